Background: an optimization exercise with open tools, aiming at a short achievable clock period. Do not read the settings as production practice.
The runs stand in the order in which they began. Some may have run side by side, so a run need not build on the results above it, and the first need not be the original design.
Some runs may be left out. An edit can pass the tests and still lose a function that they never use.
No run shown here included a check of the RTL's function; only the layout flow was run.
No activity file was given, so power comes from the tool's default toggle rates.

`flow/design.v`:
```
module xv11_framer (
    input  wire         clk,
    input  wire         rst,           
    input  wire         variant,       
    input  wire         poll,
    input  wire         in_valid,
    input  wire [7:0]   in_byte,
    input  wire         in_fail,
    output wire         busy,
    output wire         done,
    output wire         failed,
    output reg          wr_valid,
    output reg  [6:0]   wr_group,
    output reg  [127:0] wr_data,
    output reg  [15:0]  speed_raw,
    output reg  [22:0]  speed_sum,
    output reg  [6:0]   good_packets
);
    localparam [1:0] PH_IDLE   = 2'd0,
                     PH_SEARCH = 2'd1,
                     PH_SPEED  = 2'd2,
                     PH_FILL   = 2'd3;
    localparam [1:0] RES_NONE  = 2'd0,
                     RES_SCAN  = 2'd1,
                     RES_FAIL  = 2'd2;
    localparam [1:0] W_HUNT = 2'd0,    
                     W_HDR  = 2'd1,    
                     W_PKT  = 2'd2,    
                     W_STOP = 2'd3;    
    localparam [10:0] P_LAST     = 11'd1979;   
    localparam [10:0] P_LAST_HDR = 11'd1958;   
    localparam [10:0] L_LAST     = 11'd1439;   
    reg  [1:0]  phase;
    reg  [1:0]  result;
    reg         legacy;
    reg  [1:0]  start_count;
    reg  [10:0] fill_count;
    reg  [1:0]  wstate;
    reg  [4:0]  pkt_off;
    reg  [6:0]  pkt_idx;
    reg  [7:0]  buffer [0:17];
    assign busy   = (phase != PH_IDLE);
    assign done   = (result == RES_SCAN);
    assign failed = (result == RES_FAIL);
    wire take_poll = (phase == PH_IDLE) && poll;
    wire take_fail = (phase != PH_IDLE) && in_fail;
    wire take_byte = (phase != PH_IDLE) && !in_fail && in_valid;
    wire is_fa  = (in_byte == 8'hFA);
    wire is_idx = (in_byte >= 8'hA0) && (in_byte <= 8'hF9);
    wire hdr_ok = (fill_count <= P_LAST_HDR);
    reg [7:0] lsync_byte;
    always @(*) begin
        case (start_count)
            2'd0: lsync_byte = 8'h5A;
            2'd1: lsync_byte = 8'hA5;
            2'd2: lsync_byte = 8'h00;
            default: lsync_byte = 8'hC0;
        endcase
    end
    reg        buf_we;
    reg [4:0]  buf_addr;
    always @(*) begin
        buf_we   = 1'b0;
        buf_addr = 5'd0;
        if (take_byte && phase == PH_FILL) begin
            if (legacy) begin
                buf_we   = 1'b1;
                buf_addr = {1'b0, fill_count[3:0]} + 5'd2;
            end else if (wstate == W_PKT && !is_fa && pkt_off <= 5'd19) begin
                buf_we   = 1'b1;
                buf_addr = pkt_off - 5'd2;
            end
        end
    end
    reg [7:0] nbuf [0:17];
    integer j;
    always @(*) begin
        for (j = 0; j < 18; j = j + 1)
            nbuf[j] = (buf_we && {27'd0, buf_addr} == j) ? in_byte : buffer[j];
    end
    reg [127:0] group_data;
    always @(*) begin
        for (j = 0; j < 16; j = j + 1)
            group_data[8*j +: 8] = nbuf[j + 2];
    end
    always @(posedge clk) begin
        if (buf_we)
            buffer[buf_addr] <= in_byte;
    end
    always @(posedge clk) begin
        if (rst) begin
            phase       <= PH_IDLE;
            result      <= RES_NONE;
            start_count <= 2'd0;
            wr_valid    <= 1'b0;
        end else begin
            wr_valid <= 1'b0;
            if (take_poll) begin
                legacy       <= variant;
                phase        <= PH_SEARCH;
                result       <= RES_NONE;
                start_count  <= 2'd0;
                speed_sum    <= 23'd0;
                good_packets <= 7'd0;
            end else if (take_fail) begin
                phase       <= PH_IDLE;
                result      <= RES_FAIL;
                start_count <= 2'd0;
            end else if (take_byte) begin
                case (phase)
                PH_SEARCH: begin
                    if (legacy) begin
                        if (in_byte == lsync_byte) begin
                            if (start_count == 2'd3) begin
                                start_count <= 2'd0;
                                fill_count  <= 11'd0;
                                phase       <= PH_SPEED;
                            end else begin
                                start_count <= start_count + 2'd1;
                            end
                        end else begin
                            start_count <= 2'd0;
                        end
                    end else begin
                        if (start_count == 2'd0 && in_byte == 8'hFA) begin
                            start_count <= 2'd1;
                        end else if (start_count == 2'd1 && in_byte == 8'hA0) begin
                            start_count <= 2'd0;
                            fill_count  <= 11'd2;
                            phase       <= PH_FILL;
                            wstate      <= W_PKT;
                            pkt_idx     <= 7'd0;
                            pkt_off     <= 5'd2;
                        end else begin
                            start_count <= 2'd0;
                        end
                    end
                end
                PH_SPEED: begin
                    if (fill_count[0] == 1'b0) begin
                        speed_raw[7:0] <= in_byte;
                        fill_count     <= 11'd1;
                    end else begin
                        speed_raw[15:8] <= in_byte;
                        fill_count      <= 11'd0;
                        phase           <= PH_FILL;
                    end
                end
                PH_FILL: begin
                    if (legacy) begin
                        if (fill_count[3:0] == 4'd15) begin
                            wr_valid <= 1'b1;
                            wr_group <= fill_count[10:4];
                            wr_data  <= group_data;
                        end
                        if (fill_count == L_LAST) begin
                            phase  <= PH_IDLE;
                            result <= RES_SCAN;
                        end else begin
                            fill_count <= fill_count + 11'd1;
                        end
                    end else begin
                        case (wstate)
                        W_HUNT: begin
                            if (is_fa && hdr_ok)
                                wstate <= W_HDR;
                        end
                        W_HDR: begin
                            if (is_idx) begin
                                wstate  <= W_PKT;
                                pkt_idx <= in_byte[6:0] - 7'h20;   
                                pkt_off <= 5'd2;
                            end else if (is_fa && hdr_ok) begin
                                wstate <= W_HDR;
                            end else begin
                                wstate <= W_HUNT;
                            end
                        end
                        W_PKT: begin
                            if (is_fa) begin
                                wstate <= hdr_ok ? W_HDR : W_HUNT;
                            end else if (pkt_off == 5'd21) begin
                                wr_valid     <= 1'b1;
                                wr_group     <= pkt_idx;
                                wr_data      <= group_data;
                                speed_sum    <= speed_sum + {7'd0, nbuf[1], nbuf[0]};
                                good_packets <= good_packets + 7'd1;
                                wstate       <= (pkt_idx == 7'd89) ? W_STOP : W_HUNT;
                            end else begin
                                pkt_off <= pkt_off + 5'd1;
                            end
                        end
                        default: ;
                        endcase
                        if (fill_count == P_LAST) begin
                            phase  <= PH_IDLE;
                            result <= RES_SCAN;
                        end else begin
                            fill_count <= fill_count + 11'd1;
                        end
                    end
                end
                default: ;
                endcase
            end
        end
    end
endmodule
```
`flow/run.sh`:
```
#!/bin/bash
# synth_recipe.tcl (not shown) runs the flow's synth.tcl, then flattens the netlist and writes it again
# the make line also repeats each setting of config.mk as NAME=value (left out here)
make -C /OpenROAD-flow-scripts/flow DESIGN_CONFIG=/design/flow/config.mk WORK_HOME=/design/flow/orfs CLKGATE_MAP_FILE= SYNTH_SCRIPT=/design/flow/synth_recipe.tcl finish
```
`flow/config.mk`:
```
export PLATFORM = sky130hd
export DESIGN_NAME = xv11_framer
export DESIGN_NICKNAME = xv11_framer
export VERILOG_FILES = /design/flow/design.v
export SDC_FILE = /design/flow/constraint.sdc
export NUM_CORES = 4
export LEC_CHECK = 0
export CAP_MARGIN = 20
export CORE_MARGIN = 2
export CORE_UTILIZATION = 40
export SLEW_MARGIN = 20
```
`flow/constraint.sdc`:
```
create_clock -name core_clock -period 4.8 [get_ports {clk}]
set_input_delay 0.9600 -clock core_clock [delete_from_list [all_inputs] [get_ports {clk}]]
set_output_delay 0.9600 -clock core_clock [all_outputs]
set_load 0.01 [all_outputs]
```
==> results.sh, run 1 <==
export IMPL_status="timing/DRC/antenna clean"
export IMPL_worstPathRequired_ns=5.08
export IMPL_core_area_um2=37760
export IMPL_fmax_mhz=218.4
export IMPL_path_max_fanout=7
export IMPL_synth_top_cell_by_area="edfxtp_1"
export IMPL_cp_common_cell="buf_4"
export IMPL_hpwl_um=22090
export IMPL_gp_congestion=0.8181
export IMPL_via_per_inst=4.982
export IMPL_antenna_found_initial=2
export IMPL_postSynthCellCount=974
export IMPL_slowest_delay_ns=0.41
export IMPL_root_buffer="clkbuf_16"
export IMPL_worst_pin_slew_ns=1.072
export IMPL_synth_flop_cell="edfxtp_1"
export IMPL_drc=0
export IMPL_syn_area_per_cell_um2=15.79
export IMPL_finalSetupTns_ns=0
export IMPL_clkTransAtPathRegs_ns=0.06
export IMPL_crit_arrival_ns=4.86
export IMPL_synth_compound_area_frac=0.04433
export IMPL_syn_nets=1025
export IMPL_start_util=0.4074
export IMPL_synthDistinctLibCells=70
export IMPL_die_width_um=200.1
export IMPL_first_pass_iters=5
export IMPL_p_leak_nw=7.008
export IMPL_dieArea_um2=40040
export IMPL_path_buf_inv=4
export IMPL_synth_adder_area_share=0.03059
export IMPL_pwr_density_cell_nw_per_um2=344.6
export IMPL_maxCapViolations=0
export IMPL_yosys_top_cells_area="edfxtp_1, mux2_2, ha_1"
export IMPL_finalSetupViolCount=0
export IMPL_dr_first_iter_drc_count=646
export IMPL_slew_violations=0
export IMPL_syn_to_final_growth_pct=28.86
export IMPL_synth_mux_area_frac=0.1171
export IMPL_vias=8973
export IMPL_postRouteAntennaNets=0
export IMPL_skew_ns=0.01400
export IMPL_synthXorXnorAreaFrac=0.01879
export IMPL_grt_pass1_vias=9134
export IMPL_clock_latency_ns=0.52
export IMPL_yosys_area_share_simple=0.07525
export IMPL_track_usage=0.1750
export IMPL_drive_gt1_frac=0.2597
export IMPL_finalHoldViolCount=0
export IMPL_fin_util=0.5250
export IMPL_clock_path_buffers=3
export IMPL_grt_pass1_wl_um=53160
export IMPL_fillCellCount=3140
export IMPL_rsz0062_at_grt="false"
export IMPL_boundaryPins=199
export IMPL_synth_comb_area_leader="multiplexers"
export IMPL_synth_edf_count=351
export IMPL_synth_warnings=2
export IMPL_antenna_cells=0
export IMPL_cts_sinks=358
export IMPL_cts_tree="done"
export IMPL_synth_area_um2=15380
export IMPL_fin_total_pwr_mw=6.830
export IMPL_endpoint_kind="flip-flop"
export IMPL_final_nets=1314
export IMPL_finalCritPeriodShare=0.9539
export IMPL_wl_per_cell_um=19.39
export IMPL_min_period_ns=4.579
export IMPL_crit_family="simple AND/OR/NAND/NOR gates"
export IMPL_ys_ff_latch=358
export IMPL_grt_max_degree=136
export IMPL_cts_buffers_inserted=39
export IMPL_holdBufCountCts=0
export IMPL_async_flop_share=0
export IMPL_wirelength_um=34920
export IMPL_synth_top_cell_area_share=0.6853
export IMPL_hp_class="flip-flop to flip-flop"
export IMPL_htree_levels=2
export IMPL_vdd_drop_max_mv=0.2293
export IMPL_slowest_stage="clkdlybuf4s50_1"
export IMPL_num_rows=71
export IMPL_maxSlewHeadroom=0.2834
export IMPL_grt_overflow=0
export IMPL_yosysSeqAreaShare=0.6944
export IMPL_path_cells="clkdlybuf4s50_1 > nand2b_1 > or2_4 > nor2_1 > o32ai_2 > and2_1 > nand2_2 > mux2_2 > ha_1 > inv_1 > fa_1 > nor2b_1 > o31a_1 > o41ai_1 > buf_4 > o31ai_4 > buf_4 > a311o_1 > and3_1"
export IMPL_cp_start_kind="input pin"
export IMPL_die_height_um=200.1
export IMPL_port_buffers=198
export IMPL_crit_type="input pin to flip-flop"
-- through the flow --
stage / instances / hold WS, ns / setup WS, ns / cell area (um^2)
6_report: 1801 / 0.5115 / 0.2213 / 19820
2_1_floorplan: 974 / 0.4556 / -1.576 / 15400
5_1_grt: 1801 / 0.5249 / 0.05846 / 19820
3_5_place_dp: 1729 / 0.4967 / -0.6271 / 18500
4_1_cts: 1797 / 0.5142 / 0.005778 / 19770
3_3_place_gp: 1729 / 0.4935 / -0.3912 / 18500
-- repair_timing --
action | in CTS | in global routing
setup buffers | 0 | 4
gates cloned | 0 | 0
gates resized for setup | 1 | 5
endpoints found under the setup margin | 3 | 5
-- worst reg2reg max path: cells and delay by family (launching register included) --
family	cells	cell delay (ns)
compound gates	8	1.76
flops	1	0.42
buf+inv	4	0.55
mux	1	0.36
simple gates	3	0.51
fa+ha+maj	2	0.53
-- cell usage after synthesis (all sizes together), types with 3 or more instances --
cell type,n
nor4,3
ha,36
nand2,38
mux2,152
a211oi,5
nand2b,9
nand3,22
nor2b,11
clkbuf,29
nor3,10
nor4b,5
xor2,18
and3,13
and2,5
o21ai,16
a21o,11
nor2,61
mux2i,6
nand4,8
a31oi,4
nand4b,5
or2,4
xnor2,15
or3,8
inv,30
edfxtp,351
buf,14
a21oi,33
nor4bb,3
o31a,3
nor3b,6
o21a,4
dfxtp,7
-- logic make-up after synthesis --
group,after synthesis
AO/OA/AOI/OAI,99
flip-flops,358
XOR/XNOR,33
multiplexers,158
adder cells (fa/ha/maj),37
buffers and inverters,73
AND/OR/NAND/NOR,216
-- flip-flops by register name, indices dropped and copies added (netlist names) --
register	count
result	2
wstate	2
buffer	144
legacy	1
wr_group	7
fill_count	11
speed_sum	23
start_count	2
good_packets	7
phase	2
pkt_off	5
speed_raw	16
wr_data	128
pkt_idx	7
wr_valid	1
-- cells in the final DEF (no fill, tap or decap), types with 9 or more instances in the layout --
cell / count
a21o_1: 11
a21oi_1: 31
and3_1: 13
buf_4: 92
clkbuf_16: 41
clkdlybuf4s50_1: 190
edfxtp_1: 351
ha_1: 36
inv_1: 30
mux2_2: 144
nand2_1: 36
nand2b_1: 9
nand3_1: 21
nor2_1: 59
nor2b_1: 10
o21ai_0: 16
xnor2_1: 15
xor2_1: 18
-- power by group --
part	total, mW	switching, mW	internal, mW
logic	0.402	0.232	0.171
registers	3.49	0.0324	3.45
clock network	2.94	1.17	1.77
-- final cells by class --
class                      instances  area [um^2]  share of cell area
clock buffer                      49         1056             0.05328
clock inverter                    19        201.4             0.01016
inverter                          30        112.6            0.005681
multi-input combinational        543         4478              0.2259
sequential                       358        10680              0.5389
tap                              511        639.4             0.03226
timing repair buffer             291         2653              0.1338
-- metal layers --
layer / GRT usage / wire [um] / up-vias / part of all wire
met2: 0.2981 / 16980 / 198 / 0.49
met3: 0.02453 / 1313 / 54 / 0.038
met5: 0 / 0 / - / 0
met4: 0.04966 / 756 / 0 / 0.022
li1: - / - / 4295 / -
met1: 0.2351 / 15870 / 4426 / 0.45
-- path summary, 6_finish.rpt --
check        startpoint            end  slack, ns  cells after the start
max reg2reg  pkt_off[1]  speed_sum[16]       0.42                     18
min reg2reg   result[0]      result[0]       0.51                      2
max             in_fail  speed_sum[16]       0.22                     19
min           result[0]      result[0]       0.51                      2
==> inputs of run 2 (changes only) <==
==> flow/design.v (replaced) <==
module xv11_framer (
    input  wire         clk,
    input  wire         rst,           
    input  wire         variant,       
    input  wire         poll,
    input  wire         in_valid,
    input  wire [7:0]   in_byte,
    input  wire         in_fail,
    output reg          busy,
    output reg          done,
    output reg          failed,
    output reg          wr_valid,
    output reg  [6:0]   wr_group,
    output reg  [127:0] wr_data,
    output reg  [15:0]  speed_raw,
    output reg  [22:0]  speed_sum,
    output reg  [6:0]   good_packets
);
    localparam [10:0] P_REM0 = 11'd1977;   
    localparam [10:0] L_REM0 = 11'd1439;   
    reg         legacy;      
    reg         psearch;     
    reg         sc1;         
    reg  [3:0]  lc;          
    reg         lsp0, lsp1;  
    reg         pfill;       
    reg         lfill;       
    reg  [10:0] rem;         
    reg         lastarm;     
    reg         hdr_ok;      
    reg         w_hunt, w_hdr, w_stop;
    reg  [21:2] pk;          
    reg         idx89;       
    reg  [15:0] lslot;       
    reg  [7:0]  spd_lo, spd_hi;
    reg  [12:0] sum_lo;
    reg  [22:0] sum_cand;
    reg  [6:0]  good_inc;
    wire take = busy & ~in_fail & in_valid;
    wire fill = pfill | lfill;
    wire is_fa  = (in_byte == 8'hFA);
    wire is_a0  = (in_byte == 8'hA0);
    wire is_f9  = (in_byte == 8'hF9);
    wire is_idx = (in_byte >= 8'hA0) && (in_byte <= 8'hF9);
    wire m0 = lc[0] & (in_byte == 8'h5A);
    wire m1 = lc[1] & (in_byte == 8'hA5);
    wire m2 = lc[2] & (in_byte == 8'h00);
    wire m3 = lc[3] & (in_byte == 8'hC0);
    wire pkany  = |pk;
    wire ldidx  = w_hdr | sc1;
    wire accept = take & pk[21] & ~is_fa;
    always @(posedge clk) begin
        if (rst) begin
            busy   <= 1'b0;
            done   <= 1'b0;
            failed <= 1'b0;
        end else if (busy) begin
            busy   <= ~(in_fail | (in_valid & lastarm));
            done   <= ~in_fail & in_valid & lastarm;
            failed <= in_fail;
        end else begin
            busy   <= poll;
            done   <= done & ~poll;
            failed <= failed & ~poll;
        end
    end
    always @(posedge clk) begin
        if (!busy) begin
            legacy  <= variant;
            psearch <= ~variant;
            sc1     <= 1'b0;
            lc      <= {3'b000, variant};
            lsp0    <= 1'b0;
            lsp1    <= 1'b0;
            pfill   <= 1'b0;
            lfill   <= 1'b0;
        end else if (take) begin
            psearch <= psearch & ~(sc1 & is_a0);
            sc1     <= psearch & ~sc1 & is_fa;
            pfill   <= pfill | (psearch & sc1 & is_a0);
            lc[0]   <= (|lc) & ~(m0 | m1 | m2 | m3);
            lc[1]   <= m0;
            lc[2]   <= m1;
            lc[3]   <= m2;
            lsp0    <= m3;
            lsp1    <= lsp0;
            lfill   <= lfill | lsp1;
        end
    end
    always @(posedge clk) begin
        if (!fill) begin
            rem     <= legacy ? L_REM0 : P_REM0;
            lastarm <= 1'b0;
            hdr_ok  <= 1'b1;
        end else if (take) begin
            rem     <= rem - 11'd1;
            lastarm <= (rem == 11'd1);
            hdr_ok  <= (rem >= 11'd22);
        end
    end
    always @(posedge clk) begin
        if (!lfill)
            lslot <= {15'd0, legacy};
        else if (take)
            lslot <= {lslot[14:0], lslot[15]};
    end
    always @(posedge clk) begin
        if (!pfill) begin
            w_hunt <= 1'b0;
            w_hdr  <= 1'b0;
            w_stop <= 1'b0;
            pk     <= {19'd0, ~legacy};
        end else if (take) begin
            w_hdr  <= is_fa & hdr_ok & (w_hunt | w_hdr | pkany);
            w_hunt <= (w_hunt & ~(is_fa & hdr_ok))
                    | (w_hdr & ~is_idx & ~(is_fa & hdr_ok))
                    | (pkany & is_fa & ~hdr_ok)
                    | (pk[21] & ~is_fa & ~idx89);
            w_stop <= w_stop | (pk[21] & ~is_fa & idx89);
            pk     <= {pk[20:2] & {19{~is_fa}}, w_hdr & is_idx};
        end
    end
    always @(posedge clk) begin
        if (ldidx)
            idx89 <= is_f9;
    end
    integer k;
    always @(posedge clk) begin
        for (k = 0; k < 16; k = k + 1)
            if (pk[k + 4] | lslot[k])
                wr_data[8*k +: 8] <= in_byte;
        if (pk[2])  spd_lo <= in_byte;
        if (pk[3])  spd_hi <= in_byte;
        if (lsp0)   speed_raw[7:0]  <= in_byte;
        if (lsp1)   speed_raw[15:8] <= in_byte;
    end
    always @(posedge clk) begin
        wr_valid <= take & (lslot[15] | (pk[21] & ~is_fa));
        if (ldidx)
            wr_group <= in_byte[6:0] - 7'h20;        
        else if (legacy) begin
            if (!lfill)
                wr_group <= 7'd0;
            else if (wr_valid)
                wr_group <= wr_group + 7'd1;
        end
    end
    always @(posedge clk) begin
        sum_lo   <= {1'b0, speed_sum[11:0]} + {1'b0, spd_hi[3:0], spd_lo};
        sum_cand <= {speed_sum[22:12] + {7'd0, spd_hi[7:4]} + {10'd0, sum_lo[12]},
                     sum_lo[11:0]};
        good_inc <= good_packets + 7'd1;
        if (busy & ~pfill) begin
            speed_sum    <= 23'd0;
            good_packets <= 7'd0;
        end else if (accept) begin
            speed_sum    <= sum_cand;
            good_packets <= good_inc;
        end
    end
endmodule
==> run 2 against run 1 <==
  * Via count is 23% lower
  * Routed wire length is 30% lower
  * Core utilization is 0.44 points higher
  * Largest cell class unchanged
  * Still clean
  * Register-to-register slack better by 1.9 ns
  * Non-clock buffer count is 80 lower
  * Clock power is about 20% lower
  * Sequential share of layout area is 2.6 points higher
  * Area after synthesis is 30% lower
==> results.sh, run 2 <==
export IMPL_drc=0
export IMPL_cts_buffers_inserted=34
export IMPL_fmax_mhz=362.5
export IMPL_yosysMostFrequentCell="edfxtp_1"
export IMPL_synth_top_cell_area_share=0.5132
export IMPL_path_buf_inv=1
export IMPL_holdBufCountCts=0
export IMPL_slew_violations=0
export IMPL_first_pass_iters=5
export IMPL_clkTransAtPathRegs_ns=0.06
export IMPL_die_width_um=168.1
export IMPL_finalCritPeriodShare=0.5747
export IMPL_ys_ff_latch=307
export IMPL_min_period_ns=2.759
export IMPL_htree_levels=2
export IMPL_post_cts_resize_count=0
export IMPL_clock_latency_ns=0.50
export IMPL_crit_arrival_ns=1.80
export IMPL_boundaryPins=199
export IMPL_grt_overflow=0
export IMPL_dp_cells=1313
export IMPL_setup_ws_ns=2.041
export IMPL_drive_gt1_frac=0.07752
export IMPL_port_buffers=198
export IMPL_finalHoldViolCount=0
export IMPL_rsz0062_at_grt="false"
export IMPL_maxSlewHeadroom=0.5083
export IMPL_r2r_cells=6
export IMPL_synth_flop_cell="edfxtp_1"
export IMPL_postRouteAntennaNets=0
export IMPL_status="timing/DRC/antenna clean"
export IMPL_syn_nets=825
export IMPL_place_ws_ns=1.533
export IMPL_reg_top3="wr_data x128, speed_sum x23, sum_cand x23"
export IMPL_p_leak_nw=5.004
export IMPL_start_util=0.4029
export IMPL_async_flop_share=0
export IMPL_vdd_drop_max_mv=0.2372
export IMPL_root_buffer="clkbuf_16"
export IMPL_fillCellCount=2292
export IMPL_finalSetupViolCount=0
export IMPL_top_register="wr_data"
export IMPL_cts_tree="done"
export IMPL_grt_max_degree=32
export IMPL_grt_pass1_vias=6579
export IMPL_grt_pass1_wl_um=38000
export IMPL_hpwl_um=15610
export IMPL_synthDistinctLibCells=52
export IMPL_yosysSeqAreaShare=0.7419
export IMPL_synth_top_cell_by_area="edfxtp_1"
export IMPL_die_height_um=168.1
export IMPL_antenna_cells=0
export IMPL_syn_area_per_cell_um2=13.66
export IMPL_via_per_inst=5.024
export IMPL_final_common_cell="clkdlybuf4s50_1"
export IMPL_syn_to_final_growth_pct=31.41
export IMPL_synth_area_um2=10770
export IMPL_pwr_density_cell_nw_per_um2=375.2
export IMPL_path_max_fanout=15
export IMPL_whs_path_depth=0
export IMPL_maxCapViolations=0
export IMPL_final_nets=1045
export IMPL_crit_type="flip-flop to output pin"
export IMPL_grtUsageMet2=0.2652
export IMPL_antenna_found_initial=0
export IMPL_largest_reg_flops=128
export IMPL_finalSetupTns_ns=0
export IMPL_hp_class="flip-flop to flip-flop"
export IMPL_wirelength_um=24520
export IMPL_final_cell_count_no_fill=1373
export IMPL_grt_util_met3=0.04654
export IMPL_endpoint_kind="output pin"
export IMPL_worst_hold_slack_ns=0.3177
export IMPL_path_cells="clkdlybuf4s50_1"
export IMPL_slowest_stage="dfxtp_1"
export IMPL_worst_pin_slew_ns=0.7376
export IMPL_wl_per_cell_um=17.86
export IMPL_synth_edf_count=184
export IMPL_postCtsSetupBuffers=0
export IMPL_synth_commonest_cells="edfxtp_1, nand2_1, dfxtp_1"
export IMPL_slowest_delay_ns=0.66
export IMPL_gp_congestion=0.7954
export IMPL_dr_first_iter_drc_count=613
export IMPL_track_usage=0.1722
export IMPL_vias=6898
export IMPL_cts_sinks=307
export IMPL_num_rows=60
export IMPL_worstPathRequired_ns=3.84
export IMPL_dieArea_um2=28240
export IMPL_crit_family="flip-flops"
export IMPL_worst_path_stages=1
export IMPL_clock_path_buffers=3
export IMPL_use_met1=0.2406
export IMPL_cp_start_kind="flip-flop"
export IMPL_synth_warnings=1
export IMPL_postSynthCellCount=788
export IMPL_yosys_top_cells_area="edfxtp_1, dfxtp_1, nand2_1"
export IMPL_skew_ns=0.01682
export IMPL_core_area_um2=26730
export IMPL_final_cell_mix="clkdlybuf4s50_1, edfxtp_1, nand2_1"
export IMPL_grt_busiest_layer="met2"
run 2: cells by family (layout without fill, tap and decap cells):
group                      Yosys count  after routing  share of synthesized area
DFF                                307            307                     0.7419
and+or+nand+nor                    246            246                     0.1059
AOI/OAI and AO/OA                  134            134                    0.07589
buffers and inverters               40            284                    0.01627
xor gates and xnor gates            36             36                    0.02929
adders and majority gates           23             23                    0.02882
muxes                                2              2                   0.001976
run 2: final cells by class:
| type | instances | area [um^2] | area share |
|---|---|---|---|
| inverters | 13 | 48.80 | 0.003449 |
| clock buffers | 49 | 938.4 | 0.06632 |
| multi-input cells | 441 | 2606 | 0.1842 |
| repair buffers | 211 | 2079 | 0.1470 |
| clock inverters | 11 | 61.31 | 0.004333 |
| well taps | 341 | 426.7 | 0.03016 |
| flip-flops and latches | 307 | 7988 | 0.5646 |
run 2: power by group:
part	total (mW)	leakage, nW	internal, mW	switching, mW
Combinational	0.127	1.83	0.0464	0.0809
Sequential	2.84	2.69	2.82	0.0193
Clock	2.34	0.489	1.36	0.981
run 2: layer usage:
metal | wire, um | vias up
li1 | - | 3286
met1 | 11210 | 3341
met2 | 11030 | 235
met3 | 1825 | 36
met4 | 452 | 0
met5 | 0 | -
run 2: per-stage QoR:
| step | cell area (um^2) | utilization | power (mW) |
|---|---|---|---|
| global route | 14150 | 0.5294 | 5.480 |
| floorplan | 10770 | - | 2.936 |
| finish | 14150 | 0.5294 | 5.309 |
| global placement | 13150 | 0.4920 | 3.023 |
| detailed placement | 13150 | 0.4920 | 3.023 |
| CTS | 14150 | 0.5294 | 5.369 |
run 2: path summary, 6_finish.rpt:
check                               endpoint  slack [ns]      start
worst max-delay path                    busy        2.04       busy
worst min-delay path             sum_cand[1]        0.32  sum_lo[1]
worst max register to register  speed_sum[0]        2.33       busy
worst min register to register   sum_cand[1]        0.32  sum_lo[1]
==> inputs of run 3 (changes only) <==
--- a/flow/config.mk
+++ b/flow/config.mk
@@ -7,2 +7,3 @@
 export LEC_CHECK = 0
+export ABC_CLOCK_PERIOD_IN_PS = 1800
 export CAP_MARGIN = 20
@@ -10,2 +11,3 @@
 export CORE_UTILIZATION = 40
+export SETUP_SLACK_MARGIN = 3.0
 export SLEW_MARGIN = 20
==> run 3 against run 2 <==
  * Worst setup slack gained 0.65 ns
  * Global-route usage grew 2.5 points
  * Non-clock buffer count grew 76
  * Area after synthesis is the same
  * Synthesized cell count is the same
  * Critical path depth is the same
  * Register-to-register slack gained 0.42 ns
  * Still clean on timing, DRC and antenna
  * Clock-buffer cell count shrank 9
  * Via count grew 8.2%
  * Largest power group unchanged
  * Power grew 5.5%
  * Design area grew 8.7%
  * Maximum frequency grew 31%
==> results.sh, run 3 <==
export IMPL_status="timing/DRC/antenna clean"
export IMPL_worst_pin_slew_ns=0.5529
export IMPL_boundaryPins=199
export IMPL_clkTransAtPathRegs_ns=0.06
export IMPL_fillCellCount=2181
export IMPL_wirelength_um=28920
export IMPL_hpwl_um=16040
export IMPL_hp_class="flip-flop to flip-flop"
export IMPL_antenna_found_initial=4
export IMPL_min_period_ns=2.109
export IMPL_final_common_cell="edfxtp_1"
export IMPL_synth_top_cell_area_share=0.5132
export IMPL_syn_area_per_cell_um2=13.66
export IMPL_clock_latency_ns=0.56
export IMPL_maxCapViolations=0
export IMPL_cts_sinks=307
export IMPL_setup_ws_ns=2.691
export IMPL_crit_arrival_ns=1.15
export IMPL_final_nets=1121
export IMPL_synth_flop_cell="edfxtp_1"
export IMPL_dr_first_iter_drc_count=584
export IMPL_top_register="wr_data"
export IMPL_maxSlewHeadroom=0.6314
export IMPL_skew_ns=0.007057
export IMPL_crit_family="flip-flops"
export IMPL_start_util=0.4029
export IMPL_syn_nets=825
export IMPL_largest_reg_flops=128
export IMPL_synthDistinctLibCells=52
export IMPL_crit_type="flip-flop to output pin"
export IMPL_drive_gt1_frac=0.4581
export IMPL_finalSetupTns_ns=0
export IMPL_postSynthCellCount=788
export IMPL_cp_start_kind="flip-flop"
export IMPL_postRouteAntennaNets=0
export IMPL_grt_pass1_vias=7157
export IMPL_final_area_um2=15380
export IMPL_worstPathRequired_ns=3.84
export IMPL_num_rows=60
export IMPL_path_buf_inv=1
export IMPL_slowest_stage="edfxtp_1"
export IMPL_antenna_cells=0
export IMPL_syn_to_final_growth_pct=42.81
export IMPL_wl_per_cell_um=19.94
export IMPL_grt_max_degree=31
export IMPL_fin_total_pwr_mw=5.603
export IMPL_clock_path_buffers=3
export IMPL_yosysMostFrequentCell="edfxtp_1"
export IMPL_die_height_um=168.1
export IMPL_vias=7466
export IMPL_port_buffers=198
export IMPL_finalHoldViolCount=0
export IMPL_final_cell_mix="edfxtp_1, buf_2, dfxtp_1"
export IMPL_rsz0062_at_grt="true"
export IMPL_cts_tree="done"
export IMPL_synth_warnings=1
export IMPL_synth_area_um2=10770
export IMPL_track_usage=0.1973
export IMPL_path_max_fanout=2
export IMPL_gp_congestion=0.7715
export IMPL_endpoint_kind="output pin"
export IMPL_core_area_um2=26730
export IMPL_p_leak_nw=6.131
export IMPL_yosysSeqAreaShare=0.7419
export IMPL_synth_top_cell_by_area="edfxtp_1"
export IMPL_reg_top3="wr_data x128, speed_sum x23, sum_cand x23"
export IMPL_ys_ff_latch=307
export IMPL_path_cells="buf_2"
export IMPL_synth_commonest_cells="edfxtp_1, nand2_1, dfxtp_1"
export IMPL_vdd_drop_max_mv=0.3147
export IMPL_placed_cell_area_um2=13220
export IMPL_root_buffer="clkbuf_16"
export IMPL_synth_edf_count=184
export IMPL_pwr_density_cell_nw_per_um2=364.4
export IMPL_first_pass_iters=5
export IMPL_grt_pass1_wl_um=43140
export IMPL_grt_overflow=0
export IMPL_die_width_um=168.1
export IMPL_via_per_inst=5.149
export IMPL_slowest_delay_ns=0.42
export IMPL_fmax_mhz=474.2
export IMPL_slew_violations=0
export IMPL_dieArea_um2=28240
export IMPL_finalCritPeriodShare=0.4394
export IMPL_place_ws_ns=1.618
export IMPL_htree_levels=1
export IMPL_finalSetupViolCount=0
export IMPL_async_flop_share=0
export IMPL_drc=0
export IMPL_yosys_top_cells_area="edfxtp_1, dfxtp_1, nand2_1"
export IMPL_cts_buffers_inserted=31
-- run 3: layout make-up --
cell class              count  area [um^2]  share of cell area
multi-input cells         444         3331              0.2166
inverters                  13        51.30            0.003336
well taps                 341        426.7             0.02775
repair buffers            287         2386              0.1552
clock inverters            18        230.2             0.01497
flip-flops and latches    307         8070              0.5249
clock buffers              40        880.8             0.05729
-- run 3: cells by family after synthesis --
group | Yosys count | synth area share
AOI/OAI and AO/OA | 134 | 0.07589
xor gates and xnor gates | 36 | 0.02929
DFF | 307 | 0.7419
muxes | 2 | 0.001976
buffers and inverters | 40 | 0.01627
and+or+nand+nor | 246 | 0.1059
adders and majority gates | 23 | 0.02882
-- run 3: what timing repair did --
| action | CTS | global route |
|---|---|---|
| pin swaps | 49 | 52 |
| hold buffers | 0 | 0 |
| gates cloned | 13 | 1 |
| gates resized for setup | 976 | 109 |
| setup buffers | 55 | 11 |
| hold endpoints to repair | 0 | 0 |
| setup endpoints to repair | 298 | 262 |
-- run 3: stage by stage --
step | hold slack (ns) | util | instances
floorplan | 0.3096 | - | 788
global route | 0.3335 | 0.5753 | 1450
finish | 0.3269 | 0.5753 | 1450
detailed placement | 0.3136 | 0.4947 | 1312
CTS | 0.3283 | 0.5556 | 1438
global placement | 0.3099 | 0.4947 | 1312
-- run 3: final timing paths --
| kind | from | depth (start not counted) | slack [ns] | to |
|---|---|---|---|---|
| max reg2reg | spd_lo[0] | 7 | 2.75 | sum_lo[10] |
| min | sum_lo[4] | 0 | 0.33 | sum_cand[4] |
| max | wr_group[0] | 1 | 2.69 | wr_group[0] |
| min reg2reg | sum_lo[4] | 0 | 0.33 | sum_cand[4] |
-- run 3: routing by layer --
layer  part of all wire  up-vias  GRT usage
li1                   -     3445          -
met1               0.44     3720     0.2764
met2               0.48      261     0.3175
met3              0.061       40    0.03714
met4              0.021        0    0.05322
met5                  0        -          0
-- run 3: power by group --
| part | internal (mW) | total, mW | switching (mW) |
|---|---|---|---|
| Sequential | 2.81 | 2.83 | 0.0203 |
| Clock | 1.56 | 2.59 | 1.02 |
| Combinational | 0.0797 | 0.185 | 0.105 |
==> inputs of run 4 (changes only) <==
--- a/flow/config.mk
+++ b/flow/config.mk
@@ -7,7 +7,8 @@
 export LEC_CHECK = 0
-export ABC_CLOCK_PERIOD_IN_PS = 1800
+export ABC_CLOCK_PERIOD_IN_PS = 1500
 export CAP_MARGIN = 20
 export CORE_MARGIN = 2
-export CORE_UTILIZATION = 40
-export SETUP_SLACK_MARGIN = 3.0
+export CORE_UTILIZATION = 30
+export PLACE_DENSITY = 0.5
+export SETUP_SLACK_MARGIN = 3.2
 export SLEW_MARGIN = 20
==> run 4 against run 3 <==
  * Routed wire length is 15% higher
  * Register-to-register slack better by 0.05 ns
  * Cell count is 11% higher
  * Flip-flop and latch count stayed put
  * Design area is 4.5% higher
  * Largest power group unchanged
  * Still clean
  * Power is 2.2% lower
==> results.sh, run 4 <==
export IMPL_clock_latency_ns=0.52
export IMPL_antenna_found_initial=1
export IMPL_top_register="wr_data"
export IMPL_rsz0062_at_grt="true"
export IMPL_track_usage=0.1722
export IMPL_postRouteAntennaNets=0
export IMPL_synth_top_cell_area_share=0.5132
export IMPL_power_frac_seq=0.517
export IMPL_holdBufCountCts=0
export IMPL_via_per_inst=4.762
export IMPL_port_buffers=198
export IMPL_grt_overflow=0
export IMPL_slowest_delay_ns=0.46
export IMPL_synthDistinctLibCells=52
export IMPL_synth_commonest_cells="edfxtp_1, nand2_1, dfxtp_1"
export IMPL_async_flop_share=0
export IMPL_dp_cells=1430
export IMPL_r2r_start="spd_lo[0]"
export IMPL_crit_family="flip-flops"
export IMPL_first_pass_iters=5
export IMPL_skew_ns=0.02189
export IMPL_r2r_end="sum_lo[10]"
export IMPL_hpwl_um=17200
export IMPL_cts_sinks=307
export IMPL_gp_congestion=0.7164
export IMPL_wl_per_cell_um=20.68
export IMPL_dr_first_iter_drc_count=361
export IMPL_grt_max_degree=31
export IMPL_synth_top_cell_by_area="edfxtp_1"
export IMPL_crit_arrival_ns=1.15
export IMPL_clkTransAtPathRegs_ns=0.06
export IMPL_synth_area_um2=10770
export IMPL_finalCritPeriodShare=0.4400
export IMPL_reg_top3="wr_data x128, speed_sum x23, sum_cand x23"
export IMPL_r2r_cells=7
export IMPL_min_from="sum_lo[8]"
export IMPL_synth_edf_count=184
export IMPL_final_common_cell="edfxtp_1"
export IMPL_p_sw_frac=0.2182
export IMPL_path_buf_inv=1
export IMPL_vias=7657
export IMPL_maxSlewHeadroom=0.2118
export IMPL_wirelength_um=33260
export IMPL_slew_violations=0
export IMPL_min_to="sum_cand[8]"
export IMPL_whs_path_depth=0
export IMPL_yosysSeqAreaShare=0.7419
export IMPL_final_cell_count_no_fill=1608
export IMPL_grt_pass1_vias=7657
export IMPL_r2r_slack_ns=2.80
export IMPL_root_buffer="clkbuf_16"
export IMPL_path_cells="buf_2"
export IMPL_synth_warnings=1
export IMPL_ys_ff_latch=307
export IMPL_vdd_drop_max_mv=0.2015
export IMPL_htree_levels=2
export IMPL_cts_tree="done"
export IMPL_path_max_fanout=4
export IMPL_die_height_um=193.4
export IMPL_drc=0
export IMPL_final_nets=1157
export IMPL_comb_power_share=0.042
export IMPL_syn_nets=825
export IMPL_endpoint_kind="output pin"
export IMPL_slowest_stage="edfxtp_1"
export IMPL_cts_buffers_inserted=34
export IMPL_finalHoldViolCount=0
export IMPL_syn_to_final_growth_pct=49.29
export IMPL_p_leak_nw=6.381
export IMPL_internal_power_mw=4.283
export IMPL_postSynthCellCount=788
export IMPL_pwr_density_cell_nw_per_um2=340.9
export IMPL_yosysMostFrequentCell="edfxtp_1"
export IMPL_grt_pass1_wl_um=48940
export IMPL_yosys_top_cells_area="edfxtp_1, dfxtp_1, nand2_1"
export IMPL_status="timing/DRC/antenna clean"
export IMPL_dieArea_um2=37420
export IMPL_cp_start_kind="flip-flop"
export IMPL_syn_area_per_cell_um2=13.66
export IMPL_fmax_mhz=473.5
export IMPL_finalSetupViolCount=0
export IMPL_core_area_um2=35480
export IMPL_min_period_ns=2.112
export IMPL_finalSetupTns_ns=0
export IMPL_boundaryPins=199
export IMPL_die_width_um=193.4
export IMPL_hp_class="flip-flop to flip-flop"
export IMPL_num_rows=69
export IMPL_synth_flop_cell="edfxtp_1"
export IMPL_worst_pin_slew_ns=1.180
export IMPL_worstPathRequired_ns=3.84
export IMPL_power_switching_mw=1.195
export IMPL_start_util=0.3034
export IMPL_maxCapViolations=0
export IMPL_drive_gt1_frac=0.5052
export IMPL_clock_path_buffers=3
export IMPL_crit_type="flip-flop to output pin"
export IMPL_largest_reg_flops=128
export IMPL_final_cell_mix="edfxtp_1, buf_2, dfxtp_1"
export IMPL_clkPwrFrac=0.442
==> run 4: cell count changes in the layout (fill, tap and decap cells not counted), moves of 7 or more <==
cell and delta:
buf_6 +15, nand2_4 -10, a21oi_1 -9, buf_4 +9, a21oi_2 +8, nand3_1 -8
nand3_2 +8, nand2_2 +7
==> run 4: layout make-up <==
class	instances	area, um^2
clock buffers	43	925.9
repair buffers	314	2733
inverters	13	53.80
clock inverters	19	108.9
diodes	1	2.502
flip-flops and latches	307	8075
multi-input cells	450	3597
fillers	3242	19410
well taps	461	576.8
==> run 4: timing repair <==
action | CTS | global route
resized for setup | 1020 | 126
setup endpoints to repair | 354 | 304
pin swaps | 52 | 55
setup buffers | 71 | 22
cloned | 19 | 3
==> run 4: power by group through the flow <==
stage / clock [mW] / sequential, mW / combinational (mW)
floorplan: 0 / 2.89 / 0.0531
global placement: 0 / 2.90 / 0.140
detailed placement: 0 / 2.90 / 0.141
CTS: 2.48 / 2.83 / 0.209
global route: 2.59 / 2.83 / 0.243
finish: 2.42 / 2.83 / 0.228
==> run 4: metal layers <==
layer | up-vias | GRT usage | share of wire
met2 | 236 | 0.2685 | 0.46
met5 | - | 0 | 0
met3 | 55 | 0.03626 | 0.057
met1 | 3820 | 0.2381 | 0.46
met4 | 0 | 0.05966 | 0.025
li1 | 3546 | - | -
==> run 4: per-stage QoR <==
| step | setup slack (ns) | cell area [um^2] | total power, mW | utilization | hold WS [ns] |
|---|---|---|---|---|---|
| 5_1_grt | 2.633 | 16070 | 5.661 | 0.4529 | 0.3120 |
| 3_3_place_gp | 1.681 | 13450 | 3.037 | 0.3789 | 0.3097 |
| 4_1_cts | 2.664 | 15330 | 5.516 | 0.4319 | 0.3058 |
| 3_5_place_dp | 1.628 | 13450 | 3.038 | 0.3789 | 0.3121 |
| 6_report | 2.688 | 16070 | 5.479 | 0.4530 | 0.3124 |
| 2_1_floorplan | 2.429 | 11050 | 2.946 | - | 0.3096 |
==> run 4: cell families (layout without fill, tap and decap cells) <==
group / Yosys count / in the layout / synth area share
AOI/OAI and AO/OA: 134 / 134 / 0.07589
buffers and inverters: 40 / 389 / 0.01627
DFF: 307 / 307 / 0.7419
muxes: 2 / 2 / 0.001976
adders and majority gates: 23 / 23 / 0.02882
xor gates and xnor gates: 36 / 36 / 0.02929
and+or+nand+nor: 246 / 255 / 0.1059
other: 0 / 1 / 0
==> run 4: how the worst max path moves through the flow <==
stage	startpoint	to	slack, ns	cells after the start
after floorplan	in_byte[0]	pk[11]	2.43	7
after global placement	in_byte[4]	speed_sum[8]	1.68	7
after detailed placement	in_byte[3]	good_packets[6]	1.63	7
after CTS	wr_group[0]	wr_group[0]	2.66	1
after global routing	wr_group[0]	wr_group[0]	2.63	1
final	wr_group[0]	wr_group[0]	2.69	1
==> inputs of run 5 (changes only) <==
--- a/flow/design.v
+++ b/flow/design.v
@@ -33,6 +33,5 @@
     reg         idx89;       
-    reg  [15:0] lslot;       
     reg  [7:0]  spd_lo, spd_hi;
-    reg  [12:0] sum_lo;
-    reg  [22:0] sum_cand;
+    reg  [6:0]  sum0, sum1, sum2;    
+    reg  [4:0]  sum3;
     reg  [6:0]  good_inc;
@@ -100,8 +99,9 @@
     end
-    always @(posedge clk) begin
-        if (!lfill)
-            lslot <= {15'd0, legacy};
-        else if (take)
-            lslot <= {lslot[14:0], lslot[15]};
-    end
+    wire [15:0] lslot;
+    genvar gi;
+    generate
+        for (gi = 0; gi < 16; gi = gi + 1) begin : g_lslot
+            assign lslot[gi] = lfill & (rem[3:0] == 4'd15 - gi);
+        end
+    endgenerate
     always @(posedge clk) begin
@@ -148,5 +148,6 @@
     always @(posedge clk) begin
-        sum_lo   <= {1'b0, speed_sum[11:0]} + {1'b0, spd_hi[3:0], spd_lo};
-        sum_cand <= {speed_sum[22:12] + {7'd0, spd_hi[7:4]} + {10'd0, sum_lo[12]},
-                     sum_lo[11:0]};
+        sum0     <= {1'b0, speed_sum[5:0]}   + {1'b0, spd_lo[5:0]};
+        sum1     <= {1'b0, speed_sum[11:6]}  + {1'b0, spd_hi[3:0], spd_lo[7:6]} + {6'd0, sum0[6]};
+        sum2     <= {1'b0, speed_sum[17:12]} + {3'd0, spd_hi[7:4]} + {6'd0, sum1[6]};
+        sum3     <= speed_sum[22:18] + {4'd0, sum2[6]};
         good_inc <= good_packets + 7'd1;
@@ -156,3 +157,3 @@
         end else if (accept) begin
-            speed_sum    <= sum_cand;
+            speed_sum    <= {sum3, sum2[5:0], sum1[5:0], sum0[5:0]};
             good_packets <= good_inc;
--- a/flow/config.mk
+++ b/flow/config.mk
@@ -7,7 +7,8 @@
 export LEC_CHECK = 0
-export ABC_CLOCK_PERIOD_IN_PS = 1500
+export ABC_CLOCK_PERIOD_IN_PS = 1600
 export CAP_MARGIN = 20
 export CORE_MARGIN = 2
-export CORE_UTILIZATION = 30
-export PLACE_DENSITY = 0.5
+export CORE_UTILIZATION = 40
+export CTS_CLUSTER_DIAMETER = 100
+export CTS_CLUSTER_SIZE = 30
 export SETUP_SLACK_MARGIN = 3.2
==> run 5 against run 4 <==
  * Maximum frequency is 2.3% higher
  * Clock-buffer cell count is 24 lower
  * Critical path depth stayed put
  * Highest routed layer unchanged
  * Flip-flop and latch count is 26 lower
  * Area after synthesis is 6.5% lower
  * Still clean
  * Global-route usage is 3.4 points higher
  * Register-to-register slack better by 0.22 ns
  * Via count is 9.8% lower
  * Largest cell class unchanged
  * Largest power group unchanged
==> results.sh, run 5 <==
export IMPL_first_pass_iters=5
export IMPL_grt_overflow=0
export IMPL_dieArea_um2=26440
export IMPL_synth_top_cell_by_area="edfxtp_1"
export IMPL_maxCapViolations=0
export IMPL_num_rows=58
export IMPL_rsz0062_at_grt="true"
export IMPL_pwr_density_cell_nw_per_um2=278.3
export IMPL_setup_ws_ns=2.735
export IMPL_drive_gt1_frac=0.5297
export IMPL_yosys_top_cells_area="edfxtp_1, dfxtp_1, nand2_1"
export IMPL_syn_nets=749
export IMPL_synth_edf_count=183
export IMPL_die_height_um=162.6
export IMPL_finalSetupViolCount=0
export IMPL_via_per_inst=5.025
export IMPL_dr_first_iter_drc_count=587
export IMPL_final_common_cell="edfxtp_1"
export IMPL_crit_arrival_ns=1.10
export IMPL_final_nets=1080
export IMPL_track_usage=0.2059
export IMPL_vias=6909
export IMPL_antenna_found_initial=2
export IMPL_slowest_delay_ns=0.45
export IMPL_final_cell_count_no_fill=1375
export IMPL_clock_latency_ns=0.49
export IMPL_cts_tree="done"
export IMPL_worst_hold_slack_ns=0.4390
export IMPL_clkTransAtPathRegs_ns=0.11
export IMPL_crit_type="flip-flop to output pin"
export IMPL_hpwl_um=15690
export IMPL_synth_flop_cell="edfxtp_1"
export IMPL_core_area_um2=24960
export IMPL_top_register="wr_data"
export IMPL_ys_ff_latch=281
export IMPL_final_cell_mix="edfxtp_1, buf_2, buf_4"
export IMPL_fmax_mhz=484.3
export IMPL_fillCellCount=1997
export IMPL_worst_pin_slew_ns=0.6863
export IMPL_reg_top3="wr_data x128, speed_sum x23, pk x20"
export IMPL_synth_top_cell_area_share=0.5461
export IMPL_min_period_ns=2.065
export IMPL_crit_family="flip-flops"
export IMPL_async_flop_share=0
export IMPL_wirelength_um=28460
export IMPL_grt_max_degree=32
export IMPL_dp_cells=1222
export IMPL_slew_violations=0
export IMPL_postRouteAntennaNets=0
export IMPL_yosysMostFrequentCell="edfxtp_1"
export IMPL_grt_pass1_vias=6663
export IMPL_yosysSeqAreaShare=0.7410
export IMPL_fin_total_pwr_mw=4.056
export IMPL_port_buffers=198
export IMPL_synth_warnings=1
export IMPL_endpoint_kind="output pin"
export IMPL_syn_area_per_cell_um2=14.23
export IMPL_grt_pass1_wl_um=41170
export IMPL_htree_levels=1
export IMPL_worstPathRequired_ns=3.84
export IMPL_gp_congestion=0.7800
export IMPL_cts_buffers_inserted=13
export IMPL_skew_ns=0.02301
export IMPL_hp_class="flip-flop to flip-flop"
export IMPL_synth_area_um2=10060
export IMPL_postSynthCellCount=707
export IMPL_path_max_fanout=1
export IMPL_largest_reg_flops=128
export IMPL_die_width_um=162.6
export IMPL_slowest_stage="edfxtp_1"
export IMPL_syn_to_final_growth_pct=44.85
export IMPL_synthDistinctLibCells=53
export IMPL_clock_path_buffers=3
export IMPL_status="timing/DRC/antenna clean"
export IMPL_p_leak_nw=5.844
export IMPL_maxSlewHeadroom=0.5418
export IMPL_finalCritPeriodShare=0.4302
export IMPL_synth_commonest_cells="edfxtp_1, nand2_1, dfxtp_1"
export IMPL_path_buf_inv=1
export IMPL_cp_start_kind="flip-flop"
export IMPL_cts_sinks=281
export IMPL_path_cells="buf_2"
export IMPL_place_ws_ns=1.603
export IMPL_finalSetupTns_ns=0
export IMPL_wl_per_cell_um=20.70
export IMPL_boundaryPins=199
export IMPL_start_util=0.4031
export IMPL_root_buffer="clkbuf_16"
export IMPL_drc=0
export IMPL_finalHoldViolCount=0
export IMPL_vdd_drop_max_mv=0.2487
==> run 5: cell families after synthesis <==
| family | share of synthesized area |
|---|---|
| and+or+nand+nor | 0.09151 |
| xor gates and xnor gates | 0.02698 |
| AOI/OAI and AO/OA | 0.08007 |
| adders and majority gates | 0.03854 |
| buffers and inverters | 0.02188 |
| DFF | 0.7410 |
==> run 5: area by class of cell <==
type,count,area [um^2],share of cell area
well taps,330,412.9,0.02833
diodes,1,2.502,0.0001717
multi-input cells,387,3453,0.2369
inverters,26,102.6,0.007039
clock buffers,19,347.8,0.02386
flip-flops and latches,281,7542,0.5174
clock inverters,2,23.77,0.001631
repair buffers,329,2691,0.1846
==> run 5: final timing paths <==
path                            depth (start not counted)            end    startpoint  slack, ns
worst max register to register                          6         rem[7]        rem[2]       3.02
worst max-delay path                                    1   speed_raw[1]  speed_raw[1]       2.74
worst min-delay path                                    2  speed_sum[22]       sum3[4]       0.44
worst min register to register                          2  speed_sum[22]       sum3[4]       0.44
==> run 5: routing by layer <==
| metal | track usage | up-vias | wire, um |
|---|---|---|---|
| met1 | 0.2795 | 3423 | 12090 |
| li1 | - | 3237 | - |
| met5 | 0 | - | 0 |
| met3 | 0.02903 | 35 | 1451 |
| met4 | 0.04948 | 0 | 543 |
| met2 | 0.3518 | 214 | 14380 |
==> run 5: power by group <==
group          internal [mW]  switching, mW  leakage, nW
registers               2.58         0.0145         2.49
clock network          0.525          0.736        0.181
logic                 0.0865          0.115         3.17
==> run 5: worst register-to-register path, cell delays in order (launching register included) <==
cell and delay, ns:
edfxtp_1 0.42, buf_6 0.14, nor3_4 0.23, nand3_2 0.14
or3_4 0.36, xor2_2 0.15, nand2_1 0.06
==> run 5: repair_timing <==
action	4_1_cts	5_1_grt
setup buffers	93	21
hold buffers	0	0
pin swaps	59	76
gates cloned	16	1
resized for setup	1004	127
endpoints found under the setup margin	499	412
==> run 5: per-stage QoR <==
step                      area (um^2)    util
after floorplan                 10300       -
after global placement          12560  0.5033
after detailed placement        12560  0.5033
after CTS                       13850  0.5549
after global routing            14570  0.5838
final                           14580  0.5839
==> inputs of run 6 (changes only) <==
--- a/flow/config.mk
+++ b/flow/config.mk
@@ -11,4 +11,5 @@
 export CORE_UTILIZATION = 40
-export CTS_CLUSTER_DIAMETER = 100
-export CTS_CLUSTER_SIZE = 30
+export CTS_BUF_LIST = sky130_fd_sc_hd__clkbuf_16
+export CTS_CLUSTER_DIAMETER = 60
+export CTS_CLUSTER_SIZE = 20
 export SETUP_SLACK_MARGIN = 3.2
==> run 6 against run 5 <==
  * Critical path depth unchanged
  * Cell count grew 2.0%
  * Clock-buffer cell count up 5
  * Global-route usage grew 0.42 points
  * Critical path type unchanged
  * Combinational power up 4%
  * Routed wire length rose by 2.3%
  * Area after synthesis did not move
  * Sequential share of layout area fell by 1.6 points
  * Worst setup slack worse by 0.031 ns
  * Clock skew decreased by 0.0097 ns
  * Flip-flop and latch count is the same
  * Synthesized cell count stayed put
==> results.sh, run 6 <==
export IMPL_syn_area_per_cell_um2=14.23
export IMPL_core_area_um2=24960
export IMPL_root_buffer="clkbuf_16"
export IMPL_synth_top_cell_by_area="edfxtp_1"
export IMPL_grt_pass1_wl_um=41680
export IMPL_fmax_mhz=477.2
export IMPL_hp_class="flip-flop to flip-flop"
export IMPL_largest_reg_flops=128
export IMPL_rsz0062_at_grt="true"
export IMPL_drive_gt1_frac=0.5489
export IMPL_wl_per_cell_um=20.75
export IMPL_ys_ff_latch=281
export IMPL_cts_tree="done"
export IMPL_async_flop_share=0
export IMPL_placed_cell_area_um2=12560
export IMPL_synth_edf_count=183
export IMPL_worstPathRequired_ns=3.84
export IMPL_yosysMostFrequentCell="edfxtp_1"
export IMPL_reg_top3="wr_data x128, speed_sum x23, pk x20"
export IMPL_port_buffers=198
export IMPL_num_rows=58
export IMPL_dieArea_um2=26440
export IMPL_final_cell_count_no_fill=1403
export IMPL_grt_overflow=0
export IMPL_crit_family="flip-flops"
export IMPL_clock_latency_ns=0.53
export IMPL_boundaryPins=199
export IMPL_slew_violations=0
export IMPL_final_area_um2=15030
export IMPL_skew_ns=0.01330
export IMPL_finalCritPeriodShare=0.4366
export IMPL_path_buf_inv=1
export IMPL_cp_start_kind="flip-flop"
export IMPL_finalSetupViolCount=0
export IMPL_via_per_inst=5.005
export IMPL_wirelength_um=29110
export IMPL_htree_levels=1
export IMPL_synth_commonest_cells="edfxtp_1, nand2_1, dfxtp_1"
export IMPL_min_period_ns=2.096
export IMPL_place_ws_ns=1.603
export IMPL_die_width_um=162.6
export IMPL_dp_cells=1222
export IMPL_p_leak_nw=6.127
export IMPL_finalHoldViolCount=0
export IMPL_pwr_density_cell_nw_per_um2=317.4
export IMPL_worst_pin_slew_ns=0.6596
export IMPL_endpoint_kind="output pin"
export IMPL_path_cells="buf_2"
export IMPL_syn_to_final_growth_pct=49.34
export IMPL_final_nets=1099
export IMPL_slowest_delay_ns=0.44
export IMPL_top_register="wr_data"
export IMPL_synth_warnings=1
export IMPL_grt_pass1_vias=6781
export IMPL_synthDistinctLibCells=53
export IMPL_synth_area_um2=10060
export IMPL_synth_flop_cell="edfxtp_1"
export IMPL_slowest_stage="edfxtp_1"
export IMPL_crit_type="flip-flop to output pin"
export IMPL_setup_ws_ns=2.705
export IMPL_antenna_cells=0
export IMPL_drc=0
export IMPL_vdd_drop_max_mv=0.2896
export IMPL_fin_util=0.6020
export IMPL_dr_first_iter_drc_count=539
export IMPL_yosysSeqAreaShare=0.7410
export IMPL_antenna_found_initial=0
export IMPL_grt_max_degree=31
export IMPL_vias=7022
export IMPL_gp_congestion=0.7800
export IMPL_track_usage=0.2101
export IMPL_hpwl_um=15690
export IMPL_postSynthCellCount=707
export IMPL_status="timing/DRC/antenna clean"
export IMPL_syn_nets=749
export IMPL_cts_buffers_inserted=22
export IMPL_cts_sinks=281
export IMPL_finalSetupTns_ns=0
export IMPL_maxCapViolations=0
export IMPL_clkTransAtPathRegs_ns=0.08
export IMPL_crit_arrival_ns=1.14
export IMPL_yosys_top_cells_area="edfxtp_1, dfxtp_1, nand2_1"
export IMPL_final_cell_mix="edfxtp_1, buf_2, buf_4"
export IMPL_start_util=0.4031
export IMPL_first_pass_iters=5
export IMPL_maxSlewHeadroom=0.5596
export IMPL_path_max_fanout=1
export IMPL_synth_top_cell_area_share=0.5461
export IMPL_clock_path_buffers=3
export IMPL_postRouteAntennaNets=0
export IMPL_holdBufCountCts=0
export IMPL_final_common_cell="edfxtp_1"
export IMPL_die_height_um=162.6
[run 6: metrics by stage]
stage / hold WS, ns / total power [mW]
after detailed placement: 0.4244 / 2.780
after global routing: 0.4345 / 4.904
after CTS: 0.4246 / 4.781
final: 0.4182 / 4.770
after floorplan: 0.4174 / 2.705
after global placement: 0.4192 / 2.779
[run 6: report_power, final]
group	switching [mW]	internal, mW	leakage [nW]
Combinational	0.116	0.0931	3.24
Sequential	0.0139	2.58	2.49
Clock	0.916	1.05	0.394
[run 6: worst paths after layout]
kind | to | startpoint | depth (start not counted) | slack, ns
setup reg to reg | rem[7] | rem[2] | 6 | 3.06
setup / recovery | speed_raw[1] | speed_raw[1] | 1 | 2.70
hold reg to reg | speed_sum[1] | sum0[1] | 2 | 0.42
hold / removal | speed_sum[1] | sum0[1] | 2 | 0.42
[run 6: cell type report]
class / instances / area [um^2]
tap: 330 / 412.9
fill: 1942 / 9936
timing repair buffer: 341 / 2816
clock buffer: 24 / 600.6
inverter: 26 / 102.6
clock inverter: 16 / 177.7
sequential: 281 / 7533
multi-input combinational: 385 / 3385
[run 6: layer usage]
| metal | track usage | vias up | wire length (um) |
|---|---|---|---|
| li1 | - | 3293 | - |
| met1 | 0.2805 | 3489 | 12360 |
| met2 | 0.3522 | 202 | 14660 |
| met3 | 0.03896 | 38 | 1519 |
| met4 | 0.06114 | 0 | 579 |
| met5 | 0 | - | 0 |
[run 6: cell families (layout without fill, tap and decap cells)]
| logic type | count (synthesis) | in the layout | share of synthesized area |
|---|---|---|---|
| compound gates | 124 | 124 | 0.08007 |
| buf+inv | 49 | 407 | 0.02188 |
| flops | 281 | 281 | 0.7410 |
| xor+xnor | 31 | 31 | 0.02698 |
| fa+ha+maj | 28 | 28 | 0.03854 |
| simple gates | 194 | 202 | 0.09151 |
[run 6: timing repair]
action | 4_1_cts | 5_1_grt
endpoints found under the setup margin | 458 | 395
setup buffers | 93 | 33
pin swaps | 65 | 92
resized for setup | 1009 | 123
gates cloned | 13 | 2
==> inputs of run 7 (changes only) <==
--- a/flow/design.v
+++ b/flow/design.v
@@ -34,2 +34,5 @@
     reg  [7:0]  spd_lo, spd_hi;
+    reg  [127:0] stage;
+    reg  [15:0]  sraw_st;
+    reg  [6:0]   grp_st;
     reg  [6:0]  sum0, sum1, sum2;    
@@ -128,9 +131,10 @@
     always @(posedge clk) begin
-        for (k = 0; k < 16; k = k + 1)
+        for (k = 0; k < 15; k = k + 1)
             if (pk[k + 4] | lslot[k])
-                wr_data[8*k +: 8] <= in_byte;
+                stage[8*k +: 8] <= in_byte;
+        if (pk[19]) stage[127:120] <= in_byte;
         if (pk[2])  spd_lo <= in_byte;
         if (pk[3])  spd_hi <= in_byte;
-        if (lsp0)   speed_raw[7:0]  <= in_byte;
-        if (lsp1)   speed_raw[15:8] <= in_byte;
+        if (lsp0)   sraw_st[7:0]  <= in_byte;
+        if (lsp1)   sraw_st[15:8] <= in_byte;
     end
@@ -139,9 +143,15 @@
         if (ldidx)
-            wr_group <= in_byte[6:0] - 7'h20;        
+            grp_st <= in_byte[6:0] - 7'h20;          
         else if (legacy) begin
             if (!lfill)
-                wr_group <= 7'd0;
+                grp_st <= 7'd0;
             else if (wr_valid)
-                wr_group <= wr_group + 7'd1;
+                grp_st <= grp_st + 7'd1;
         end
+    end
+    always @(posedge clk) begin
+        wr_data[119:0]   <= stage[119:0];
+        wr_data[127:120] <= legacy ? in_byte : stage[127:120];
+        wr_group         <= grp_st;
+        speed_raw        <= sraw_st;
     end
--- a/flow/config.mk
+++ b/flow/config.mk
@@ -11,5 +11,2 @@
 export CORE_UTILIZATION = 40
-export CTS_BUF_LIST = sky130_fd_sc_hd__clkbuf_16
-export CTS_CLUSTER_DIAMETER = 60
-export CTS_CLUSTER_SIZE = 20
 export SETUP_SLACK_MARGIN = 3.2
==> run 7 against run 6 <==
  * Power up 56%
  * Synthesized cell count increased by 22%
  * Worst hold slack lost 0.086 ns
  * Largest cell class unchanged
  * Clock power up about 70%
  * Cell count is 20% higher
  * Clock-buffer cell count increased by 39
  * Largest power group unchanged
  * Area after synthesis increased by 31%
  * Core utilization shrank 0.095 points
  * Routed wire length grew 15%
  * Still clean
  * Non-clock buffer count fell by 24
  * Critical path depth is the same
==> results.sh, run 7 <==
export IMPL_syn_area_per_cell_um2=15.22
export IMPL_grt_pass1_vias=7895
export IMPL_path_cells="buf_6"
export IMPL_wirelength_um=33380
export IMPL_synth_adder_area_share=0.02943
export IMPL_synth_top_cell_area_share=0.4169
export IMPL_clkTransAtPathRegs_ns=0.07
export IMPL_skew_ns=0.01810
export IMPL_synth_comb_area_leader="simple AND/OR/NAND/NOR gates"
export IMPL_endpoint_kind="output pin"
export IMPL_finalSetupViolCount=0
export IMPL_root_buffer="clkbuf_16"
export IMPL_placed_cell_area_um2=15800
export IMPL_vias=8085
export IMPL_path_buf_inv=1
export IMPL_fillCellCount=2467
export IMPL_start_util=0.4061
export IMPL_grt_max_degree=31
export IMPL_min_period_ns=1.975
export IMPL_yosysMostFrequentCell="dfxtp_1"
export IMPL_synth_flop_cell="dfxtp_1"
export IMPL_via_per_inst=4.784
export IMPL_reg_top3="stage x128, wr_data x128, speed_sum x23"
export IMPL_worst_hold_slack_ns=0.3319
export IMPL_path_max_fanout=2
export IMPL_die_width_um=185.5
export IMPL_slowest_delay_ns=0.36
export IMPL_crit_family="flip-flops"
export IMPL_grtUsageMet2=0.3045
export IMPL_grt_busiest_layer="met2"
export IMPL_final_cell_mix="edfxtp_1, buf_6, dfxtp_2"
export IMPL_hpwl_um=17830
export IMPL_synth_commonest_cells="dfxtp_1, edfxtp_1, nand2_1"
export IMPL_dr_first_iter_drc_count=561
export IMPL_synth_top_cell_by_area="edfxtp_1"
export IMPL_drc=0
export IMPL_core_area_um2=32450
export IMPL_synth_warnings=1
export IMPL_cp_start_kind="flip-flop"
export IMPL_antenna_found_initial=1
export IMPL_postRouteAntennaNets=0
export IMPL_maxCapViolations=0
export IMPL_boundaryPins=199
export IMPL_final_area_um2=19510
export IMPL_synthDistinctLibCells=57
export IMPL_multiInputGateArea_um2=3517
export IMPL_async_flop_share=0
export IMPL_postSynthCellCount=866
export IMPL_num_rows=66
export IMPL_ys_ff_latch=432
export IMPL_grt_overflow=0
export IMPL_crit_arrival_ns=1.02
export IMPL_first_pass_iters=5
export IMPL_drive_gt1_frac=0.5621
export IMPL_final_nets=1254
export IMPL_dieArea_um2=34420
export IMPL_finalSetupTns_ns=0
export IMPL_clock_path_buffers=3
export IMPL_status="timing/DRC/antenna clean"
export IMPL_hp_class="flip-flop to flip-flop"
export IMPL_finalHoldViolCount=0
export IMPL_grt_pass1_wl_um=47380
export IMPL_rsz0062_at_grt="true"
export IMPL_slew_violations=0
export IMPL_register_area_um2=10680
export IMPL_p_leak_nw=7.881
export IMPL_synth_area_um2=13180
export IMPL_synth_compound_area_frac=0.05962
export IMPL_synth_edf_count=183
export IMPL_synthXorXnorAreaFrac=0.02060
export IMPL_holdBufCountCts=0
export IMPL_cts_sinks=432
export IMPL_finalCritPeriodShare=0.4115
export IMPL_die_height_um=185.5
export IMPL_yosys_top_cells_area="edfxtp_1, dfxtp_1, nand2_1"
export IMPL_dp_cells=1492
export IMPL_syn_to_final_growth_pct=48.00
export IMPL_grt_util_met3=0.03796
export IMPL_wl_per_cell_um=19.75
export IMPL_synth_mux_area_frac=0.006835
export IMPL_slowest_stage="dfxtp_4"
export IMPL_use_met1=0.2445
export IMPL_gp_congestion=0.7865
export IMPL_htree_levels=2
export IMPL_clock_latency_ns=0.54
export IMPL_maxSlewHeadroom=0.5639
export IMPL_port_buffers=198
export IMPL_pwr_density_cell_nw_per_um2=381.2
export IMPL_syn_nets=908
export IMPL_fmax_mhz=506.2
export IMPL_final_cell_count_no_fill=1690
export IMPL_yosys_area_share_simple=0.07129
export IMPL_worstPathRequired_ns=3.84
export IMPL_yosysSeqAreaShare=0.7951
export IMPL_vdd_drop_max_mv=0.2135
export IMPL_worst_pin_slew_ns=0.6533
export IMPL_final_common_cell="edfxtp_1"
export IMPL_cts_buffers_inserted=43
export IMPL_cts_tree="done"
export IMPL_fin_total_pwr_mw=7.436
export IMPL_crit_type="flip-flop to output pin"
export IMPL_track_usage=0.1854
==> run 7: changes by cell type after synthesis, sizes merged, moves of 2 or more <==
cell   previous run  this run
buf              13        15
dfxtp            98       249
mux2              0         8
nor4             10         8
o21ai            14        16
o31ai             4         2
==> run 7: worst paths after layout <==
kind	slack (ns)	cells after the start	to	start
worst max-delay path	2.82	1	wr_valid	wr_valid
worst min-delay path	0.33	0	wr_data[73]	stage[73]
worst max register to register	3.02	10	sum1[6]	speed_sum[6]
worst min register to register	0.33	0	wr_data[73]	stage[73]
==> run 7: routing by layer <==
layer	part of all wire	vias to the layer above
met4	0.023	0
li1	-	3796
met5	0	-
met3	0.062	50
met2	0.49	251
met1	0.42	3988
==> run 7: stage by stage <==
stage,utilization,setup slack (ns)
floorplan,-,2.756
global placement,0.4869,1.501
detailed placement,0.4869,1.466
CTS,0.5769,2.811
global route,0.6010,2.800
finish,0.6010,2.825
==> run 7: cell type report <==
type / count / share of cell area
clock inverters: 17 / 0.007761
flip-flops and latches: 432 / 0.5473
repair buffers: 317 / 0.1649
clock buffers: 63 / 0.06588
inverters: 26 / 0.005388
well taps: 442 / 0.02835
diodes: 1 / 0.0001283
multi-input cells: 392 / 0.1803
==> run 7: kinds of logic after synthesis <==
| group | after synthesis |
|---|---|
| AO/OA/AOI/OAI | 122 |
| XOR/XNOR | 31 |
| adder cells (fa/ha/maj) | 28 |
| buffers and inverters | 50 |
| flip-flops | 432 |
| multiplexers | 8 |
| AND/OR/NAND/NOR | 195 |
==> run 7: report_power, final <==
group / switching [mW] / internal (mW)
Clock: 1.36 / 1.98
Combinational: 0.130 / 0.102
Sequential: 0.0191 / 3.85
==> run 7: repair_timing <==
action                     in CTS  in global routing
resized for setup            1209                146
pin swaps                      97                 60
cloned                         14                  2
setup buffers                  81                 20
setup endpoints to repair     449                383
==> inputs of run 8 (changes only) <==
--- a/flow/config.mk
+++ b/flow/config.mk
@@ -7,7 +7,10 @@
 export LEC_CHECK = 0
-export ABC_CLOCK_PERIOD_IN_PS = 1600
+export ABC_CLOCK_PERIOD_IN_PS = 1400
 export CAP_MARGIN = 20
 export CORE_MARGIN = 2
-export CORE_UTILIZATION = 40
-export SETUP_SLACK_MARGIN = 3.2
+export CORE_UTILIZATION = 50
+export CTS_CLUSTER_DIAMETER = 80
+export CTS_CLUSTER_SIZE = 25
+export PLACE_DENSITY = 0.6
+export SETUP_SLACK_MARGIN = 3.3
 export SLEW_MARGIN = 20
==> run 8 against run 7 <==
  * Still clean
  * Via count is 0.82% lower
  * Design area decreased by 3.0%
  * Combinational power hardly changed
  * Die area is 20% lower
  * Maximum frequency shrank 0.36%
  * Critical path type unchanged
  * Critical endpoint unchanged
  * Largest cell class unchanged
==> results.sh, run 8 <==
export IMPL_status="timing/DRC/antenna clean"
export IMPL_min_period_ns=1.983
export IMPL_crit_family="flip-flops"
export IMPL_hpwl_um=17210
export IMPL_async_flop_share=0
export IMPL_final_nets=1244
export IMPL_start_util=0.5072
export IMPL_dp_cells=1385
export IMPL_synth_area_um2=13180
export IMPL_core_area_um2=25980
export IMPL_synth_top_cell_by_area="edfxtp_1"
export IMPL_drive_gt1_frac=0.5538
export IMPL_yosysSeqAreaShare=0.7951
export IMPL_crit_start="wr_valid"
export IMPL_port_buffers=198
export IMPL_min_from="sraw_st[15]"
export IMPL_synth_flop_cell="dfxtp_1"
export IMPL_vdd_drop_max_mv=0.3033
export IMPL_die_height_um=166.4
export IMPL_multiInputGateArea_um2=3622
export IMPL_gp_congestion=0.7949
export IMPL_reg_top3="stage x128, wr_data x128, speed_sum x23"
export IMPL_pwr_density_cell_nw_per_um2=319.1
export IMPL_synth_commonest_cells="dfxtp_1, edfxtp_1, nand2_1"
export IMPL_synth_edf_count=183
export IMPL_fin_util=0.7283
export IMPL_register_area_um2=10680
export IMPL_clock_latency_ns=0.54
export IMPL_grt_pass1_vias=7837
export IMPL_place_ws_ns=1.724
export IMPL_endpoint_kind="output pin"
export IMPL_worst_pin_slew_ns=0.5383
export IMPL_slew_violations=0
export IMPL_track_usage=0.2195
export IMPL_syn_to_final_growth_pct=43.58
export IMPL_via_per_inst=5.167
export IMPL_hp_class="flip-flop to flip-flop"
export IMPL_cts_tree="done"
export IMPL_slowest_delay_ns=0.37
export IMPL_yosys_top_cells_area="edfxtp_1, dfxtp_1, nand2_1"
export IMPL_crit_type="flip-flop to output pin"
export IMPL_num_rows=59
export IMPL_drc=0
export IMPL_antenna_cells=0
export IMPL_final_area_um2=18920
export IMPL_finalSetupTns_ns=0
export IMPL_antenna_found_initial=0
export IMPL_rsz0062_at_grt="true"
export IMPL_synth_top_cell_area_share=0.4169
export IMPL_final_cell_count_no_fill=1552
export IMPL_cts_sinks=432
export IMPL_path_buf_inv=1
export IMPL_worstPathRequired_ns=3.84
export IMPL_syn_area_per_cell_um2=15.22
export IMPL_clock_path_buffers=3
export IMPL_root_buffer="clkbuf_16"
export IMPL_dieArea_um2=27680
export IMPL_maxSlewHeadroom=0.6406
export IMPL_cts_buffers_inserted=21
export IMPL_fmax_mhz=504.4
export IMPL_yosysMostFrequentCell="dfxtp_1"
export IMPL_finalHoldViolCount=0
export IMPL_holdBufCountCts=0
export IMPL_crit_arrival_ns=1.02
export IMPL_setup_ws_ns=2.817
export IMPL_fillCellCount=1672
export IMPL_finalCritPeriodShare=0.4130
export IMPL_wl_per_cell_um=20.76
export IMPL_grt_pass1_wl_um=47060
export IMPL_postSynthCellCount=866
export IMPL_grt_overflow=0
export IMPL_die_width_um=166.4
export IMPL_finalSetupViolCount=0
export IMPL_r2r_start="speed_sum[6]"
export IMPL_p_leak_nw=7.604
export IMPL_final_common_cell="edfxtp_1"
export IMPL_synth_warnings=1
export IMPL_path_cells="buf_6"
export IMPL_clkTransAtPathRegs_ns=0.10
export IMPL_path_max_fanout=2
export IMPL_htree_levels=1
export IMPL_dr_first_iter_drc_count=526
export IMPL_placed_cell_area_um2=15730
export IMPL_maxCapViolations=0
export IMPL_boundaryPins=199
export IMPL_first_pass_iters=5
export IMPL_slowest_stage="dfxtp_2"
export IMPL_wirelength_um=32220
export IMPL_vias=8019
export IMPL_final_cell_mix="edfxtp_1, buf_6, dfxtp_2"
export IMPL_grt_max_degree=31
export IMPL_cp_start_kind="flip-flop"
export IMPL_syn_nets=908
export IMPL_ys_ff_latch=432
export IMPL_skew_ns=0.02567
export IMPL_synthDistinctLibCells=57
export IMPL_postRouteAntennaNets=0
-- run 8: cell counts after synthesis --
Identical to the previous run, type by type.
-- run 8: metal layers --
layer  wire, um  global-route usage  share of wire  vias to the layer above
met5          0                   0              0                        -
met1      14000              0.3008           0.43                     3990
met4        729             0.05285          0.023                        0
met3       1568             0.03551          0.049                       50
met2      15920              0.3699           0.49                      239
li1           -                   -              -                     3740
-- run 8: path summary, 6_finish.rpt --
| kind | to | slack [ns] | depth (start not counted) |
|---|---|---|---|
| setup / recovery | wr_valid | 2.82 | 1 |
| hold / removal | speed_raw[15] | 0.34 | 0 |
| setup reg to reg | sum1[6] | 3.05 | 10 |
| hold reg to reg | speed_raw[15] | 0.34 | 0 |
-- run 8: layout make-up --
cell class | instances | share of cell area
sequential | 432 | 0.5646
tap | 335 | 0.02215
timing repair buffer | 328 | 0.1843
inverter | 26 | 0.005289
clock buffer | 36 | 0.03074
multi-input combinational | 393 | 0.1914
clock inverter | 2 | 0.001521
-- run 8: what timing repair did --
action	4_1_cts	5_1_grt
endpoints found under the hold margin	0	0
gates resized for setup	1175	185
setup buffers	85	24
setup endpoints to repair	561	408
pin swaps	71	68
gates cloned	16	4
-- run 8: report_power, final --
part	total, mW	internal [mW]	switching, mW
registers	3.86	3.84	0.0187
clock network	1.95	0.849	1.10
logic	0.235	0.105	0.130
-- run 8: worst reg2reg max path, delay by kind of cell (launching register included) --
kind / cells / cell delay, ns
AOI/OAI and AO/OA: 3 / 0.45
buffers and inverters: 3 / 0.20
DFF: 1 / 0.34
and+or+nand+nor: 2 / 0.13
adders and majority gates: 2 / 0.52
-- run 8: cell families (layout without fill, tap and decap cells) --
| family | count (synthesis) | after routing | synth area share |
|---|---|---|---|
| adder cells (fa/ha/maj) | 28 | 28 | 0.02943 |
| AO/OA/AOI/OAI | 122 | 122 | 0.05962 |
| flip-flops | 432 | 432 | 0.7951 |
| XOR/XNOR | 31 | 31 | 0.02060 |
| buffers and inverters | 50 | 392 | 0.01709 |
| AND/OR/NAND/NOR | 195 | 204 | 0.07129 |
| multiplexers | 8 | 8 | 0.006835 |
-- run 8: metrics by stage --
step	hold slack [ns]	power (mW)
after floorplan	0.3233	4.004
after global placement	0.3232	4.095
after detailed placement	0.3269	4.097
after CTS	0.3399	6.054
after global routing	0.3499	6.231
final	0.3410	6.039

## afterwards: timing with drivers on the ports
Ports are ideal in the flow. The routed layouts listed here were re-timed in OpenROAD. Step 1 (the two cells are an assumption about what drives the block):
set clk [get_ports {clk}]
set_driving_cell -lib_cell sky130_fd_sc_hd__clkbuf_16 $clk
set_driving_cell -lib_cell sky130_fd_sc_hd__buf_2 [delete_from_list [all_inputs] $clk]
Step 2 times the ports against the registers' clock, not the clock port: input delays grow and output delays shrink by t, the midpoint of the rising clock arrivals with the driver on. Slacks: no drivers / after step 1 / after step 2; pairs: no drivers / after step 1.
run	shift t [ns]	setup slack, ns	worst hold slack (ns)	worst data-port slew with drivers (ns)
run 1	0.570	0.221 / 0.249 / -0.321	0.511 / 0.511 / 0.511	0.11
run 2	0.536	2.041 / 1.997 / 1.571	0.318 / 0.318 / 0.318	0.06
run 3	0.611	2.691 / 2.641 / 2.168	0.327 / 0.327 / 0.327	0.08
run 4	0.565	2.688 / 2.635 / 2.193	0.312 / 0.312 / 0.312	0.07
run 5	0.534	2.735 / 2.684 / 2.370	0.439 / 0.439 / 0.439	0.06
run 6	0.569	2.704 / 2.655 / 2.406	0.418 / 0.418 / 0.418	0.07
run 7	0.581	2.825 / 2.775 / 2.452	0.332 / 0.332 / 0.332	0.09
run 8	0.576	2.817 / 2.769 / 2.409	0.341 / 0.341 / 0.341	0.07
With both steps, setup timing fails in run 1, where it was met with ideal ports. The setup slack of run 1, which loses most, moves by +0.028 ns with the drivers and by -0.542 ns with both steps.
